Source: an optimization exercise on an open RTL-to-GDS flow (aim: small area). Production flows keep margins and buffers that such runs may drop.
Only simulation tests tie the RTL to the original design; equivalence was not proved.
Runs are listed by start time; runs that overlapped did not see each other's results, and the first one shown may already differ from the original design.
The series may have gaps, and a smaller design here may also do less where the tests do not look.
The clock port is modelled as an ideal driver, which makes a skipped or thinned clock tree look cheaper than it is; a real chip needs a root buffer or a tree.
Power is estimated from default activity; no workload was simulated.

==> flow/design.v <==
module ir_capture #(
    parameter W      = 16,    
    parameter T      = 300,   
    parameter N_PINS = 8      
) (
    input  wire          clk,
    input  wire          rst,         
    input  wire          tick,        
    input  wire [15:0]   pin,         
    input  wire          bus_valid,
    input  wire          bus_we,
    input  wire [2:0]    bus_idx,
    input  wire [31:0]   bus_wdata,
    output reg  [31:0]   bus_rdata,
    output reg           evt_valid,
    output reg           evt_kind,
    output reg           evt_level,
    output reg  [3:0]    evt_sink,
    output reg  [W-1:0]  evt_dur
);
    localparam [2:0] IDX_SETUP    = 3'd0;
    localparam [2:0] IDX_CTRL     = 3'd1;
    localparam [2:0] IDX_STATUS   = 3'd2;
    localparam [2:0] IDX_CAPTURE  = 3'd3;
    localparam [2:0] IDX_CNT      = 3'd4;
    localparam [2:0] IDX_CTRL_SET = 3'd5;
    localparam [2:0] IDX_CTRL_CLR = 3'd6;
    localparam [1:0] POL_LOW  = 2'd0;
    localparam [1:0] POL_HIGH = 2'd1;
    localparam [1:0] POL_AUTO = 2'd2;
    reg [W-1:0] cnt;
    reg [W-1:0] capture;
    reg         ecie;
    reg         toie;
    reg         edge_sel;
    reg [1:0]   pol;
    reg [3:0]   pin_sel;
    reg [3:0]   dec_id;
    reg         pin_q;
    function sample;
        input [15:0] pins;
        input [3:0]  sel;
        begin
            if (sel < N_PINS)
                sample = pins[sel];
            else
                sample = 1'b0;
        end
    endfunction
    wire wr = bus_valid & bus_we;
    wire rd = bus_valid & ~bus_we;
    always @(*) begin
        bus_rdata = 32'd0;
        if (!rst && rd) begin
            case (bus_idx)
                IDX_SETUP:   bus_rdata = {20'd0, dec_id, pin_sel, 2'b00, pol};
                IDX_CTRL:    bus_rdata = {29'd0, edge_sel, toie, ecie};
                IDX_STATUS:  bus_rdata = {31'd0, sample(pin, pin_sel)};
                IDX_CAPTURE: bus_rdata = {{(32-W){1'b0}}, capture};
                IDX_CNT:     bus_rdata = {{(32-W){1'b0}}, cnt};
                default:     bus_rdata = 32'd0;
            endcase
        end
    end
    reg         w_ecie, w_toie, w_edge_sel;
    reg [1:0]   w_pol;
    reg [3:0]   w_pin_sel, w_dec_id;
    reg         w_setup;        
    always @(*) begin
        w_ecie     = ecie;
        w_toie     = toie;
        w_edge_sel = edge_sel;
        w_pol      = pol;
        w_pin_sel  = pin_sel;
        w_dec_id   = dec_id;
        w_setup    = 1'b0;
        if (wr) begin
            case (bus_idx)
                IDX_SETUP: begin
                    if (bus_wdata[1:0] != 2'd3) begin
                        w_setup   = 1'b1;
                        w_pol     = bus_wdata[1:0];
                        w_pin_sel = bus_wdata[7:4];
                        w_dec_id  = bus_wdata[11:8];
                        w_ecie    = 1'b1;
                        w_toie    = 1'b0;
                        case (bus_wdata[1:0])
                            POL_LOW:  w_edge_sel = 1'b0;
                            POL_HIGH: w_edge_sel = 1'b1;
                            default:  w_edge_sel = ~sample(pin, bus_wdata[7:4]);
                        endcase
                    end
                end
                IDX_CTRL: begin
                    w_ecie     = bus_wdata[0];
                    w_toie     = bus_wdata[1];
                    w_edge_sel = bus_wdata[2];
                end
                IDX_CTRL_SET: begin
                    w_ecie     = ecie     | bus_wdata[0];
                    w_toie     = toie     | bus_wdata[1];
                    w_edge_sel = edge_sel | bus_wdata[2];
                end
                IDX_CTRL_CLR: begin
                    w_ecie     = ecie     & ~bus_wdata[0];
                    w_toie     = toie     & ~bus_wdata[1];
                    w_edge_sel = edge_sel & ~bus_wdata[2];
                end
                default: ;
            endcase
        end
    end
    wire p        = sample(pin, w_pin_sel);
    wire pin_prev = w_setup ? p : pin_q;    
    wire hit      = (p != pin_prev) && w_ecie && (p == w_edge_sel);
    wire wrap    = (cnt == T - 1);
    wire do_tick = tick && !hit;
    wire timeout = do_tick && wrap && w_toie;
    reg [W-1:0] n_cnt, n_capture;
    reg         n_toie, n_edge_sel;
    always @(*) begin
        n_cnt      = cnt;
        n_capture  = capture;
        n_toie     = w_toie;
        n_edge_sel = w_edge_sel;
        if (hit) begin
            n_capture  = cnt;
            n_cnt      = {W{1'b0}};
            n_edge_sel = ~w_edge_sel;
            n_toie     = 1'b1;
        end else if (tick) begin
            if (wrap) begin
                n_cnt = {W{1'b0}};
                if (w_toie)
                    n_toie = 1'b0;
            end else begin
                n_cnt = cnt + 1'b1;
            end
        end
    end
    always @(*) begin
        evt_valid = 1'b0;
        evt_kind  = 1'b0;
        evt_level = 1'b0;
        evt_sink  = 4'd0;
        evt_dur   = {W{1'b0}};
        if (!rst && w_dec_id != 4'd0) begin
            if (hit) begin
                evt_valid = 1'b1;
                evt_level = p;
                evt_sink  = w_dec_id;
                evt_dur   = cnt;
            end else if (timeout) begin
                evt_valid = 1'b1;
                evt_kind  = 1'b1;
                evt_sink  = w_dec_id;
            end
        end
    end
    always @(posedge clk) begin
        if (rst) begin
            cnt      <= {W{1'b0}};
            capture  <= {W{1'b0}};
            ecie     <= 1'b0;
            toie     <= 1'b0;
            edge_sel <= 1'b0;
            pol      <= 2'd0;
            pin_sel  <= 4'd0;
            dec_id   <= 4'd0;
            pin_q    <= 1'b0;
        end else begin
            cnt      <= n_cnt;
            capture  <= n_capture;
            ecie     <= w_ecie;
            toie     <= n_toie;
            edge_sel <= n_edge_sel;
            pol      <= w_pol;
            pin_sel  <= w_pin_sel;
            dec_id   <= w_dec_id;
            pin_q    <= p;
        end
    end
endmodule
==> flow/run.sh <==
#!/bin/bash
# synth_recipe.tcl (not shown) runs the flow's synth.tcl, then flattens the netlist and writes it again
# the make line also repeats each setting of config.mk as NAME=value (left out here)
make -C /OpenROAD-flow-scripts/flow DESIGN_CONFIG=/design/flow/config.mk WORK_HOME=/design/flow/orfs CLKGATE_MAP_FILE= SYNTH_SCRIPT=/design/flow/synth_recipe.tcl finish
==> flow/config.mk <==
export PLATFORM = sky130hd
export DESIGN_NAME = ir_capture
export DESIGN_NICKNAME = ir_capture
export VERILOG_FILES = /design/flow/design.v
export SDC_FILE = /design/flow/constraint.sdc
export NUM_CORES = 4
export LEC_CHECK = 0
export CAP_MARGIN = 20
export CORE_MARGIN = 2
export CORE_UTILIZATION = 40
export SLEW_MARGIN = 20
==> flow/constraint.sdc <==
create_clock -name core_clock -period 10.0 [get_ports {clk}]
set_input_delay 2.0000 -clock core_clock [delete_from_list [all_inputs] [get_ports {clk}]]
set_output_delay 2.0000 -clock core_clock [all_outputs]
set_load 0.01 [all_outputs]
==> results of run 1 <==
==> kinds of logic after synthesis <==
group / count (synthesis) / share of synthesized area
and+or+nand+nor: 175 / 0.3051
AOI/OAI and AO/OA: 54 / 0.1200
DFF: 46 / 0.3014
buffers and inverters: 45 / 0.08272
muxes: 43 / 0.1482
xor gates and xnor gates: 13 / 0.03726
adders and majority gates: 1 / 0.004094
other: 1 / 0.001227
==> sequential cells by signal (all words and copies together) (netlist names) <==
signal    flops
edge_sel      1
ecie          1
cnt          16
pol           2
toie          1
pin_sel       4
capture      16
dec_id        4
pin_q         1
==> metrics by stage <==
step,setup WS (ns),total power (W),util
2_1_floorplan,3.984,0.0002222,-
3_3_place_gp,2.350,0.0002359,0.5018
3_5_place_dp,2.295,0.0002360,0.5018
4_1_cts,2.274,0.0003555,0.5143
5_1_grt,2.019,0.0003678,0.5143
6_report,2.309,0.0003527,0.5143
==> cell usage in the layout, fill, tap and decap left out, types with 2 or more instances in the layout <==
cell type                         count
sky130_fd_sc_hd__and3_1               6
sky130_fd_sc_hd__nor2b_1              3
sky130_fd_sc_hd__inv_1                6
sky130_fd_sc_hd__and2_1              18
sky130_fd_sc_hd__a31oi_1              4
sky130_fd_sc_hd__o21ai_0              7
sky130_fd_sc_hd__xor2_1               9
sky130_fd_sc_hd__nor2_1              45
sky130_fd_sc_hd__nor4_1               5
sky130_fd_sc_hd__clkbuf_8             6
sky130_fd_sc_hd__conb_1              16
sky130_fd_sc_hd__a21boi_0             4
sky130_fd_sc_hd__nor3_1              16
sky130_fd_sc_hd__nand2b_1            32
sky130_fd_sc_hd__nand4b_1             2
sky130_fd_sc_hd__a22oi_1             16
sky130_fd_sc_hd__xnor2_1              4
sky130_fd_sc_hd__mux2_2               8
sky130_fd_sc_hd__a21oi_1             10
sky130_fd_sc_hd__buf_4                3
sky130_fd_sc_hd__nand3b_1             4
sky130_fd_sc_hd__nand2_1             17
sky130_fd_sc_hd__clkdlybuf4s50_1     65
sky130_fd_sc_hd__nand4_1              3
sky130_fd_sc_hd__o21ai_1              2
sky130_fd_sc_hd__nand3_1             13
sky130_fd_sc_hd__or4_1                7
sky130_fd_sc_hd__dfxtp_1             46
sky130_fd_sc_hd__o21bai_1             2
sky130_fd_sc_hd__mux2i_1             34
==> final timing paths <==
path                                     to  cells after the start  slack [ns]
worst max-delay path             evt_dur[2]                      9        2.31
worst min-delay path             capture[1]                      2        0.48
worst max register to register  capture[15]                      8        7.54
worst min register to register   capture[1]                      2        0.48
==> per-layer routing <==
layer	share of wire	wire (um)
met3	0.066	547
met4	0.011	87
met5	0	0
met1	0.46	3827
met2	0.46	3769
==> worst min-delay path: stages, from the launching register on <==
cell	delay, ns
sky130_fd_sc_hd__dfxtp_1	0.32
sky130_fd_sc_hd__nand2b_1	0.06
sky130_fd_sc_hd__mux2i_1	0.05
==> where the power goes <==
part	internal (W)	leakage [nW]	switching [W]	total, W
registers	0.000185	0.371	0.00000272	0.000188
clock network	0.0000559	0.0482	0.0000646	0.000120
logic	0.0000204	0.909	0.0000243	0.0000447
==> layout make-up <==
| class | instances | area, um^2 |
|---|---|---|
| Timing Repair Buffer | 68 | 673.1 |
| Sequential cell | 46 | 920.9 |
| Clock buffer | 7 | 86.33 |
| Fill cell | 705 | 3561 |
| Tap cell | 99 | 123.9 |
| Clock inverter | 1 | 5.005 |
| Multi-Input combinational cell | 302 | 1938 |
| Inverter | 6 | 22.52 |
==> results.rst, run 1 <==
.. list-table::
   :header-rows: 1

   * - Metric
     - Value
   * - Status
     - no timing/DRC/antenna violations
   * - Cell type with the highest aggregate area in the netlist
     - sky130_fd_sc_hd__dfxtp_1
   * - Buffers inserted by post-CTS timing repair
     - 0
   * - Cts bufs inserted
     - 5
   * - Via count of the first global-routing pass
     - 2681
   * - DIE WIDTH
     - 91.40 um
   * - Most instantiated flip-flop cell in the synthesis netlist
     - sky130_fd_sc_hd__dfxtp_1
   * - Post-route standard cell area excluding fillers
     - 3770 um^2
   * - Time the worst path needs with I/O delays and setup
     - 7.691 ns
   * - Slew at the pin with the worst max-slew slack
     - 1.010 ns
   * - Endpoint type of the worst setup path
     - primary output
   * - Startpoint kind of the worst setup timing path
     - input pin
   * - H-Tree Level Count
     - 2
   * - Synth Register Bits
     - 46
   * - Part of the cycle the worst path needs
     - 0.7691
   * - VDD IR-drop max
     - 59.82 uV
   * - Clock root buffer
     - sky130_fd_sc_hd__clkbuf_8
   * - Final cell count without fillers
     - 529
   * - Setup TNS
     - 0 ns
   * - Total of cells resized after clock tree synthesis
     - 0
   * - Slew Viols, Final
     - 0
   * - Synthesized instance count
     - 378
   * - Antenna diode instance count
     - 0
   * - Via count
     - 2788
   * - Overflow left after global routing
     - 0
   * - Per-cell routed wire length
     - 15.56 um
   * - Worst slack on hold paths
     - 0.4808 ns
   * - Clk pin slew, worst setup/hold paths
     - 0.08 ns
   * - Slew margin rel.
     - 0.3240
   * - Power density of the placed cells
     - 93.56 nW/um^2
   * - Routability Congestion
     - 0.8073
   * - Peak-usage layer in the global routing report
     - met2
   * - Maximum number of pins on one net before global-route repair
     - 65
   * - Synthesized area divided by synthesized cell count
     - 8.083 um^2
   * - Worst-path cell chain
     - clkdlybuf4s50_1, nor2_1, o21bai_1, a21oi_1, a311o_1, a2111o_1, a21oi_2, and2_1, clkdlybuf4s50_1
   * - Number of synthesized flops with an enable pin
     - 0
   * - Worst path buffer plus inverter count
     - 2
   * - Number of antenna violations at the first check in global routing
     - 0
   * - Placement-stage cell area
     - 3679 um^2
   * - Count of unique library cells instantiated by Yosys
     - 47
   * - Hold-fix buffer count after cts
     - 0
   * - Routing usage on met2
     - 0.3211
   * - Final layout net count
     - 486
   * - Effective utilization at floorplan
     - 0.4168
   * - Detailed router's first-iteration violation count
     - 202
   * - Die area
     - 8354 um^2
   * - Most instantiated cells after synthesis
     - sky130_fd_sc_hd__dfxtp_1 (46), sky130_fd_sc_hd__nor2_1 (45), sky130_fd_sc_hd__mux2i_1 (34)
   * - Met3 global-route usage
     - 0.02905
   * - Setup violators final
     - 0
   * - Clock tree from TritonCTS
     - done
   * - Wire length of the first global-routing pass
     - 13450 um
   * - Cell at the slowest stage of the critical path
     - sky130_fd_sc_hd__clkdlybuf4s50_1
   * - Synthesis-to-layout area growth
     - 23.38%
   * - Synthesis Warnings
     - 1
   * - Data arrival time of the worst path
     - 5.69 ns
   * - Number of sinks driven by the clock tree
     - 46
   * - Category of the critical setup timing path
     - in2out
   * - Drt total wl
     - 8231 um
   * - Achievable Freq
     - 130.0 MHz
   * - Data required, critical path
     - 8.00 ns
   * - Number of antenna-violating nets in the routed design
     - 0
   * - Dominant cell by count in the synthesized netlist
     - sky130_fd_sc_hd__dfxtp_1
   * - Final Hold Vio Count
     - 0
   * - Post-Route Skew
     - 0.003885 ns
   * - DRC violation count after routing
     - 0
   * - Cell area after technology mapping
     - 3055 um^2
   * - Hpwl dp
     - 5826 um
   * - Met1 global-route usage
     - 0.2768
   * - Setup repair after global routing missed its margin
     - false
   * - Number of max-cap violations
     - 0
   * - Area of the placeable core
     - 7331 um^2
   * - Lkg Pwr
     - 1.329 nW
   * - Crit path from
     - bus_idx[2]
   * - Start point of the worst min-delay path
     - capture[1]
   * - Tightest Hold Check Type
     - reg2reg
   * - Latest clock arrival within the worst-skew pair
     - 0.30 ns
   * - Proportion of layout cells with a drive suffix above 1
     - 0.05116
   * - Synth area leaders
     - sky130_fd_sc_hd__dfxtp_1 (30%), sky130_fd_sc_hd__mux2i_1 (11%), sky130_fd_sc_hd__nand2b_1 (6.6%)
   * - Async SR Flop Fraction
     - 0
   * - Startpoint of the worst register-to-register path
     - pin_sel[1]
   * - Vias per cell
     - 5.270
   * - Max Fanout on Critical Path
     - 21
   * - Most common cell on crit path
     - sky130_fd_sc_hd__clkdlybuf4s50_1
   * - Cell type group with the largest total delay on the critical path
     - compound AO/OA/AOI/OAI gates
   * - Row Count
     - 31
   * - Number of port buffers
     - 65
   * - Number of primary I/O pins
     - 111
   * - Top cell type's share of synthesized area
     - 0.3014
   * - Gr usage total
     - 0.1991
   * - Die span in y
     - 91.40 um
   * - First drt pass iteration count
     - 4
   * - Cell total after placement
     - 521
   * - Sequential element share of the synthesized area
     - 0.3014
   * - Delay contributed by the slowest stage of the critical path
     - 1.05 ns
   * - Clock Tree Buf Depth
     - 2
==> run 2: changes to the inputs <==
==> flow/design.v (replaced) <==
module ir_capture (
    input  wire          clk,
    input  wire          rst,         
    input  wire          tick,        
    input  wire [15:0]   pin,         
    input  wire          bus_valid,
    input  wire          bus_we,
    input  wire [2:0]    bus_idx,
    input  wire [31:0]   bus_wdata,
    output wire [31:0]   bus_rdata,
    output wire          evt_valid,
    output wire          evt_kind,
    output wire          evt_level,
    output wire [3:0]    evt_sink,
    output wire [15:0]   evt_dur
);
    reg [8:0] cnt;
    reg [8:0] capture;
    reg       ecie;
    reg       toie;
    reg       edge_sel;
    reg [1:0] pol;
    reg [3:0] pin_sel;
    reg [3:0] dec_id;
    reg       pin_q;
    wire [31:0] wd = bus_wdata;
    wire wr = bus_valid & bus_we;
    wire rd = bus_valid & ~bus_we & ~rst;
    wire ws = wr & (bus_idx == 3'd0) & ~(wd[1] & wd[0]);
    wire w_set = wr & bus_idx[0] & ~bus_idx[1];
    wire w_ctl = wr & (bus_idx == 3'd1);
    wire w_clr = wr & (bus_idx == 3'd6);
    wire [2:0] c_q   = {edge_sel, toie, ecie};
    wire [2:0] c_set = {3{w_set}} & wd[2:0];
    wire [2:0] c_clr = ({3{w_ctl}} & ~wd[2:0]) | ({3{w_clr}} & wd[2:0]);
    wire [2:0] c_w   = c_set | (c_q & ~c_clr);    
    wire [3:0] sel = ws ? wd[7:4] : pin_sel;
    wire       p   = ~sel[3] & pin[sel[2:0]];
    wire hit  = ~ws & c_w[0] & (p ^ pin_q) & ~(p ^ c_w[2]);
    wire wrap = cnt[8] & cnt[5] & cnt[3] & cnt[1] & cnt[0];
    wire tw   = tick & wrap;
    wire timeout = ~hit & tw & c_w[1] & ~ws;
    wire has_sink = |dec_id;    
    wire ev_edge  = ~rst & has_sink & hit;
    wire ev_eof   = ~rst & has_sink & timeout;
    assign evt_valid = ev_edge | ev_eof;
    assign evt_kind  = ev_eof;
    assign evt_level = ev_edge & p;
    assign evt_sink  = {4{evt_valid}} & dec_id;
    assign evt_dur   = {7'd0, {9{ev_edge}} & cnt};
    wire r0 = rd & (bus_idx == 3'd0);
    wire r1 = rd & (bus_idx == 3'd1);
    wire r2 = rd & (bus_idx == 3'd2);
    wire r3 = rd & (bus_idx == 3'd3);
    wire r4 = rd & (bus_idx == 3'd4);
    wire [11:0] rv = ({12{r0}} & {dec_id, pin_sel, 2'b00, pol})
                   | ({12{r1}} & {9'd0, c_q})
                   | ({12{r2}} & {11'd0, p})
                   | ({12{r3}} & {3'd0, capture})
                   | ({12{r4}} & {3'd0, cnt});
    assign bus_rdata = {20'd0, rv};
    wire auto_es = wd[1] ? ~p : wd[0];    
    always @(posedge clk) begin
        if (rst) begin
            cnt      <= 9'd0;
            capture  <= 9'd0;
            ecie     <= 1'b0;
            toie     <= 1'b0;
            edge_sel <= 1'b0;
            pol      <= 2'd0;
            pin_sel  <= 4'd0;
            dec_id   <= 4'd0;
            pin_q    <= 1'b0;
        end else begin
            if (hit | tw)
                cnt <= 9'd0;
            else
                cnt <= cnt + {8'd0, tick};
            if (hit)
                capture <= cnt;
            ecie     <= ws | c_w[0];
            toie     <= hit | (~ws & c_w[1] & ~tw);
            edge_sel <= ws ? auto_es : (c_w[2] ^ hit);
            if (ws) begin
                pol     <= wd[1:0];
                pin_sel <= wd[7:4];
                dec_id  <= wd[11:8];
            end
            pin_q    <= p;
        end
    end
endmodule
==> run 2 against run 1 <==
  * Still clean on timing, DRC and antenna
  * Routed wire length fell by 28%
  * Via count fell by 23%
  * Worst setup slack improved by 0.10 ns
  * Synthesized cell count fell by 26%
  * Die area fell by 25%
  * Fmax rose by 1.3%
  * Global-route usage fell by 0.32 points
  * Core utilization fell by 0.14 points
==> results.rst, run 2 <==
.. list-table::
   :header-rows: 1

   * - Metric
     - Value
   * - Most common cell after layout, fill and taps aside
     - sky130_fd_sc_hd__clkdlybuf4s50_1
   * - Time the worst path needs with I/O delays and setup
     - 7.591 ns (-0.1002 ns)
   * - Die span in y
     - 79.16 um (-13%)
   * - Synthesis Warnings
     - 1 (unchanged)
   * - Post-route standard cell area excluding fillers
     - 2806 um^2 (-26%)
   * - Synth Register Bits
     - 32 (-30%)
   * - Row Count
     - 27 (-13%)
   * - Fill cell instance count of the final layout
     - 579 (-18%)
   * - Via count of the first global-routing pass
     - 2004 (-25%)
   * - Dominant cell by count in the synthesized netlist
     - sky130_fd_sc_hd__dfxtp_1
   * - Number of antenna violations at the first check in global routing
     - 0 (unchanged)
   * - Slew at the pin with the worst max-slew slack
     - 0.8715 ns (-0.1388 ns)
   * - Cell type with the highest aggregate area in the netlist
     - sky130_fd_sc_hd__dfxtp_1
   * - Critical path destination
     - evt_dur[2]
   * - Startpoint of the worst register-to-register path
     - pin_sel[0]
   * - Slew Viols, Final
     - 0 (unchanged)
   * - Most instantiated flip-flop cell in the synthesis netlist
     - sky130_fd_sc_hd__dfxtp_1
   * - Clock Tree Buf Depth
     - 2 (unchanged)
   * - Async SR Flop Fraction
     - 0 (unchanged)
   * - Number of max-cap violations
     - 0 (unchanged)
   * - Part of the cycle the worst path needs
     - 0.7591 (-0.01002)
   * - Synthesized instance count
     - 279 (-26%)
   * - Gr usage total
     - 0.1960 (-0.003155)
   * - Met1 global-route usage
     - 0.2619 (-0.01491)
   * - Adder-cell share of the synthesized area
     - 0.01107 (+0.006979)
   * - Wire length of the first global-routing pass
     - 9722 um (-28%)
   * - Die area
     - 6266 um^2 (-25%)
   * - Via count
     - 2141 (-23%)
   * - Startpoint kind of the worst setup timing path
     - input pin
   * - Latest clock arrival within the worst-skew pair
     - 0.29 ns (about the same)
   * - Detailed router's first-iteration violation count
     - 189 (-6.4%)
   * - Tightest Hold Check Type
     - reg2reg
   * - Largest registers
     - capture x9, cnt x9
   * - Overflow left after global routing
     - 0 (unchanged)
   * - Area used by multi-input combinational logic
     - 1395 um^2 (-28%)
   * - Per-cell routed wire length
     - 14.89 um (-4.3%)
   * - Category of the critical setup timing path
     - in2out
   * - Number of port buffers
     - 54 (-17%)
   * - Lkg Pwr
     - 1.014 nW (-24%)
   * - Effective utilization at floorplan
     - 0.4129 (-0.003900)
   * - Most instantiated cells after synthesis
     - sky130_fd_sc_hd__dfxtp_1 (32), sky130_fd_sc_hd__buf_4 (29), sky130_fd_sc_hd__nand2_1 (29)
   * - Cell area after technology mapping
     - 2260 um^2 (-26%)
   * - Worst Reg2Reg Path Length in Cells
     - 5 (-3)
   * - H-Tree Level Count
     - 2 (unchanged)
   * - Clock tree from TritonCTS
     - done
   * - Area of the placeable core
     - 5473 um^2 (-25%)
   * - Number of antenna-violating nets in the routed design
     - 0 (unchanged)
   * - Achievable Freq
     - 131.7 MHz (+1.3%)
   * - Endpoint type of the worst setup path
     - primary output
   * - Share of the synthesized area in compound gates (AO/OA/AOI/OAI)
     - 0.2353 (+0.1153)
   * - Dominant combinational cell family by area after synthesis
     - simple AND/OR/NAND/NOR gates
   * - Drt total wl
     - 5940 um (-28%)
   * - Routability Congestion
     - 0.8088 (+0.19%)
   * - Data required, critical path
     - 8.00 ns (about the same)
   * - Fraction of synthesized cell area in xor and xnor cells
     - 0.02713 (-0.01013)
   * - Final Hold Vio Count
     - 0 (unchanged)
   * - Post-Route Skew
     - 0.008225 ns (+0.004340 ns)
   * - Cts bufs inserted
     - 5 (unchanged)
   * - Total of cells resized after clock tree synthesis
     - 0 (unchanged)
   * - Setup repair after global routing missed its margin
     - false
   * - Synthesized area divided by synthesized cell count
     - 8.099 um^2 (+0.20%)
   * - VDD IR-drop max
     - 65.53 uV (+9.6%)
   * - Max Fanout on Critical Path
     - 15 (-29%)
   * - Status
     - no timing/DRC/antenna violations
   * - Hpwl dp
     - 4367 um (-25%)
   * - Count of unique library cells instantiated by Yosys
     - 54 (+15%)
   * - Clock root buffer
     - sky130_fd_sc_hd__clkbuf_8
   * - Buffers inserted by post-CTS timing repair
     - 0 (unchanged)
   * - Simple-gate portion of the synthesized area
     - 0.2519 (-0.05314)
   * - Sequential element share of the synthesized area
     - 0.2835 (-0.01789)
   * - Top library cells by usage in the layout, fill and taps aside
     - sky130_fd_sc_hd__clkdlybuf4s50_1 (54), sky130_fd_sc_hd__dfxtp_1 (32), sky130_fd_sc_hd__nand2_1 (29)
   * - DIE WIDTH
     - 79.16 um (-13%)
   * - Reg-to-reg setup timing slack
     - 7.36 ns (-0.18 ns)
   * - Proportion of layout cells with a drive suffix above 1
     - 0.07339 (+0.02223)
   * - Maximum number of pins on one net before global-route repair
     - 29 (-55%)
   * - Data arrival time of the worst path
     - 5.59 ns (-0.10 ns)
   * - Met3 global-route usage
     - 0.03636 (+0.007318)
   * - Number of sinks driven by the clock tree
     - 32 (-30%)
   * - Slew margin rel.
     - 0.4108 (+0.08682)
   * - Hold-fix buffer count after cts
     - 0 (unchanged)
   * - Number of synthesized flops with an enable pin
     - 0 (unchanged)
   * - Clk pin slew, worst setup/hold paths
     - 0.07 ns (about the same)
   * - Power density of the placed cells
     - 97.94 nW/um^2 (+4.7%)
   * - Final layout net count
     - 384 (-21%)
   * - Crit path from
     - bus_idx[1]
   * - Top cell type's share of synthesized area
     - 0.2835 (-0.01789)
   * - Setup TNS
     - 0 ns (unchanged)
   * - Number of primary I/O pins
     - 111 (unchanged)
   * - Synthesis-to-layout area growth
     - 24.20%
   * - Setup violators final
     - 0 (unchanged)
   * - Vias per cell
     - 5.366 (+1.8%)
   * - Synth area leaders
     - sky130_fd_sc_hd__dfxtp_1 (28%), sky130_fd_sc_hd__buf_4 (9.6%), sky130_fd_sc_hd__a21oi_1 (6.0%)
   * - Sequential standard cell area
     - 640.6 um^2 (-30%)
   * - Placement-stage cell area
     - 2719 um^2 (-26%)
   * - First drt pass iteration count
     - 4 (unchanged)
   * - Mux cell area share after synthesis
     - 0.04707 (-0.1012)
   * - Antenna diode instance count
     - 0 (unchanged)
   * - DRC violation count after routing
     - 0 (unchanged)
   * - Peak-usage layer in the global routing report
     - met2
   * - Routing usage on met2
     - 0.3212 (about the same)
   * - Worst r2r dst
     - cnt[6]
[run 2: changes by cell type after synthesis, sizes merged, moves of 7 or more]
cell	delta
a21oi	+16
a22oi	-16
buf	+9
dfxtp	-14
mux2	-7
mux2i	-29
nand2	+13
nand2b	-31
nor2	-36
nor3	-7
[run 2: routing by layer]
metal,up-vias,wire [um]
met5,-,0
met2,72,2836
li1,1059,-
met1,1006,2762
met3,4,305
met4,0,36
[run 2: critical path, cell delays in order]
cell and delay (ns):
sky130_fd_sc_hd__clkdlybuf4s50_1 0.73, sky130_fd_sc_hd__nor2_1 0.19, sky130_fd_sc_hd__nand3_1 0.57, sky130_fd_sc_hd__o2111ai_2 0.45
sky130_fd_sc_hd__a2111o_4 0.67, sky130_fd_sc_hd__o21ai_4 0.27, sky130_fd_sc_hd__and2_1 0.17, sky130_fd_sc_hd__clkdlybuf4s50_1 0.53
[run 2: logic make-up (layout without fill, tap and decap cells)]
kind of cell / after synthesis / count (layout)
flip-flops: 32 / 32
multiplexers: 8 / 8
AO/OA/AOI/OAI: 70 / 70
AND/OR/NAND/NOR: 107 / 107
XOR/XNOR: 7 / 7
buffers and inverters: 52 / 74
adder cells (fa/ha/maj): 2 / 2
other: 1 / 27
[run 2: area by class of cell]
| type | count | share of cell area |
|---|---|---|
| clock inverter | 3 | 0.006687 |
| sequential | 32 | 0.2283 |
| clock buffer | 5 | 0.02452 |
| timing repair buffer | 56 | 0.1979 |
| multi-input combinational | 221 | 0.4971 |
| tap | 72 | 0.03210 |
| inverter | 10 | 0.01337 |
[run 2: worst min-delay path by stage]
stage / from / endpoint / slack, ns / cells after the start
floorplan: pol[1] / pol[1] / 0.44 / 2
CTS: capture[8] / capture[8] / 0.47 / 2
detailed placement: pol[1] / pol[1] / 0.46 / 2
finish: pol[1] / pol[1] / 0.46 / 2
global route: pol[0] / pol[0] / 0.49 / 2
global placement: pol[0] / pol[0] / 0.45 / 2
[run 2: power by group]
part           internal [W]  switching, W
combinational     0.0000181     0.0000231
sequential         0.000130    0.00000292
clock             0.0000485     0.0000526
[run 2: stage by stage]
| step | setup slack, ns | utilization | hold slack (ns) | cells | total power (W) |
|---|---|---|---|---|---|
| 4_1_cts | 2.385 | 0.5128 | 0.4689 | 399 | 0.0002775 |
| 5_1_grt | 2.111 | 0.5128 | 0.4875 | 399 | 0.0002884 |
| 6_report | 2.409 | 0.5128 | 0.4635 | 399 | 0.0002749 |
| 3_3_place_gp | 2.379 | 0.4968 | 0.4466 | 391 | 0.0001762 |
| 3_5_place_dp | 2.369 | 0.4968 | 0.4586 | 391 | 0.0001765 |
| 2_1_floorplan | 4.242 | - | 0.4357 | 305 | 0.0001672 |
==> run 3: changes to the inputs <==
==> flow/flow/run.sh (new file) <==
#!/bin/bash
# Standard ORFS layout, with smaller port buffers (buf_1) and a single shared
# tie-low cell for the constant outputs.
set -euo pipefail
bash standard.sh \
  "BUFFER_PORTS_ARGS=-buffer_cell sky130_fd_sc_hd__buf_1" \
  SKIP_REPAIR_TIE_FANOUT=1 \
  finish > flow_make.log 2>&1
==> flow/standard.sh (new file) <==
#!/bin/bash
# synth_recipe.tcl (not shown) runs the flow's synth.tcl, then flattens the netlist and writes it again
# the make line also repeats each setting of config.mk as NAME=value (left out here)
make -C /OpenROAD-flow-scripts/flow DESIGN_CONFIG=/design/flow/config.mk WORK_HOME=/design/flow/orfs CLKGATE_MAP_FILE= SYNTH_SCRIPT=/design/flow/synth_recipe.tcl "${@:-finish}"
--- a/flow/config.mk
+++ b/flow/config.mk
@@ -5,6 +5,7 @@
 export SDC_FILE = /design/flow/constraint.sdc
 export NUM_CORES = 4
 export LEC_CHECK = 0
+export ABC_AREA = 1
 export CAP_MARGIN = 20
 export CORE_MARGIN = 2
 export CORE_UTILIZATION = 40
removed: flow/run.sh
==> run 3 against run 2 <==
  * Critical path depth rose by 7
  * Core utilization fell by 6.8 points
  * First-iteration DRC count fell by 64%
  * Sequential power barely moved
  * Clock power rose by 24%
  * Die area fell by 5.4%
  * Count of clock-buffer cells in the layout rose by 1
  * Largest cell class unchanged
  * Largest power group unchanged
  * Highest routed layer unchanged
==> results.rst, run 3 <==
.. list-table::
   :header-rows: 1

   * - Metric
     - Value
   * - Top cell type's share of synthesized area
     - 0.3005 (+0.01697)
   * - Number of antenna-violating nets in the routed design
     - 0 (unchanged)
   * - Synthesized area divided by synthesized cell count
     - 6.878 um^2 (-15%)
   * - Lkg Pwr
     - 0.8747 nW (-14%)
   * - Worst-path cell chain
     - buf_1, a21oi_4, nand2_8, clkinv_1, nand2_1, nand2_1, nand3_1, nand3b_2, nand3_4, nand2_1, nand3_2, nor2_2, nand2_2, a21oi_1, buf_1
   * - Cts bufs inserted
     - 5 (unchanged)
   * - Fill cell instance count of the final layout
     - 594 (+2.6%)
   * - Worst path buffer plus inverter count
     - 3 (+1)
   * - Via count of the first global-routing pass
     - 1855 (-7.4%)
   * - Overflow left after global routing
     - 0 (unchanged)
   * - Most common cell after layout, fill and taps aside
     - sky130_fd_sc_hd__nand2_1
   * - Proportion of layout cells with a drive suffix above 1
     - 0.08555 (+0.01215)
   * - Fraction of the core area covered by cells at the end of the flow
     - 0.4447 (-0.06806)
   * - DIE WIDTH
     - 77.01 um (-2.7%)
   * - Most instantiated cells after synthesis
     - sky130_fd_sc_hd__nand2_1 (58), sky130_fd_sc_hd__inv_1 (47), sky130_fd_sc_hd__nor2_1 (36)
   * - Final layout net count
     - 396 (+3.1%)
   * - Latest clock arrival within the worst-skew pair
     - 0.29 ns (about the same)
   * - Die span in y
     - 77.01 um (-2.7%)
   * - Startpoint kind of the worst setup timing path
     - input pin
   * - Most instantiated flip-flop cell in the synthesis netlist
     - sky130_fd_sc_hd__dfxtp_1
   * - Delay contributed by the slowest stage of the critical path
     - 0.40 ns (-0.33 ns)
   * - DP Worst Slack
     - 3.512 ns (+1.144 ns)
   * - Number of primary I/O pins
     - 111 (unchanged)
   * - Cell type group with the largest total delay on the critical path
     - simple AND/OR/NAND/NOR gates
   * - Post-route standard cell area excluding fillers
     - 2286 um^2 (-19%)
   * - Number of antenna violations at the first check in global routing
     - 0 (unchanged)
   * - Setup repair after global routing missed its margin
     - false
   * - DRC violation count after routing
     - 0 (unchanged)
   * - Post-Route Skew
     - 0.008701 ns (+0.0004757 ns)
   * - Cell at the slowest stage of the critical path
     - sky130_fd_sc_hd__nor2_2
   * - Hold-fix buffer count after cts
     - 0 (unchanged)
   * - Routability Congestion
     - 0.8990 (+11%)
   * - Synth area leaders
     - sky130_fd_sc_hd__dfxtp_1 (30%), sky130_fd_sc_hd__buf_4 (10%), sky130_fd_sc_hd__nand2_1 (10%)
   * - Time the worst path needs with I/O delays and setup
     - 6.486 ns (-1.105 ns)
   * - Synthesis Warnings
     - 1 (unchanged)
   * - Number of port buffers
     - 54 (unchanged)
   * - Area of the placeable core
     - 5140 um^2 (-6.1%)
   * - Clock tree from TritonCTS
     - done
   * - Number of synthesized flops with an enable pin
     - 0 (unchanged)
   * - Synthesized instance count
     - 310 (+11%)
   * - Antenna diode instance count
     - 0 (unchanged)
   * - Category of the critical setup timing path
     - in2out
   * - Die area
     - 5930 um^2 (-5.4%)
   * - Max Fanout on Critical Path
     - 25 (+10)
   * - Maximum number of pins on one net before global-route repair
     - 28 (-3.4%)
   * - Synth Register Bits
     - 32 (unchanged)
   * - Cell area after technology mapping
     - 2132 um^2 (-5.6%)
   * - Power density of the placed cells
     - 127.8 nW/um^2 (+31%)
   * - Placement-stage cell area
     - 2178 um^2 (-20%)
   * - Data required, critical path
     - 8.00 ns (about the same)
   * - Endpoint type of the worst setup path
     - primary output
   * - Synthesis-to-layout area growth
     - 7.218%
   * - Drt total wl
     - 4999 um (-16%)
   * - Per-cell routed wire length
     - 12.22 um (-18%)
   * - VDD IR-drop max
     - 81.25 uV (+24%)
   * - Status
     - no timing/DRC/antenna violations
   * - Clk pin slew, worst setup/hold paths
     - 0.07 ns (about the same)
   * - First drt pass iteration count
     - 4 (unchanged)
   * - Sequential element share of the synthesized area
     - 0.3005 (+0.01697)
   * - Row Count
     - 26 (-3.7%)
   * - Wire length of the first global-routing pass
     - 8645 um (-11%)
   * - Slew Viols, Final
     - 0 (unchanged)
   * - H-Tree Level Count
     - 2 (unchanged)
   * - Data arrival time of the worst path
     - 4.49 ns (-1.10 ns)
   * - Effective utilization at floorplan
     - 0.4148 (+0.001906)
   * - Tightest Hold Check Type
     - reg2reg
   * - Detailed router's first-iteration violation count
     - 68 (-64%)
   * - Total of cells resized after clock tree synthesis
     - 0 (unchanged)
   * - Via count
     - 1953 (-8.8%)
   * - Slew at the pin with the worst max-slew slack
     - 0.7520 ns (-0.1195 ns)
   * - Count of unique library cells instantiated by Yosys
     - 38 (-30%)
   * - Clock Tree Buf Depth
     - 2 (unchanged)
   * - Number of max-cap violations
     - 0 (unchanged)
   * - Setup TNS
     - 0 ns (unchanged)
   * - Top library cells by usage in the layout, fill and taps aside
     - sky130_fd_sc_hd__nand2_1 (58), sky130_fd_sc_hd__buf_1 (54), sky130_fd_sc_hd__inv_1 (47)
   * - Largest registers
     - capture x9, cnt x9
   * - Gr usage total
     - 0.1814 (-0.01456)
   * - Cell type with the highest aggregate area in the netlist
     - sky130_fd_sc_hd__dfxtp_1
   * - Slew margin rel.
     - 0.4959 (+0.08509)
   * - Async SR Flop Fraction
     - 0 (unchanged)
   * - Setup violators final
     - 0 (unchanged)
   * - Hpwl dp
     - 3711 um (-15%)
   * - Most common cell on crit path
     - sky130_fd_sc_hd__nand2_1
   * - Overall power of the completed layout
     - 0.0002922 W (+6.3%)
   * - Final Hold Vio Count
     - 0 (unchanged)
   * - Post-route worst setup slack
     - 3.514 ns (+1.105 ns)
   * - Vias per cell
     - 4.775 (-11%)
   * - Dominant cell by count in the synthesized netlist
     - sky130_fd_sc_hd__nand2_1
   * - Achievable Freq
     - 154.2 MHz (+17%)
   * - Number of sinks driven by the clock tree
     - 32 (unchanged)
   * - Buffers inserted by post-CTS timing repair
     - 0 (unchanged)
   * - Part of the cycle the worst path needs
     - 0.6486 (-0.1105)
   * - Clock root buffer
     - sky130_fd_sc_hd__clkbuf_8
run 3: changes by cell type after synthesis, sizes merged, moves of 6 or more:
cell,change
and3,-6
nand2,+35
clkbuf,-6
nor2,+29
and2,-15
inv,+39
a222oi,-6
run 3: worst register-to-register path, stage by stage, from the launching register on:
cell                       delay [ns]
sky130_fd_sc_hd__dfxtp_1         0.33
sky130_fd_sc_hd__inv_1           0.08
sky130_fd_sc_hd__nand2_4         0.10
sky130_fd_sc_hd__nand2_2         0.07
sky130_fd_sc_hd__nand2_1         0.06
sky130_fd_sc_hd__nand3_1         0.08
sky130_fd_sc_hd__nand3b_2        0.15
sky130_fd_sc_hd__nand3_4         0.11
sky130_fd_sc_hd__nand2_1         0.10
sky130_fd_sc_hd__nand3_2         0.09
sky130_fd_sc_hd__nor2_2          0.40
sky130_fd_sc_hd__nand2_1         0.10
sky130_fd_sc_hd__a21oi_1         0.17
run 3: kinds of logic (layout without fill, tap and decap cells):
logic type,Yosys count,count (layout),synth area share
and+or+nand+nor,135,135,0.3104
buffers and inverters,84,113,0.2060
AOI/OAI and AO/OA,50,50,0.1450
DFF,32,32,0.3005
xor gates and xnor gates,6,6,0.02465
adders and majority gates,2,2,0.01174
other,1,1,0.001759
run 3: area by class of cell:
type	instances	area, um^2	area share
clock buffers	6	72.57	0.03175
clock inverters	2	35.03	0.01533
inverters	50	187.7	0.08210
multi-input cells	194	1052	0.4603
flip-flops and latches	32	640.6	0.2802
well taps	70	87.58	0.03831
repair buffers	55	210.2	0.09195
run 3: metal layers:
layer	up-vias	track usage	routed length, um
met4	0	0.04643	44
met3	5	0.05059	284
met5	-	0	0
li1	1018	-	-
met1	875	0.2356	2442
met2	55	0.2974	2228
run 3: path summary, 6_finish.rpt:
| kind | from | end | slack [ns] | cells past startpoint |
|---|---|---|---|---|
| max | bus_wdata[0] | evt_sink[1] | 3.51 | 15 |
| min reg2reg | pol[0] | pol[0] | 0.45 | 2 |
| max reg2reg | pin_sel[0] | capture[6] | 8.10 | 12 |
| min | pol[0] | pol[0] | 0.45 | 2 |
run 3: power by group:
group	switching (W)	total (W)	leakage (nW)	internal, W
clock network	0.0000510	0.000125	0.0552	0.0000739
registers	0.00000199	0.000132	0.259	0.000130
logic	0.0000246	0.0000351	0.561	0.0000105
total	0.0000776	0.000292	0.875	0.000215
run 3: through the flow:
step | instances | hold WS (ns)
3_5_place_dp | 401 | 0.4459
6_report | 409 | 0.4530
5_1_grt | 409 | 0.4781
2_1_floorplan | 310 | 0.4248
4_1_cts | 409 | 0.4588
3_3_place_gp | 401 | 0.4437
==> run 4: changes to the inputs <==
--- a/flow/design.v
+++ b/flow/design.v
@@ -60,33 +60,21 @@
                    | ({12{r4}} & {3'd0, cnt});
     assign bus_rdata = {20'd0, rv};
     wire auto_es = wd[1] ? ~p : wd[0];    
+    wire cap_ld = ~rst & hit;
+    wire cap_hd = ~rst & ~hit;
+    wire set_ld = ~rst & ws;
+    wire set_hd = ~rst & ~ws;
+    wire cnt_run = ~rst & ~hit & ~tw;
+    wire [8:0] cnt_inc = cnt + {8'd0, tick};
     always @(posedge clk) begin
-        if (rst) begin
-            cnt      <= 9'd0;
-            capture  <= 9'd0;
-            ecie     <= 1'b0;
-            toie     <= 1'b0;
-            edge_sel <= 1'b0;
-            pol      <= 2'd0;
-            pin_sel  <= 4'd0;
-            dec_id   <= 4'd0;
-            pin_q    <= 1'b0;
-        end else begin
-            if (hit | tw)
-                cnt <= 9'd0;
-            else
-                cnt <= cnt + {8'd0, tick};
-            if (hit)
-                capture <= cnt;
-            ecie     <= ws | c_w[0];
-            toie     <= hit | (~ws & c_w[1] & ~tw);
-            edge_sel <= ws ? auto_es : (c_w[2] ^ hit);
-            if (ws) begin
-                pol     <= wd[1:0];
-                pin_sel <= wd[7:4];
-                dec_id  <= wd[11:8];
-            end
-            pin_q    <= p;
-        end
+        cnt      <= {9{cnt_run}} & cnt_inc;
+        capture  <= ({9{cap_ld}} & cnt) | ({9{cap_hd}} & capture);
+        pol      <= ({2{set_ld}} & wd[1:0])  | ({2{set_hd}} & pol);
+        pin_sel  <= ({4{set_ld}} & wd[7:4])  | ({4{set_hd}} & pin_sel);
+        dec_id   <= ({4{set_ld}} & wd[11:8]) | ({4{set_hd}} & dec_id);
+        ecie     <= ~rst & (ws | c_w[0]);
+        toie     <= ~rst & (hit | (~ws & c_w[1] & ~tw));
+        edge_sel <= ~rst & (ws ? auto_es : (c_w[2] ^ hit));
+        pin_q    <= ~rst & p;
     end
 endmodule
==> flow/flow/run.sh (replaced) <==
#!/bin/bash
# Standard ORFS layout with: an area-oriented ABC script in the standard
# synthesis (flow/synth.tcl, flow/area.abc), buf_1 port buffers, one shared
# tie-low cell for the constant outputs, and a clock tree of small buffers
# without dummy loads. make's full output goes to flow_make.log; each tool's
# own log is under orfs/logs/.
set -euo pipefail
here=$(pwd)
export MY_ABC=$here/flow/area.abc
bash standard.sh \
  SYNTH_SCRIPT=$here/flow/synth.tcl \
  "BUFFER_PORTS_ARGS=-buffer_cell sky130_fd_sc_hd__buf_1" \
  SKIP_REPAIR_TIE_FANOUT=1 \
  "CTS_ARGS=-sink_clustering_enable -sink_clustering_size 32 -sink_clustering_max_diameter 200 -buf_list sky130_fd_sc_hd__clkbuf_4 -root_buf sky130_fd_sc_hd__clkbuf_4 -dont_use_dummy_load -repair_clock_nets" \
  finish > flow_make.log 2>&1
==> flow/flow/area.abc (new file) <==
strash
dc2
dch -f
amap
topo
==> flow/flow/synth.tcl (new file) <==
# The standard synthesis (synth_recipe.tcl), with the final ABC mapping
# run on an area-oriented script (flow/area.abc) instead of ORFS's.
proc synth {args} { yosys synth -nofsm -noshare {*}$args }
proc abc {args} {
  set keep {}
  for {set i 0} {$i < [llength $args]} {incr i} {
    set a [lindex $args $i]
    if {$a eq "-script"} { incr i; continue }
    lappend keep $a
  }
  yosys abc -script $::env(MY_ABC) {*}$keep
}
source $::env(SCRIPTS_DIR)/synth.tcl
# left out here: clear keep_hierarchy, flatten, clean up, hide names made inside functions, write 1_2_yosys.v
--- a/flow/config.mk
+++ b/flow/config.mk
@@ -9,4 +9,5 @@
 export CAP_MARGIN = 20
 export CORE_MARGIN = 2
 export CORE_UTILIZATION = 40
+export GPL_TIMING_DRIVEN = 0
 export SLEW_MARGIN = 20
==> run 4 against run 3 <==
  * First-iteration DRC count rose by 56%
  * Register-to-register slack got worse by 1.7 ns
  * Highest routed layer unchanged
  * Synthesized cell count fell by 20%
  * Critical path depth rose by 4
  * Sequential power barely moved
  * Core utilization rose by 3.6 points
==> results.rst, run 4 <==
.. list-table::
   :header-rows: 1

   * - Metric
     - Value
   * - Status
     - no timing/DRC/antenna violations
   * - Effective utilization at floorplan
     - 0.4097 (-0.005078)
   * - Slew Viols, Final
     - 0 (unchanged)
   * - Drt total wl
     - 4567 um (-8.6%)
   * - Reg-to-reg setup timing slack
     - 6.41 ns (-1.69 ns)
   * - Startpoint kind of the worst setup timing path
     - input pin
   * - First drt pass iteration count
     - 4 (unchanged)
   * - Slew at the pin with the worst max-slew slack
     - 0.8508 ns (+0.09882 ns)
   * - Synth area leaders
     - sky130_fd_sc_hd__dfxtp_1 (36%), sky130_fd_sc_hd__buf_4 (11%), sky130_fd_sc_hd__clkinv_1 (10%)
   * - Switching power
     - 0.00006220 W (-20%)
   * - Post-route standard cell area excluding fillers
     - 2077 um^2 (-9.1%)
   * - Gr usage total
     - 0.1869 (+0.005473)
   * - Number of antenna-violating nets in the routed design
     - 0 (unchanged)
   * - Synth Register Bits
     - 32 (unchanged)
   * - Top cell type's share of synthesized area
     - 0.3616 (+0.06111)
   * - Detailed router's first-iteration violation count
     - 106 (+56%)
   * - Fraction of power spent switching nets
     - 0.2707 (+0.004988)
   * - Setup violators final
     - 0 (unchanged)
   * - Buffers inserted by post-CTS timing repair
     - 0 (unchanged)
   * - Time the worst path needs with I/O delays and setup
     - 8.907 ns (+2.421 ns)
   * - Data arrival time of the worst path
     - 6.91 ns (+2.42 ns)
   * - DRC violation count after routing
     - 0 (unchanged)
   * - Most instantiated flip-flop cell in the synthesis netlist
     - sky130_fd_sc_hd__dfxtp_1
   * - Setup TNS
     - 0 ns (unchanged)
   * - Via count of the first global-routing pass
     - 1595 (-14%)
   * - Cell type with the highest aggregate area in the netlist
     - sky130_fd_sc_hd__dfxtp_1
   * - Dominant cell by count in the synthesized netlist
     - sky130_fd_sc_hd__clkinv_1
   * - Slew margin rel.
     - 0.4268 (-0.06914)
   * - DIE WIDTH
     - 70.55 um (-8.4%)
   * - Fill cell instance count of the final layout
     - 489 (-18%)
   * - VDD IR-drop max
     - 66.21 uV (-19%)
   * - Clock root buffer
     - sky130_fd_sc_hd__clkbuf_4
   * - Most instantiated cells after synthesis
     - sky130_fd_sc_hd__clkinv_1 (47), sky130_fd_sc_hd__nor2_1 (46), sky130_fd_sc_hd__dfxtp_1 (32)
   * - Antenna diode instance count
     - 0 (unchanged)
   * - Endpoint type of the worst setup path
     - primary output
   * - Flop pwr share
     - 0.572 (+0.120)
   * - Synthesis Warnings
     - 1 (unchanged)
   * - Wire length of the first global-routing pass
     - 7348 um (-15%)
   * - Sequential element share of the synthesized area
     - 0.3616 (+0.06111)
   * - Total of cells resized after clock tree synthesis
     - 0 (unchanged)
   * - Data required, critical path
     - 8.00 ns (about the same)
   * - Area of the placeable core
     - 4324 um^2 (-16%)
   * - Clk pin slew, worst setup/hold paths
     - 0.09 ns (+0.02 ns)
   * - Power density of the placed cells
     - 110.6 nW/um^2 (-13%)
   * - Lkg Pwr
     - 0.7090 nW (-19%)
   * - Final Hold Vio Count
     - 0 (unchanged)
   * - Number of primary I/O pins
     - 111 (unchanged)
   * - Maximum number of pins on one net before global-route repair
     - 28 (unchanged)
   * - Placement-stage cell area
     - 2039 um^2 (-6.4%)
   * - Setup repair after global routing missed its margin
     - false
   * - Clock Tree Buf Depth
     - 2 (unchanged)
   * - Cts bufs inserted
     - 5 (unchanged)
   * - Clock tree from TritonCTS
     - done
   * - Tightest Hold Check Type
     - reg2reg
   * - Routability Congestion
     - 0.7865 (-13%)
   * - Max Fanout on Critical Path
     - 11 (-56%)
   * - Hpwl dp
     - 3494 um (-5.9%)
   * - Worst slack on hold paths
     - 0.4636 ns (+0.01067 ns)
   * - Met1 global-route usage
     - 0.2413 (+0.005682)
   * - Met3 global-route usage
     - 0.03989 (-0.01070)
   * - Achievable Freq
     - 112.3 MHz (-27%)
   * - Top library cells by usage in the layout, fill and taps aside
     - sky130_fd_sc_hd__buf_1 (54), sky130_fd_sc_hd__clkinv_1 (47), sky130_fd_sc_hd__nor2_1 (46)
   * - Combinational Power Share
     - 0.152 (+0.032)
   * - Cell area after technology mapping
     - 1772 um^2 (-17%)
   * - Vias per cell
     - 5.070 (+6.2%)
   * - Part of the cycle the worst path needs
     - 0.8907 (+0.2421)
   * - Post-Route Skew
     - 0.01471 ns (+0.006011 ns)
   * - Internal power consumption
     - 0.0001676 W (-22%)
   * - Per-cell routed wire length
     - 12.76 um (+4.4%)
   * - Synthesized instance count
     - 247 (-20%)
   * - Via count
     - 1815 (-7.1%)
   * - Number of sinks driven by the clock tree
     - 32 (unchanged)
   * - Die span in y
     - 70.55 um (-8.4%)
   * - H-Tree Level Count
     - 2 (unchanged)
   * - Synthesized area divided by synthesized cell count
     - 7.173 um^2 (+4.3%)
   * - Synthesis-to-layout area growth
     - 17.23%
   * - Peak-usage layer in the global routing report
     - met2
   * - Proportion of layout cells with a drive suffix above 1
     - 0.1046 (+0.01903)
   * - Overflow left after global routing
     - 0 (unchanged)
   * - Count of unique library cells instantiated by Yosys
     - 25 (-34%)
   * - Category of the critical setup timing path
     - in2out
   * - Number of port buffers
     - 54 (unchanged)
   * - Die area
     - 4977 um^2 (-16%)
   * - Number of max-cap violations
     - 0 (unchanged)
   * - Routing usage on met2
     - 0.3029 (+0.005567)
   * - Latest clock arrival within the worst-skew pair
     - 0.33 ns (+0.04 ns)
   * - Number of antenna violations at the first check in global routing
     - 0 (unchanged)
   * - Async SR Flop Fraction
     - 0 (unchanged)
   * - Final layout net count
     - 366 (-7.6%)
   * - Number of synthesized flops with an enable pin
     - 0 (unchanged)
   * - Hold-fix buffer count after cts
     - 0 (unchanged)
   * - Most common cell after layout, fill and taps aside
     - sky130_fd_sc_hd__buf_1
   * - Row Count
     - 24 (-7.7%)
   * - Largest registers
     - capture x9, cnt x9
   * - Clock group share of total power
     - 0.276 (-0.152)
[run 4: changes by cell type after synthesis, moves of 5 or more]
cell and delta:
sky130_fd_sc_hd__a21oi_1 -20, sky130_fd_sc_hd__o22ai_1 +23, sky130_fd_sc_hd__nand3_1 -12, sky130_fd_sc_hd__xor2_1 -5, sky130_fd_sc_hd__nor2_1 +10, sky130_fd_sc_hd__nand2_1 -39
sky130_fd_sc_hd__clkinv_1 +46, sky130_fd_sc_hd__inv_1 -47
[run 4: worst max-delay path: stages]
cell                        delay, ns
sky130_fd_sc_hd__buf_1           0.09
sky130_fd_sc_hd__clkinv_1        0.13
sky130_fd_sc_hd__o21ai_0         0.71
sky130_fd_sc_hd__clkinv_1        0.42
sky130_fd_sc_hd__o22ai_1         0.50
sky130_fd_sc_hd__clkinv_1        0.23
sky130_fd_sc_hd__o22ai_1         0.20
sky130_fd_sc_hd__o21ai_0         0.10
sky130_fd_sc_hd__o221ai_1        0.59
sky130_fd_sc_hd__clkinv_1        0.20
sky130_fd_sc_hd__o2111ai_1       0.27
sky130_fd_sc_hd__clkinv_1        0.12
sky130_fd_sc_hd__o211ai_1        0.14
sky130_fd_sc_hd__clkinv_1        0.16
sky130_fd_sc_hd__nand2_1         0.35
sky130_fd_sc_hd__nor2_1          0.12
sky130_fd_sc_hd__nor2_1          0.31
sky130_fd_sc_hd__clkinv_1        0.10
sky130_fd_sc_hd__buf_1           0.14
[run 4: through the flow]
step	power [W]	worst slack (ns)	cells	util
finish	0.0002298	1.093	358	0.4803
global route	0.0002426	0.2995	358	0.4803
CTS	0.0002312	1.063	358	0.4803
detailed placement	0.0001686	1.077	353	0.4716
global placement	0.0001684	1.039	353	0.4716
floorplan	0.0001590	2.137	247	-
[run 4: metal layers]
| metal | vias up | wire [um] |
|---|---|---|
| met5 | - | 0 |
| met4 | 0 | 55 |
| met3 | 6 | 396 |
| met2 | 71 | 2067 |
| met1 | 795 | 2047 |
| li1 | 943 | - |
[run 4: worst paths after layout]
| kind | start | endpoint | cells after the start |
|---|---|---|---|
| setup / recovery | bus_wdata[1] | evt_valid | 19 |
| hold / removal | capture[8] | capture[8] | 2 |
| setup reg to reg | pin_sel[0] | cnt[3] | 12 |
| hold reg to reg | capture[8] | capture[8] | 2 |
[run 4: area by class of cell]
type | count | area [um^2] | share of cell area
Multi-Input combinational cell | 141 | 752.0 | 0.3620
Sequential cell | 32 | 640.6 | 0.3084
Timing Repair Buffer | 54 | 202.7 | 0.09759
Buffer | 27 | 202.7 | 0.09759
Inverter | 47 | 176.4 | 0.08494
Tap cell | 52 | 65.06 | 0.03133
Clock buffer | 5 | 37.54 | 0.01807
[run 4: kinds of logic after synthesis]
kind of cell    Yosys count  synth area share
compound gates           56            0.2126
fa+ha+maj                 2           0.01412
buf+inv                  74            0.2140
flops                    32            0.3616
other cells               1          0.002117
simple gates             82            0.1956
[run 4: power by group through the flow]
stage	clock network (W)	logic, W	registers, W
finish	0.0000635	0.0000348	0.000132
global route	0.0000721	0.0000386	0.000132
CTS	0.0000654	0.0000344	0.000131
detailed placement	0	0.0000342	0.000134
global placement	0	0.0000340	0.000134
floorplan	0	0.0000250	0.000134
==> run 5: changes to the inputs <==
--- a/flow/design.v
+++ b/flow/design.v
@@ -14,15 +14,25 @@
     output wire [3:0]    evt_sink,
     output wire [15:0]   evt_dur
 );
-    reg [8:0] cnt;
-    reg [8:0] capture;
-    reg       ecie;
-    reg       toie;
-    reg       edge_sel;
-    reg [1:0] pol;
-    reg [3:0] pin_sel;
-    reg [3:0] dec_id;
-    reg       pin_q;
+    localparam [8:0] ICNT = 9'h1ff;
+    localparam [8:0] ICAP = 9'h1bf;
+    localparam [9:0] ISET = 10'h3c9;
+    localparam [3:0] ICTL = 4'h7;
+    reg [8:0] cnt_r;
+    reg [8:0] cap_r;
+    reg [9:0] set_r;      
+    reg [3:0] ctl_r;      
+    wire [8:0] cnt     = cnt_r ^ ICNT;
+    wire [8:0] capture = cap_r ^ ICAP;
+    wire [9:0] setup_v = set_r ^ ISET;
+    wire [3:0] ctl_v   = ctl_r ^ ICTL;
+    wire [1:0] pol     = setup_v[1:0];
+    wire [3:0] pin_sel = setup_v[5:2];
+    wire [3:0] dec_id  = setup_v[9:6];
+    wire       ecie     = ctl_v[0];
+    wire       toie     = ctl_v[1];
+    wire       edge_sel = ctl_v[2];
+    wire       pin_q    = ctl_v[3];
     wire [31:0] wd = bus_wdata;
     wire wr = bus_valid & bus_we;
     wire rd = bus_valid & ~bus_we & ~rst;
@@ -66,15 +76,18 @@
     wire set_hd = ~rst & ~ws;
     wire cnt_run = ~rst & ~hit & ~tw;
     wire [8:0] cnt_inc = cnt + {8'd0, tick};
+    wire [8:0] n_cnt = {9{cnt_run}} & cnt_inc;
+    wire [8:0] n_cap = ({9{cap_ld}} & cnt) | ({9{cap_hd}} & capture);
+    wire [9:0] n_set = ({10{set_ld}} & {wd[11:8], wd[7:4], wd[1:0]}) | ({10{set_hd}} & setup_v);
+    wire [3:0] n_ctl;
+    assign n_ctl[0] = ~rst & (ws | c_w[0]);
+    assign n_ctl[1] = ~rst & (hit | (~ws & c_w[1] & ~tw));
+    assign n_ctl[2] = ~rst & (ws ? auto_es : (c_w[2] ^ hit));
+    assign n_ctl[3] = ~rst & p;
     always @(posedge clk) begin
-        cnt      <= {9{cnt_run}} & cnt_inc;
-        capture  <= ({9{cap_ld}} & cnt) | ({9{cap_hd}} & capture);
-        pol      <= ({2{set_ld}} & wd[1:0])  | ({2{set_hd}} & pol);
-        pin_sel  <= ({4{set_ld}} & wd[7:4])  | ({4{set_hd}} & pin_sel);
-        dec_id   <= ({4{set_ld}} & wd[11:8]) | ({4{set_hd}} & dec_id);
-        ecie     <= ~rst & (ws | c_w[0]);
-        toie     <= ~rst & (hit | (~ws & c_w[1] & ~tw));
-        edge_sel <= ~rst & (ws ? auto_es : (c_w[2] ^ hit));
-        pin_q    <= ~rst & p;
+        cnt_r <= n_cnt ^ ICNT;
+        cap_r <= n_cap ^ ICAP;
+        set_r <= n_set ^ ISET;
+        ctl_r <= n_ctl ^ ICTL;
     end
 endmodule
--- a/flow/flow/run.sh
+++ b/flow/flow/run.sh
@@ -10,6 +10,6 @@
 bash standard.sh \
   SYNTH_SCRIPT=$here/flow/synth.tcl \
   "BUFFER_PORTS_ARGS=-buffer_cell sky130_fd_sc_hd__buf_1" \
-  SKIP_REPAIR_TIE_FANOUT=1 \
+  SKIP_REPAIR_TIE_FANOUT=1 SYNTH_INSBUF=0 \
   "CTS_ARGS=-sink_clustering_enable -sink_clustering_size 32 -sink_clustering_max_diameter 200 -buf_list sky130_fd_sc_hd__clkbuf_4 -root_buf sky130_fd_sc_hd__clkbuf_4 -dont_use_dummy_load -repair_clock_nets" \
   finish > flow_make.log 2>&1
==> run 5 against run 4 <==
  * Still clean on timing, DRC and antenna
  * Combinational power shrank 29%
  * Via count shrank 10%
  * Routed wire length is 9.3% lower
  * Global-route usage increased by 1.8 points
  * Worst hold slack improved by 0.017 ns
  * Clock power is 3% higher
  * Synthesized area down 15%
  * Core utilization up 1.8 points
  * Sequential power about the same
  * Total power down 3.3%
  * Die area down 14%
  * Critical path type unchanged
==> results.rst, run 5 <==
.. list-table::
   :header-rows: 1

   * - Metric
     - Value
   * - Number of synthesized flops with an enable pin
     - 0 (unchanged)
   * - Top library cells by usage in the layout, fill and taps aside
     - sky130_fd_sc_hd__buf_1 (54), sky130_fd_sc_hd__nor2_1 (44), sky130_fd_sc_hd__dfxtp_1 (32)
   * - Start point of the worst min-delay path
     - cap_r[6]
   * - Post-Route Skew
     - 0.02350 ns (+0.008786 ns)
   * - Vias per cell
     - 5.384 (+6.2%)
   * - Maximum number of pins on one net before global-route repair
     - 28 (unchanged)
   * - Count of unique library cells instantiated by Yosys
     - 28 (+12%)
   * - Register ranked first by flip-flop count
     - set_r
   * - Max Fanout on Critical Path
     - 11 (unchanged)
   * - Reg-to-reg setup timing slack
     - 6.33 ns (-0.08 ns)
   * - Proportion of layout cells with a drive suffix above 1
     - 0.01969 (-0.08489)
   * - Drt total wl
     - 4141 um (-9.3%)
   * - Post-route worst setup slack
     - 1.013 ns (-0.08053 ns)
   * - Largest registers
     - set_r x10, cap_r x9, cnt_r x9
   * - Fill cell instance count of the final layout
     - 402 (-18%)
   * - Worst slack on hold paths
     - 0.4806 ns (+0.01695 ns)
   * - Most instantiated cells after synthesis
     - sky130_fd_sc_hd__nor2_1 (44), sky130_fd_sc_hd__dfxtp_1 (32), sky130_fd_sc_hd__clkinv_1 (21)
   * - DRC violation count after routing
     - 0 (unchanged)
   * - Dominant combinational cell family by area after synthesis
     - compound AO/OA/AOI/OAI gates
   * - Startpoint kind of the worst setup timing path
     - input pin
   * - Clock root buffer
     - sky130_fd_sc_hd__clkbuf_4
   * - Mux cell area share after synthesis
     - 0 (unchanged)
   * - Overall power of the completed layout
     - 0.0002222 W (-3.3%)
   * - Total of cells resized after clock tree synthesis
     - 0 (unchanged)
   * - Via count of the first global-routing pass
     - 1449 (-9.2%)
   * - Power density of the placed cells
     - 122.6 nW/um^2 (+11%)
   * - H-Tree Level Count
     - 2 (unchanged)
   * - Number of sinks driven by the clock tree
     - 32 (unchanged)
   * - Number of antenna violations at the first check in global routing
     - 0 (unchanged)
   * - DIE WIDTH
     - 65.47 um (-7.2%)
   * - Buffers inserted by post-CTS timing repair
     - 0 (unchanged)
   * - Area of the placeable core
     - 3633 um^2 (-16%)
   * - First drt pass iteration count
     - 4 (unchanged)
   * - Achievable Freq
     - 111.3 MHz (-0.90%)
   * - Die area
     - 4286 um^2 (-14%)
   * - Startpoint of the worst register-to-register path
     - set_r[2]
   * - Setup TNS
     - 0 ns (unchanged)
   * - Category of the critical setup timing path
     - in2out
   * - Top cell type's share of synthesized area
     - 0.4238 (+0.06226)
   * - Overflow left after global routing
     - 0 (unchanged)
   * - Setup repair after global routing missed its margin
     - false
   * - VDD IR-drop max
     - 63.93 uV (-3.5%)
   * - Row Count
     - 22 (-8.3%)
   * - Tightest Hold Check Type
     - reg2reg
   * - Cell type with the highest aggregate area in the netlist
     - sky130_fd_sc_hd__dfxtp_1
   * - Slew margin rel.
     - 0.4053 (-0.02152)
   * - Share of the synthesized area in compound gates (AO/OA/AOI/OAI)
     - 0.2848 (+0.07220)
   * - Synthesized area divided by synthesized cell count
     - 7.751 um^2 (+8.1%)
   * - Area used by multi-input combinational logic
     - 792.0 um^2 (+5.3%)
   * - Clock tree from TritonCTS
     - done
   * - Hpwl dp
     - 3131 um (-10%)
   * - Data required, critical path
     - 8.00 ns (about the same)
   * - Sequential element share of the synthesized area
     - 0.4238 (+0.06226)
   * - WHS Endpoint
     - cap_r[6]
   * - Number of port buffers
     - 54 (unchanged)
   * - Synthesized instance count
     - 195 (-21%)
   * - Simple-gate portion of the synthesized area
     - 0.2202 (+0.02458)
   * - Effective utilization at floorplan
     - 0.4160 (+0.006256)
   * - Number of max-cap violations
     - 0 (unchanged)
   * - Most instantiated flip-flop cell in the synthesis netlist
     - sky130_fd_sc_hd__dfxtp_1
   * - Max reg flops
     - 10
   * - Clock Tree Buf Depth
     - 2 (unchanged)
   * - Die span in y
     - 65.47 um (-7.2%)
   * - Antenna diode instance count
     - 0 (unchanged)
   * - Final layout net count
     - 314 (-14%)
   * - Fraction of synthesized cell area in xor and xnor cells
     - 0 (unchanged)
   * - Gr usage total
     - 0.2044 (+0.01754)
   * - Lkg Pwr
     - 0.5568 nW (-21%)
   * - Synth area leaders
     - sky130_fd_sc_hd__dfxtp_1 (42%), sky130_fd_sc_hd__nor2_1 (11%), sky130_fd_sc_hd__o22a_1 (7.0%)
   * - Count of cells along the worst hold path
     - 2 (unchanged)
   * - Endpoint type of the worst setup path
     - primary output
   * - Detailed router's first-iteration violation count
     - 85 (-20%)
   * - Part of the cycle the worst path needs
     - 0.8987 (+0.008053)
   * - Worst Reg2Reg Path Length in Cells
     - 12 (unchanged)
   * - Synthesis Warnings
     - 1 (unchanged)
   * - Cell area after technology mapping
     - 1511 um^2 (-15%)
   * - Setup violators final
     - 0 (unchanged)
   * - Status
     - no timing/DRC/antenna violations
   * - Adder-cell share of the synthesized area
     - 0.01656 (+0.002432)
   * - Hold-fix buffer count after cts
     - 0 (unchanged)
   * - Most common cell after layout, fill and taps aside
     - sky130_fd_sc_hd__buf_1
   * - Data arrival time of the worst path
     - 6.99 ns (+0.08 ns)
   * - Slew at the pin with the worst max-slew slack
     - 0.8828 ns (+0.03194 ns)
   * - Synth Register Bits
     - 32 (unchanged)
   * - Worst r2r dst
     - cnt_r[8]
   * - Routability Congestion
     - 0.8652 (+10%)
   * - Number of antenna-violating nets in the routed design
     - 0 (unchanged)
   * - Dominant cell by count in the synthesized netlist
     - sky130_fd_sc_hd__nor2_1
   * - Sequential standard cell area
     - 640.6 um^2 (unchanged)
   * - Via count
     - 1626 (-10%)
   * - Cts bufs inserted
     - 5 (unchanged)
   * - Async SR Flop Fraction
     - 0 (unchanged)
   * - Number of primary I/O pins
     - 111 (unchanged)
   * - Clk pin slew, worst setup/hold paths
     - 0.10 ns (about the same)
   * - Latest clock arrival within the worst-skew pair
     - 0.34 ns (about the same)
   * - Per-cell routed wire length
     - 13.71 um (+7.5%)
   * - Synthesis-to-layout area growth
     - 19.87%
   * - Final Hold Vio Count
     - 0 (unchanged)
   * - DP Worst Slack
     - 0.9977 ns (-0.07884 ns)
   * - Slew Viols, Final
     - 0 (unchanged)
   * - Time the worst path needs with I/O delays and setup
     - 8.987 ns (+0.08053 ns)
   * - Wire length of the first global-routing pass
     - 6693 um (-8.9%)
## run 5: changes by cell type in the layout (fill, tap and decap cells not counted), moves of 2 or more
cell / before / now
sky130_fd_sc_hd__a211oi_1: 4 / 1
sky130_fd_sc_hd__a21oi_1: 4 / 6
sky130_fd_sc_hd__a31oi_1: 0 / 5
sky130_fd_sc_hd__buf_4: 27 / 0
sky130_fd_sc_hd__clkinv_1: 47 / 21
sky130_fd_sc_hd__nor2_1: 46 / 44
sky130_fd_sc_hd__o211ai_1: 2 / 4
sky130_fd_sc_hd__o22a_1: 1 / 12
sky130_fd_sc_hd__o22ai_1: 23 / 12
## run 5: power breakdown
part,internal [W],leakage [nW],switching [W]
sequential,0.000130,0.260,0.00000231
combinational,0.00000735,0.274,0.0000174
clock,0.0000235,0.0230,0.0000418
## run 5: stage by stage
step,utilization,area [um^2],cells
3_5_place_dp,0.4883,1774,297
6_report,0.4986,1812,302
4_1_cts,0.4986,1812,302
3_3_place_gp,0.4883,1774,297
5_1_grt,0.4986,1812,302
2_1_floorplan,-,1511,195
## run 5: worst max-delay path by stage
stage | start | end | slack [ns] | depth (start not counted)
after floorplan | bus_wdata[1] | evt_sink[0] | 2.27 | 15
after global placement | bus_wdata[0] | evt_level | 0.98 | 17
after detailed placement | bus_wdata[0] | evt_level | 1.0 | 17
after CTS | bus_wdata[0] | evt_level | 1.0 | 17
after global routing | bus_wdata[0] | evt_dur[8] | 0.18 | 17
final | bus_wdata[0] | evt_level | 1.01 | 17
## run 5: kinds of logic after synthesis
kind of cell               after synthesis
DFF                                     32
buffers and inverters                   21
AOI/OAI and AO/OA                       61
and+or+nand+nor                         78
other                                    1
adders and majority gates                2
## run 5: critical path: stages
cell                       delay [ns]
sky130_fd_sc_hd__buf_1           0.09
sky130_fd_sc_hd__clkinv_1        0.12
sky130_fd_sc_hd__o21ai_0         0.72
sky130_fd_sc_hd__clkinv_1        0.56
sky130_fd_sc_hd__o22ai_1         0.52
sky130_fd_sc_hd__clkinv_1        0.22
sky130_fd_sc_hd__o221ai_1        0.17
sky130_fd_sc_hd__o21ai_0         0.11
sky130_fd_sc_hd__o221ai_1        0.38
sky130_fd_sc_hd__clkinv_1        0.26
sky130_fd_sc_hd__a211oi_1        0.32
sky130_fd_sc_hd__nor2b_1         0.30
sky130_fd_sc_hd__nand2_1         0.31
sky130_fd_sc_hd__nor2_1          0.23
sky130_fd_sc_hd__clkinv_1        0.30
sky130_fd_sc_hd__nor2_1          0.18
sky130_fd_sc_hd__buf_1           0.17
## run 5: final cells by class
type / count / area share
multi-input combinational: 142 / 0.4372
sequential: 32 / 0.3536
timing repair buffer: 54 / 0.1119
inverter: 21 / 0.04351
tap: 48 / 0.03315
clock buffer: 5 / 0.02072
## run 5: layer usage
| layer | GRT usage | share of wire | vias up |
|---|---|---|---|
| met5 | 0 | 0 | - |
| met4 | 0.07813 | 0.014 | 0 |
| met3 | 0.04281 | 0.042 | 7 |
| met2 | 0.3214 | 0.47 | 28 |
| met1 | 0.2749 | 0.47 | 758 |
| li1 | - | - | 833 |
==> run 6: changes to the inputs <==
==> flow/flow/run.sh (replaced) <==
#!/bin/bash
# Standard ORFS layout (standard.sh) with:
#  - the standard synthesis with its final ABC mapping run on an area-oriented
#    script (flow/synth.tcl, flow/area.abc); registers are unchanged;
#  - buf_1 port buffers and one shared tie-low cell for the constant outputs;
#  - a clock tree of one clkbuf_16 (flow/one_clkbuf.tcl collapses the tree
#    CTS builds), with no non-default routing rule on the clock net.
# make's full output goes to flow_make.log; each tool's own log is under
# orfs/logs/.
set -euo pipefail
here=$(pwd)
export MY_ABC=$here/flow/area.abc
export CLKBUF_CELL=sky130_fd_sc_hd__clkbuf_16
bash standard.sh \
  SYNTH_SCRIPT=$here/flow/synth.tcl \
  "BUFFER_PORTS_ARGS=-buffer_cell sky130_fd_sc_hd__buf_1" \
  SKIP_REPAIR_TIE_FANOUT=1 SYNTH_INSBUF=0 \
  "CTS_ARGS=-sink_clustering_enable -sink_clustering_size 32 -sink_clustering_max_diameter 200 -buf_list sky130_fd_sc_hd__clkbuf_4 -root_buf sky130_fd_sc_hd__clkbuf_4 -dont_use_dummy_load -apply_ndr none -repair_clock_nets" \
  POST_CTS_TCL=$here/flow/one_clkbuf.tcl \
  finish > flow_make.log 2>&1
==> flow/flow/one_clkbuf.tcl (new file) <==
# POST_CTS hook: collapse the clock tree CTS built into a single buffer.
# Every flip-flop clock pin is moved from the leaf buffers onto the root
# buffer's net, the leaf buffers are deleted and the root is sized to
# CLKBUF_CELL; then the placement is legalised again.
set root_inst [get_cells clkbuf_0_clk]
set root_net [get_nets -of_objects [get_pins clkbuf_0_clk/X]]
set leaves {}
foreach inst [get_cells clkbuf_*_clk] {
  if { [get_full_name $inst] ne "clkbuf_0_clk" } { lappend leaves $inst }
}
foreach inst [get_cells clkload*] { lappend leaves $inst }
foreach leaf $leaves {
  set lname [get_full_name $leaf]
  set opin [get_pins -quiet $lname/X]
  if { $opin ne "" } {
    set onet [get_nets -of_objects $opin]
    foreach p [get_pins -of_objects $onet] {
      if { [get_property $p direction] eq "input" } {
        disconnect_pin $onet $p
        connect_pin $root_net $p
      }
    }
    disconnect_pin $onet $opin
    set ipin [get_pins $lname/A]
    disconnect_pin $root_net $ipin
    delete_instance $leaf
    delete_net $onet
  } else {
    foreach p [get_pins -of_objects $leaf] {
      set n [get_nets -quiet -of_objects $p]
      if { $n ne "" } { disconnect_pin $n $p }
    }
    delete_instance $leaf
  }
}
replace_cell $root_inst $::env(CLKBUF_CELL)
detailed_placement
estimate_parasitics -placement
report_clock_skew
report_checks -path_delay min_max -format end
==> run 6 against run 5 <==
  * Sequential cell count unchanged
  * Design area decreased by 0.69%
  * Final cell count decreased by 1.3%
  * Register-to-register slack about the same
  * Clock power decreased by about 20%
  * Sequential power about the same
  * Global-route usage decreased by 1.7 points
  * Combinational power about the same
==> results.rst, run 6 <==
.. list-table::
   :header-rows: 1

   * - Metric
     - Value
   * - Most instantiated flip-flop cell in the synthesis netlist
     - sky130_fd_sc_hd__dfxtp_1
   * - Worst Reg2Reg Path Length in Cells
     - 12 (unchanged)
   * - Via count
     - 1582 (-2.7%)
   * - Overflow left after global routing
     - 0 (unchanged)
   * - Synth Register Bits
     - 32 (unchanged)
   * - Antenna diode instance count
     - 0 (unchanged)
   * - Data required, critical path
     - 8.00 ns (about the same)
   * - Number of max-cap violations
     - 0 (unchanged)
   * - Sequential element share of the synthesized area
     - 0.4238 (unchanged)
   * - Die area
     - 4286 um^2 (unchanged)
   * - Effective utilization at floorplan
     - 0.4160 (unchanged)
   * - Switching power
     - 0.00005294 W (-14%)
   * - Synthesized area divided by synthesized cell count
     - 7.751 um^2 (unchanged)
   * - Setup TNS
     - 0 ns (unchanged)
   * - Latest clock arrival within the worst-skew pair
     - 0.18 ns (-0.16 ns)
   * - Slew Viols, Final
     - 0 (unchanged)
   * - Post-route standard cell area excluding fillers
     - 1799 um^2 (-0.69%)
   * - Post-Route Skew
     - 0.003993 ns (-0.01951 ns)
   * - Most instantiated cells after synthesis
     - sky130_fd_sc_hd__nor2_1 (44), sky130_fd_sc_hd__dfxtp_1 (32), sky130_fd_sc_hd__clkinv_1 (21)
   * - Register ranked first by flip-flop count
     - set_r
   * - Clk pin slew, worst setup/hold paths
     - 0.12 ns (+0.02 ns)
   * - Cell area after technology mapping
     - 1511 um^2 (unchanged)
   * - Via count of the first global-routing pass
     - 1405 (-3.0%)
   * - Max reg flops
     - 10 (unchanged)
   * - Synthesized instance count
     - 195 (unchanged)
   * - Number of synthesized flops with an enable pin
     - 0 (unchanged)
   * - Async SR Flop Fraction
     - 0 (unchanged)
   * - Synthesis Warnings
     - 1 (unchanged)
   * - Clock group share of total power
     - 0.249 (-0.045)
   * - Combinational Power Share
     - 0.118 (+0.007)
   * - Row Count
     - 22 (unchanged)
   * - WHS Endpoint
     - cap_r[6]
   * - First drt pass iteration count
     - 4 (unchanged)
   * - Proportion of layout cells with a drive suffix above 1
     - 0.004000 (-0.01569)
   * - Setup repair after global routing missed its margin
     - false
   * - Synth area leaders
     - sky130_fd_sc_hd__dfxtp_1 (42%), sky130_fd_sc_hd__nor2_1 (11%), sky130_fd_sc_hd__o22a_1 (7.0%)
   * - Routability Congestion
     - 0.8652 (unchanged)
   * - Wire length of the first global-routing pass
     - 6534 um (-2.4%)
   * - Gr usage total
     - 0.1870 (-0.01740)
   * - Count of cells along the worst hold path
     - 2 (unchanged)
   * - Max Fanout on Critical Path
     - 11 (unchanged)
   * - Startpoint kind of the worst setup timing path
     - input pin
   * - Startpoint of the worst register-to-register path
     - set_r[2]
   * - Number of primary I/O pins
     - 111 (unchanged)
   * - Power density of the placed cells
     - 116.2 nW/um^2 (-5.3%)
   * - Cell at the slowest stage of the critical path
     - sky130_fd_sc_hd__o21ai_0
   * - Flop pwr share
     - 0.633 (+0.038)
   * - Internal power consumption
     - 0.0001561 W (-2.9%)
   * - Lkg Pwr
     - 0.5462 nW (-1.9%)
   * - Overall power of the completed layout
     - 0.0002090 W (-5.9%)
   * - Status
     - no timing/DRC/antenna violations
   * - Maximum number of pins on one net before global-route repair
     - 33 (+18%)
   * - Worst r2r dst
     - cnt_r[8]
   * - Hpwl dp
     - 3131 um (unchanged)
   * - Setup violators final
     - 0 (unchanged)
   * - Placement-stage cell area
     - 1774 um^2 (unchanged)
   * - Part of the cycle the worst path needs
     - 0.8944 (-0.004310)
   * - Achievable Freq
     - 111.8 MHz (+0.48%)
   * - Largest registers
     - set_r x10, cap_r x9, cnt_r x9
   * - Most common cell on crit path
     - sky130_fd_sc_hd__clkinv_1
   * - Detailed router's first-iteration violation count
     - 72 (-15%)
   * - Area of the placeable core
     - 3633 um^2 (unchanged)
   * - Synthesis-to-layout area growth
     - 19.04%
   * - Number of antenna-violating nets in the routed design
     - 0 (unchanged)
   * - Tightest Hold Check Type
     - reg2reg
   * - Top cell type's share of synthesized area
     - 0.4238 (unchanged)
   * - Endpoint type of the worst setup path
     - primary output
   * - Number of port buffers
     - 54 (unchanged)
   * - Die span in y
     - 65.47 um (unchanged)
   * - Category of the critical setup timing path
     - in2out
   * - Fraction of power spent switching nets
     - 0.2533 (-0.02347)
   * - Most common cell after layout, fill and taps aside
     - sky130_fd_sc_hd__buf_1
   * - Number of sinks driven by the clock tree
     - 32 (unchanged)
   * - Worst-path cell chain
     - buf_1, clkinv_1, o21ai_0, clkinv_1, o22ai_1, clkinv_1, o221ai_1, o21ai_0, o221ai_1, clkinv_1, a211oi_1, nor2b_1, nand2_1, nor2_1, clkinv_1, nor2_1, buf_1
   * - Number of antenna violations at the first check in global routing
     - 0 (unchanged)
   * - Reg-to-reg setup timing slack
     - 6.32 ns (about the same)
   * - Final layout net count
     - 310 (-1.3%)
   * - Fraction of the core area covered by cells at the end of the flow
     - 0.4952 (-0.003444)
   * - Vias per cell
     - 5.309 (-1.4%)
   * - Top library cells by usage in the layout, fill and taps aside
     - sky130_fd_sc_hd__buf_1 (54), sky130_fd_sc_hd__nor2_1 (44), sky130_fd_sc_hd__dfxtp_1 (32)
   * - Per-cell routed wire length
     - 13.51 um (-1.5%)
   * - Final cell count without fillers
     - 298 (-1.3%)
   * - DIE WIDTH
     - 65.47 um (unchanged)
   * - VDD IR-drop max
     - 69.82 uV (+9.2%)
   * - Delay contributed by the slowest stage of the critical path
     - 0.72 ns (about the same)
   * - Cell type with the highest aggregate area in the netlist
     - sky130_fd_sc_hd__dfxtp_1
   * - Dominant cell by count in the synthesized netlist
     - sky130_fd_sc_hd__nor2_1
   * - Drt total wl
     - 4026 um (-2.8%)
   * - Slew margin rel.
     - 0.4053 (about the same)
   * - Cell total after placement
     - 297 (unchanged)
   * - DRC violation count after routing
     - 0 (unchanged)
   * - Time the worst path needs with I/O delays and setup
     - 8.944 ns (-0.04310 ns)
   * - Final Hold Vio Count
     - 0 (unchanged)
   * - Start point of the worst min-delay path
     - cap_r[6]
   * - Count of unique library cells instantiated by Yosys
     - 28 (unchanged)
   * - Data arrival time of the worst path
     - 6.94 ns (-0.05 ns)
   * - Slew at the pin with the worst max-slew slack
     - 0.8827 ns (-0.00007367 ns)
## run 6: cell counts after synthesis
No cell type changed its count.
## run 6: cell families (layout without fill, tap and decap cells)
logic type               Yosys count  count (layout)  synth area share
other                              1               1          0.002481
flip-flops                        32              32            0.4238
buffers and inverters             21              76           0.05216
AND/OR/NAND/NOR                   78              78            0.2202
adder cells (fa/ha/maj)            2               2           0.01655
AO/OA/AOI/OAI                     61              61            0.2848
## run 6: worst max path at each step
stage,start,endpoint,slack (ns),depth (start not counted)
final,bus_wdata[0],evt_level,1.06,17
after global routing,bus_wdata[0],evt_dur[8],0.18,17
after detailed placement,bus_wdata[0],evt_level,1.0,17
after global placement,bus_wdata[0],evt_level,0.98,17
after floorplan,bus_wdata[1],evt_sink[0],2.27,15
## run 6: layout make-up
class	instances	area (um^2)
Clock buffer	1	25.02
Inverter	21	78.83
Fill cell	398	1834
Sequential cell	32	640.6
Timing Repair Buffer	54	202.7
Tap cell	48	60.06
Multi-Input combinational cell	142	792.0
## run 6: metal layers
layer | global-route usage | part of all wire | vias up | wire, um
met4 | 0.01302 | 0.0072 | 0 | 29
li1 | - | - | 827 | -
met1 | 0.2684 | 0.48 | 738 | 1950
met3 | 0.008562 | 0.021 | 2 | 85
met2 | 0.3253 | 0.49 | 15 | 1961
met5 | 0 | 0 | - | 0
## run 6: metrics by stage
step	worst slack (ns)	hold slack [ns]
after global routing	0.1798	0.5068
after floorplan	2.271	0.4460
final	1.056	0.4835
after global placement	0.9785	0.4587
after detailed placement	0.9977	0.4654
## run 6: power groups by stage
stage          Sequential, W  Combinational [W]   Clock, W
3_3_place_gp        0.000135          0.0000248          0
3_5_place_dp        0.000135          0.0000248          0
6_report            0.000132          0.0000247  0.0000520
2_1_floorplan       0.000134          0.0000166          0
5_1_grt             0.000133          0.0000285  0.0000585
## run 6: critical path: cells and delay by family
family	cells	cell delay, ns
AOI/OAI and AO/OA	6	2.22
buffers and inverters	7	1.72
and+or+nand+nor	4	1.00
==> run 7: changes to the inputs <==
==> flow/flow/run.sh (replaced) <==
#!/bin/bash
# Standard ORFS layout (standard.sh) with:
#  - the standard synthesis with its final ABC mapping run on an area-oriented
#    script (flow/synth.tcl, flow/area.abc) and without the separate adder
#    mapping step (ADDER_MAP_FILE empty); registers are unchanged;
#  - buf_1 port buffers and one shared tie-low cell for the constant outputs;
#  - a clock tree of one clkbuf_16 (flow/one_clkbuf.tcl collapses the tree
#    CTS builds), with no non-default routing rule on the clock net.
# make's full output goes to flow_make.log; each tool's own log is under
# orfs/logs/.
set -euo pipefail
here=$(pwd)
export MY_ABC=$here/flow/area.abc
export CLKBUF_CELL=sky130_fd_sc_hd__clkbuf_16
bash standard.sh \
  SYNTH_SCRIPT=$here/flow/synth.tcl ADDER_MAP_FILE= \
  "BUFFER_PORTS_ARGS=-buffer_cell sky130_fd_sc_hd__buf_1" \
  SKIP_REPAIR_TIE_FANOUT=1 SYNTH_INSBUF=0 \
  "CTS_ARGS=-sink_clustering_enable -sink_clustering_size 32 -sink_clustering_max_diameter 200 -buf_list sky130_fd_sc_hd__clkbuf_4 -root_buf sky130_fd_sc_hd__clkbuf_4 -dont_use_dummy_load -apply_ndr none -repair_clock_nets" \
  POST_CTS_TCL=$here/flow/one_clkbuf.tcl \
  finish > flow_make.log 2>&1
==> run 7 against run 6 <==
  * Critical endpoint is now evt_valid
  * Largest power group unchanged
  * Fmax increased by 6.9%
  * Die area shrank 2.2%
  * Synthesized area fell by 2.3%
  * Highest routed layer unchanged
==> results.rst, run 7 <==
.. list-table::
   :header-rows: 1

   * - Metric
     - Value
   * - Status
     - no timing/DRC/antenna violations
   * - Most instantiated cells after synthesis
     - sky130_fd_sc_hd__nor2_1 (44), sky130_fd_sc_hd__dfxtp_1 (32), sky130_fd_sc_hd__clkinv_1 (22)
   * - Hpwl dp
     - 3071 um (-1.9%)
   * - Number of antenna-violating nets in the routed design
     - 0 (unchanged)
   * - Data required, critical path
     - 8.00 ns (about the same)
   * - Reg-to-reg setup timing slack
     - 6.57 ns (+0.25 ns)
   * - Vias per cell
     - 5.322 (+0.25%)
   * - Antenna diode instance count
     - 0 (unchanged)
   * - Post-Route Skew
     - 0.01039 ns (+0.006395 ns)
   * - Count of unique library cells instantiated by Yosys
     - 27 (-3.6%)
   * - Drt total wl
     - 3947 um (-2.0%)
   * - Sequential standard cell area
     - 640.6 um^2 (unchanged)
   * - Number of sinks driven by the clock tree
     - 32 (unchanged)
   * - Via count
     - 1570 (-0.76%)
   * - Data arrival time of the worst path
     - 6.37 ns (-0.57 ns)
   * - Slew margin rel.
     - 0.5034 (+0.09806)
   * - Largest registers
     - set_r x10, cap_r x9, cnt_r x9
   * - Post-route worst setup slack
     - 1.634 ns (+0.5784 ns)
   * - DP Worst Slack
     - 1.340 ns (+0.3424 ns)
   * - Per-cell routed wire length
     - 13.38 um (-0.97%)
   * - Die area
     - 4193 um^2 (-2.2%)
   * - Worst slack on hold paths
     - 0.4805 ns (-0.002975 ns)
   * - DIE WIDTH
     - 64.76 um (-1.1%)
   * - Area used by multi-input combinational logic
     - 753.2 um^2 (-4.9%)
   * - Final layout net count
     - 305 (-1.6%)
   * - Number of primary I/O pins
     - 111 (unchanged)
   * - Maximum number of pins on one net before global-route repair
     - 33 (unchanged)
   * - Synth area leaders
     - sky130_fd_sc_hd__dfxtp_1 (43%), sky130_fd_sc_hd__nor2_1 (11%), sky130_fd_sc_hd__o22a_1 (5.9%)
   * - Achievable Freq
     - 119.5 MHz (+6.9%)
   * - Power density of the placed cells
     - 118.6 nW/um^2 (+2.1%)
   * - Part of the cycle the worst path needs
     - 0.8366 (-0.05784)
   * - Cell area after technology mapping
     - 1476 um^2 (-2.3%)
   * - Worst Reg2Reg Path Length in Cells
     - 12 (unchanged)
   * - First drt pass iteration count
     - 4 (unchanged)
   * - Time the worst path needs with I/O delays and setup
     - 8.366 ns (-0.5784 ns)
   * - Final Hold Vio Count
     - 0 (unchanged)
   * - Wire length of the first global-routing pass
     - 6437 um (-1.5%)
   * - Synthesized area divided by synthesized cell count
     - 7.690 um^2 (-0.79%)
   * - Effective utilization at floorplan
     - 0.4094 (-0.006540)
   * - Most common cell after layout, fill and taps aside
     - sky130_fd_sc_hd__buf_1
   * - Number of antenna violations at the first check in global routing
     - 0 (unchanged)
   * - Synthesis Warnings
     - 1 (unchanged)
   * - Startpoint of the worst register-to-register path
     - set_r[2]
   * - WHS Endpoint
     - cap_r[6]
   * - Fill cell instance count of the final layout
     - 390 (-2.0%)
   * - Die span in y
     - 64.76 um (-1.1%)
   * - Number of port buffers
     - 54 (unchanged)
   * - Synthesized instance count
     - 192 (-1.5%)
   * - Clk pin slew, worst setup/hold paths
     - 0.12 ns (about the same)
   * - Tightest Hold Check Type
     - reg2reg
   * - Proportion of layout cells with a drive suffix above 1
     - 0.004049 (+0.00004858)
   * - Routability Congestion
     - 0.8555 (-1.1%)
   * - VDD IR-drop max
     - 78.24 uV (+12%)
   * - Endpoint type of the worst setup path
     - primary output
   * - Number of max-cap violations
     - 0 (unchanged)
   * - Dominant cell by count in the synthesized netlist
     - sky130_fd_sc_hd__nor2_1
   * - Synthesis-to-layout area growth
     - 19.49%
   * - Latest clock arrival within the worst-skew pair
     - 0.18 ns (about the same)
   * - Gr usage total
     - 0.1864 (-0.0006457)
   * - Area of the placeable core
     - 3606 um^2 (-0.76%)
   * - Row Count
     - 22 (unchanged)
   * - Async SR Flop Fraction
     - 0 (unchanged)
   * - Via count of the first global-routing pass
     - 1395 (-0.71%)
   * - Slew at the pin with the worst max-slew slack
     - 0.7400 ns (-0.1427 ns)
   * - Slew Viols, Final
     - 0 (unchanged)
   * - Max Fanout on Critical Path
     - 11 (unchanged)
   * - Lkg Pwr
     - 0.5297 nW (-3.0%)
   * - DRC violation count after routing
     - 0 (unchanged)
   * - Number of synthesized flops with an enable pin
     - 0 (unchanged)
   * - Register ranked first by flip-flop count
     - set_r
   * - Top library cells by usage in the layout, fill and taps aside
     - sky130_fd_sc_hd__buf_1 (54), sky130_fd_sc_hd__nor2_1 (44), sky130_fd_sc_hd__dfxtp_1 (32)
   * - Count of cells along the worst hold path
     - 2 (unchanged)
   * - Most instantiated flip-flop cell in the synthesis netlist
     - sky130_fd_sc_hd__dfxtp_1
   * - Max reg flops
     - 10 (unchanged)
   * - Setup violators final
     - 0 (unchanged)
   * - Setup TNS
     - 0 ns (unchanged)
   * - Category of the critical setup timing path
     - in2out
   * - Overflow left after global routing
     - 0 (unchanged)
   * - Sequential element share of the synthesized area
     - 0.4339 (+0.01006)
   * - Worst r2r dst
     - cnt_r[8]
   * - Start point of the worst min-delay path
     - cap_r[6]
   * - Cell type with the highest aggregate area in the netlist
     - sky130_fd_sc_hd__dfxtp_1
   * - Setup repair after global routing missed its margin
     - false
   * - Top cell type's share of synthesized area
     - 0.4339 (+0.01006)
   * - Startpoint kind of the worst setup timing path
     - input pin
   * - Synth Register Bits
     - 32 (unchanged)
   * - Detailed router's first-iteration violation count
     - 53 (-26%)
==> run 7: changes by cell type in the layout (fill, tap and decap cells not counted), moves of 2 or more <==
cell,before,now
sky130_fd_sc_hd__o22ai_1,12,10
sky130_fd_sc_hd__o211ai_1,4,7
sky130_fd_sc_hd__ha_1,2,0
sky130_fd_sc_hd__a31oi_1,5,1
sky130_fd_sc_hd__o22a_1,12,10
sky130_fd_sc_hd__a21oi_1,6,10
sky130_fd_sc_hd__nand3_1,4,2
sky130_fd_sc_hd__o21ai_0,9,7
==> run 7: worst max path at each step <==
stage	start	endpoint	cells past startpoint
floorplan	bus_wdata[0]	evt_sink[0]	16
global placement	bus_wdata[0]	evt_valid	19
detailed placement	bus_wdata[0]	evt_dur[7]	18
global route	bus_idx[0]	evt_dur[6]	21
finish	bus_idx[0]	evt_valid	20
==> run 7: worst max-delay path, stage by stage <==
cell and delay, ns:
sky130_fd_sc_hd__buf_1 0.18, sky130_fd_sc_hd__or2_0 0.21, sky130_fd_sc_hd__nor3_1 0.09, sky130_fd_sc_hd__o21ai_1 0.41, sky130_fd_sc_hd__clkinv_1 0.31, sky130_fd_sc_hd__o22ai_1 0.46, sky130_fd_sc_hd__o22ai_1 0.14, sky130_fd_sc_hd__o21ai_0 0.17
sky130_fd_sc_hd__o21ai_0 0.09, sky130_fd_sc_hd__a31oi_1 0.48, sky130_fd_sc_hd__clkinv_1 0.26, sky130_fd_sc_hd__a22oi_1 0.21, sky130_fd_sc_hd__nor2_1 0.09, sky130_fd_sc_hd__o221ai_1 0.11, sky130_fd_sc_hd__clkinv_1 0.15, sky130_fd_sc_hd__nand2_1 0.35
sky130_fd_sc_hd__nor2_1 0.12, sky130_fd_sc_hd__nor2_1 0.28, sky130_fd_sc_hd__clkinv_1 0.10, sky130_fd_sc_hd__buf_1 0.13
==> run 7: layout make-up <==
class / instances / area share
Tap cell: 48 / 0.03404
Inverter: 22 / 0.04681
Timing Repair Buffer: 54 / 0.1149
Clock buffer: 1 / 0.01418
Multi-Input combinational cell: 138 / 0.4270
Sequential cell: 32 / 0.3631
==> run 7: where the power goes <==
part	total (W)	leakage, nW	internal [W]	switching, W
registers	0.000132	0.260	0.000130	0.00000199
clock network	0.0000533	0.0123	0.0000188	0.0000345
logic	0.0000242	0.257	0.00000696	0.0000172
total	0.000209	0.530	0.000156	0.0000537
==> run 7: through the flow <==
step,instance area (um^2),util,cells,total power [W]
after detailed placement,1739,0.4823,294,0.0001584
final,1764,0.4892,295,0.0002093
after global routing,1764,0.4892,295,0.0002179
after floorplan,1476,-,192,0.0001497
after global placement,1739,0.4823,294,0.0001583
==> run 7: kinds of logic after synthesis <==
logic type / synth area share
AOI/OAI and AO/OA: 0.2924
buffers and inverters: 0.05593
DFF: 0.4339
other: 0.002540
and+or+nand+nor: 0.2153
==> run 7: layer usage <==
layer / up-vias / track usage / share of wire
met5: - / 0 / 0
li1: 805 / - / -
met3: 2 / 0.006944 / 0.036
met2: 34 / 0.3402 / 0.48
met1: 729 / 0.2546 / 0.48
met4: 0 / 0.01064 / 0.0053
==> run 8: changes to the inputs <==
--- a/flow/design.v
+++ b/flow/design.v
@@ -14,9 +14,9 @@
     output wire [3:0]    evt_sink,
     output wire [15:0]   evt_dur
 );
-    localparam [8:0] ICNT = 9'h1ff;
+    localparam [8:0] ICNT = 9'h1f7;
     localparam [8:0] ICAP = 9'h1bf;
-    localparam [9:0] ISET = 10'h3c9;
+    localparam [9:0] ISET = 10'h3c8;
     localparam [3:0] ICTL = 4'h7;
     reg [8:0] cnt_r;
     reg [8:0] cap_r;
@@ -35,7 +35,7 @@
     wire       pin_q    = ctl_v[3];
     wire [31:0] wd = bus_wdata;
     wire wr = bus_valid & bus_we;
-    wire rd = bus_valid & ~bus_we & ~rst;
+    wire rd = bus_valid & ~(bus_we | rst);
     wire ws = wr & (bus_idx == 3'd0) & ~(wd[1] & wd[0]);
     wire w_set = wr & bus_idx[0] & ~bus_idx[1];
     wire w_ctl = wr & (bus_idx == 3'd1);
==> run 8 against run 7 <==
  * Synthesized cell count shrank 1.0%
  * Synthesized area shrank 0.59%
  * Combinational power is 2% lower
  * Die area shrank 0.56%
  * Critical path depth decreased by 2
  * Sequential share of layout area is 0.18 points higher
  * Register-to-register slack hardly changed
  * First-iteration DRC count grew 94%
  * Sequential cell count stayed put
  * Design area is 0.50% lower
  * Count of clock-buffer cells in the layout stayed put
  * Critical path type unchanged
  * Largest power group unchanged
==> results.rst, run 8 <==
.. list-table::
   :header-rows: 1

   * - Metric
     - Value
   * - Status
     - no timing/DRC/antenna violations
   * - Maximum number of pins on one net before global-route repair
     - 33 (unchanged)
   * - Synth Register Bits
     - 32 (unchanged)
   * - Detailed router's first-iteration violation count
     - 103 (+94%)
   * - Tightest Hold Check Type
     - reg2reg
   * - Data required, critical path
     - 8.00 ns (about the same)
   * - Drt total wl
     - 3771 um (-4.5%)
   * - Internal power consumption
     - 0.0001552 W (-0.24%)
   * - Number of antenna-violating nets in the routed design
     - 0 (unchanged)
   * - Flop pwr share
     - 0.641 (+0.011)
   * - Die area
     - 4170 um^2 (-0.56%)
   * - Max reg flops
     - 10 (unchanged)
   * - Area of the placeable core
     - 3606 um^2 (unchanged)
   * - Synthesis Warnings
     - 1 (unchanged)
   * - Most instantiated cells after synthesis
     - sky130_fd_sc_hd__nor2_1 (41), sky130_fd_sc_hd__dfxtp_1 (32), sky130_fd_sc_hd__clkinv_1 (21)
   * - DRC violation count after routing
     - 0 (unchanged)
   * - Time the worst path needs with I/O delays and setup
     - 9.029 ns (+0.6632 ns)
   * - Count of unique library cells instantiated by Yosys
     - 24 (-11%)
   * - Synthesis-to-layout area growth
     - 19.61% (about the same)
   * - Setup repair after global routing missed its margin
     - false
   * - Setup TNS
     - 0 ns (unchanged)
   * - Overall power of the completed layout
     - 0.0002057 W (-1.7%)
   * - Proportion of layout cells with a drive suffix above 1
     - 0.004082 (+0.00003305)
   * - Post-Route Skew
     - 0.003022 ns (-0.007366 ns)
   * - Fraction of power spent switching nets
     - 0.2452 (-0.01139)
   * - Sequential element share of the synthesized area
     - 0.4365 (+0.002589)
   * - Slew margin rel.
     - 0.4160 (-0.08742)
   * - Via count
     - 1540 (-1.9%)
   * - Slew at the pin with the worst max-slew slack
     - 0.8669 ns (+0.1269 ns)
   * - DIE WIDTH
     - 64.58 um (-0.28%)
   * - Combinational Power Share
     - 0.115 (about the same)
   * - Most common cell on crit path
     - sky130_fd_sc_hd__clkinv_1
   * - Max Fanout on Critical Path
     - 11 (unchanged)
   * - Register ranked first by flip-flop count
     - set_r
   * - Largest registers
     - set_r x10, cap_r x9, cnt_r x9
   * - Lkg Pwr
     - 0.5284 nW (-0.23%)
   * - Setup violators final
     - 0 (unchanged)
   * - Fill cell instance count of the final layout
     - 393 (+0.77%)
   * - Endpoint type of the worst setup path
     - primary output
   * - Number of sinks driven by the clock tree
     - 32 (unchanged)
   * - Via count of the first global-routing pass
     - 1394 (-0.072%)
   * - Die span in y
     - 64.58 um (-0.28%)
   * - Part of the cycle the worst path needs
     - 0.9029 (+0.06632)
   * - Most common cell after layout, fill and taps aside
     - sky130_fd_sc_hd__buf_1
   * - Routability Congestion
     - 0.8458 (-1.1%)
   * - Effective utilization at floorplan
     - 0.4070 (-0.002429)
   * - Slew Viols, Final
     - 0 (unchanged)
   * - Overflow left after global routing
     - 0 (unchanged)
   * - Most instantiated flip-flop cell in the synthesis netlist
     - sky130_fd_sc_hd__dfxtp_1
   * - Number of max-cap violations
     - 0 (unchanged)
   * - Switching power
     - 0.00005043 W (-6.1%)
   * - Achievable Freq
     - 110.8 MHz (-7.3%)
   * - Startpoint kind of the worst setup timing path
     - input pin
   * - Synth area leaders
     - sky130_fd_sc_hd__dfxtp_1 (44%), sky130_fd_sc_hd__nor2_1 (10%), sky130_fd_sc_hd__o22a_1 (6.6%)
   * - Vias per cell
     - 5.256 (-1.2%)
   * - Gr usage total
     - 0.1837 (-0.002720)
   * - Area used by multi-input combinational logic
     - 748.2 um^2 (-0.66%)
   * - Number of primary I/O pins
     - 111 (unchanged)
   * - Category of the critical setup timing path
     - in2out
   * - Worst slack on hold paths
     - 0.4851 ns (+0.004588 ns)
   * - Synthesized area divided by synthesized cell count
     - 7.725 um^2 (+0.45%)
   * - Clk pin slew, worst setup/hold paths
     - 0.11 ns (about the same)
   * - Number of synthesized flops with an enable pin
     - 0 (unchanged)
   * - Worst Reg2Reg Path Length in Cells
     - 12 (unchanged)
   * - Number of port buffers
     - 54 (unchanged)
   * - Async SR Flop Fraction
     - 0 (unchanged)
   * - Top library cells by usage in the layout, fill and taps aside
     - sky130_fd_sc_hd__buf_1 (54), sky130_fd_sc_hd__nor2_1 (41), sky130_fd_sc_hd__dfxtp_1 (32)
   * - Delay contributed by the slowest stage of the critical path
     - 0.72 ns (+0.24 ns)
   * - Synthesized instance count
     - 190 (-1.0%)
   * - Hpwl dp
     - 2959 um (-3.7%)
   * - Cell type with the highest aggregate area in the netlist
     - sky130_fd_sc_hd__dfxtp_1
   * - Row Count
     - 22 (unchanged)
   * - Sequential standard cell area
     - 640.6 um^2 (unchanged)
   * - Per-cell routed wire length
     - 12.87 um (-3.8%)
   * - Final Hold Vio Count
     - 0 (unchanged)
   * - Number of antenna violations at the first check in global routing
     - 0 (unchanged)
   * - Worst-path cell chain
     - buf_1, clkinv_1, o21ai_0, clkinv_1, o22ai_1, clkinv_1, o221ai_1, nand2_1, o221ai_1, clkinv_1, a211oi_1, o221ai_1, clkinv_1, nand2_1, nor2_1, clkinv_1, nor2_1, buf_1
   * - VDD IR-drop max
     - 76.72 uV (-1.9%)
   * - Cell area after technology mapping
     - 1468 um^2 (-0.59%)
   * - Cell at the slowest stage of the critical path
     - sky130_fd_sc_hd__o21ai_0
   * - Power density of the placed cells
     - 117.2 nW/um^2 (-1.3%)
   * - Top cell type's share of synthesized area
     - 0.4365 (+0.002589)
   * - Antenna diode instance count
     - 0 (unchanged)
   * - First drt pass iteration count
     - 4 (unchanged)
   * - Latest clock arrival within the worst-skew pair
     - 0.17 ns (about the same)
   * - Final layout net count
     - 303 (-0.66%)
   * - Wire length of the first global-routing pass
     - 6375 um (-0.96%)
   * - Dominant cell by count in the synthesized netlist
     - sky130_fd_sc_hd__nor2_1
   * - Data arrival time of the worst path
     - 7.03 ns (+0.66 ns)
   * - Fraction of the core area covered by cells at the end of the flow
     - 0.4868 (-0.002429)
   * - Count of cells along the worst hold path
     - 2 (unchanged)
   * - Clock group share of total power
     - 0.245 (-0.010)
[run 8: cell count changes after synthesis, sizes merged, moves of 2 or more]
cell,delta
nor2,-3
o21ai,+2
a31oi,+3
a21oi,-4
o22ai,+3
o211ai,-2
[run 8: critical path: cells and delay by family]
kind                   cells  cell delay (ns)
AO/OA/AOI/OAI              6             2.42
buffers and inverters      8             1.88
AND/OR/NAND/NOR            4             0.73
[run 8: logic make-up after synthesis]
family | count (synthesis) | share of synthesized area
and+or+nand+nor | 74 | 0.2123
AOI/OAI and AO/OA | 62 | 0.2950
DFF | 32 | 0.4365
buffers and inverters | 21 | 0.05371
other | 1 | 0.002555
[run 8: path summary, 6_finish.rpt]
check,slack (ns),start,end
hold reg to reg,0.49,cap_r[6],cap_r[6]
setup reg to reg,6.56,set_r[2],cnt_r[0]
setup / recovery,0.97,bus_wdata[0],evt_dur[4]
hold / removal,0.49,cap_r[6],cap_r[6]
[run 8: final cells by class]
class | instances | area share
inverters | 21 | 0.04490
repair buffers | 54 | 0.1155
multi-input cells | 137 | 0.4262
clock buffers | 1 | 0.01426
flip-flops and latches | 32 | 0.3649
well taps | 48 | 0.03421
[run 8: per-layer routing]
layer | vias up | part of all wire | global-route usage
met5 | - | 0 | 0
met4 | 0 | 0.0050 | 0.007979
met3 | 2 | 0.045 | 0.01042
met2 | 37 | 0.43 | 0.3060
met1 | 693 | 0.52 | 0.2757
li1 | 808 | - | -
[run 8: power by group through the flow]
stage	sequential, W	clock [W]	combinational (W)
finish	0.000132	0.0000503	0.0000236
global route	0.000132	0.0000572	0.0000266
detailed placement	0.000135	0	0.0000234
global placement	0.000135	0	0.0000235
floorplan	0.000134	0	0.0000156
[run 8: per-stage QoR]
stage,std cells,setup WS (ns),cell area (um^2)
final,293,0.9709,1755
after global routing,293,0.2845,1755
after detailed placement,292,0.9365,1730
after global placement,292,0.9870,1730
after floorplan,190,2.216,1468
==> run 9: changes to the inputs <==
==> flow/flow/run.sh (replaced) <==
#!/bin/bash
# Standard ORFS layout (standard.sh) with:
#  - the standard synthesis with its final ABC mapping run on an area-oriented
#    script (flow/synth.tcl, flow/area.abc) and without the separate adder
#    mapping step (ADDER_MAP_FILE empty); registers are unchanged;
#  - buf_1 port buffers and one shared tie-low cell for the constant outputs;
#  - a clock tree of clkbuf_4 cells without dummy loads.
# make's full output goes to flow_make.log; each tool's own log is under
# orfs/logs/.
set -euo pipefail
here=$(pwd)
export MY_ABC=$here/flow/area.abc
bash standard.sh \
  SYNTH_SCRIPT=$here/flow/synth.tcl ADDER_MAP_FILE= \
  "BUFFER_PORTS_ARGS=-buffer_cell sky130_fd_sc_hd__buf_1" \
  SKIP_REPAIR_TIE_FANOUT=1 SYNTH_INSBUF=0 \
  "CTS_ARGS=-sink_clustering_enable -sink_clustering_size 32 -sink_clustering_max_diameter 200 -buf_list sky130_fd_sc_hd__clkbuf_4 -root_buf sky130_fd_sc_hd__clkbuf_4 -dont_use_dummy_load -repair_clock_nets" \
  finish > flow_make.log 2>&1
removed: flow/flow/one_clkbuf.tcl
==> run 9 against run 8 <==
  * Still clean
  * First-iteration DRC count fell by 45%
  * Synthesized area did not move
  * Total power rose by 5.5%
  * Clock skew rose by 0.019 ns
  * Synthesized cell count did not move
  * Count of clock-buffer cells in the layout rose by 4
  * Sequential power barely moved
  * Critical path depth did not move
  * Register-to-register slack barely moved
  * Fmax fell by 0.54%
  * Clock power rose by 23%
  * Combinational power barely moved
  * Largest power group unchanged
  * Highest routed layer unchanged
==> results.rst, run 9 <==
.. list-table::
   :header-rows: 1

   * - Metric
     - Value
   * - Status
     - no timing/DRC/antenna violations
   * - Via count
     - 1540 (unchanged)
   * - Number of antenna violations at the first check in global routing
     - 0 (unchanged)
   * - Max Fanout on Critical Path
     - 11 (unchanged)
   * - Row Count
     - 22 (unchanged)
   * - Max reg flops
     - 10 (unchanged)
   * - Data arrival time of the worst path
     - 7.08 ns (+0.05 ns)
   * - Startpoint of the worst register-to-register path
     - set_r[2]
   * - Worst-path cell chain
     - buf_1, clkinv_1, o21ai_0, clkinv_1, o22ai_1, clkinv_1, o221ai_1, o21ai_0, o221ai_1, clkinv_1, a211oi_1, o221ai_1, clkinv_1, nand2_1, nor2_1, clkinv_1, nor2_1, buf_1
   * - Antenna diode instance count
     - 0 (unchanged)
   * - First drt pass iteration count
     - 4 (unchanged)
   * - Cts bufs inserted
     - 5
   * - Number of port buffers
     - 54 (unchanged)
   * - Drt total wl
     - 3828 um (+1.5%)
   * - Effective utilization at floorplan
     - 0.4070 (unchanged)
   * - Setup TNS
     - 0 ns (unchanged)
   * - Time the worst path needs with I/O delays and setup
     - 9.078 ns (+0.04937 ns)
   * - Sequential element share of the synthesized area
     - 0.4365 (unchanged)
   * - Area of the placeable core
     - 3606 um^2 (unchanged)
   * - Data required, critical path
     - 8.00 ns (about the same)
   * - Buffers inserted by post-CTS timing repair
     - 0
   * - Total of cells resized after clock tree synthesis
     - 0
   * - Proportion of layout cells with a drive suffix above 1
     - 0.02008 (+0.01600)
   * - DIE WIDTH
     - 64.58 um (unchanged)
   * - Latest clock arrival within the worst-skew pair
     - 0.33 ns (+0.16 ns)
   * - Via count of the first global-routing pass
     - 1425 (+2.2%)
   * - Tightest Hold Check Type
     - reg2reg
   * - Die area
     - 4170 um^2 (unchanged)
   * - Synthesis Warnings
     - 1 (unchanged)
   * - Part of the cycle the worst path needs
     - 0.9078 (+0.004937)
   * - Final Hold Vio Count
     - 0 (unchanged)
   * - Detailed router's first-iteration violation count
     - 57 (-45%)
   * - Hpwl dp
     - 2959 um (unchanged)
   * - Most common cell on crit path
     - sky130_fd_sc_hd__clkinv_1
   * - Cell type with the highest aggregate area in the netlist
     - sky130_fd_sc_hd__dfxtp_1
   * - Maximum number of pins on one net before global-route repair
     - 28 (-15%)
   * - Slew Viols, Final
     - 0 (unchanged)
   * - Clock root buffer
     - sky130_fd_sc_hd__clkbuf_4
   * - Clock Tree Buf Depth
     - 2
   * - Number of max-cap violations
     - 0 (unchanged)
   * - Synth area leaders
     - sky130_fd_sc_hd__dfxtp_1 (44%), sky130_fd_sc_hd__nor2_1 (10%), sky130_fd_sc_hd__o22a_1 (6.6%)
   * - Cell at the slowest stage of the critical path
     - sky130_fd_sc_hd__o21ai_0
   * - Per-cell routed wire length
     - 12.89 um (+0.14%)
   * - Most common cell after layout, fill and taps aside
     - sky130_fd_sc_hd__buf_1
   * - Startpoint kind of the worst setup timing path
     - input pin
   * - Fraction of power spent switching nets
     - 0.2633 (+0.01811)
   * - Sequential standard cell area
     - 640.6 um^2 (unchanged)
   * - Top cell type's share of synthesized area
     - 0.4365 (unchanged)
   * - Flop pwr share
     - 0.607 (-0.034)
   * - Top library cells by usage in the layout, fill and taps aside
     - sky130_fd_sc_hd__buf_1 (54), sky130_fd_sc_hd__nor2_1 (41), sky130_fd_sc_hd__dfxtp_1 (32)
   * - Post-Route Skew
     - 0.02178 ns (+0.01875 ns)
   * - Wire length of the first global-routing pass
     - 6430 um (+0.86%)
   * - VDD IR-drop max
     - 59.11 uV (-23%)
   * - Synthesis-to-layout area growth
     - 20.46%
   * - Final layout net count
     - 307 (+1.3%)
   * - Dominant cell by count in the synthesized netlist
     - sky130_fd_sc_hd__nor2_1
   * - Reg-to-reg setup timing slack
     - 6.56 ns (about the same)
   * - Most instantiated flip-flop cell in the synthesis netlist
     - sky130_fd_sc_hd__dfxtp_1
   * - Internal power consumption
     - 0.0001599 W (+3.0%)
   * - Most instantiated cells after synthesis
     - sky130_fd_sc_hd__nor2_1 (41), sky130_fd_sc_hd__dfxtp_1 (32), sky130_fd_sc_hd__clkinv_1 (21)
   * - Clock group share of total power
     - 0.285 (+0.040)
   * - Number of sinks driven by the clock tree
     - 32 (unchanged)
   * - Register ranked first by flip-flop count
     - set_r
   * - Slew margin rel.
     - 0.3977 (-0.01828)
   * - Number of synthesized flops with an enable pin
     - 0 (unchanged)
   * - Async SR Flop Fraction
     - 0 (unchanged)
   * - Switching power
     - 0.00005715 W (+13%)
   * - Fill cell instance count of the final layout
     - 397 (+1.0%)
   * - Endpoint type of the worst setup path
     - primary output
   * - Hold-fix buffer count after cts
     - 0
   * - Synthesized area divided by synthesized cell count
     - 7.725 um^2 (unchanged)
   * - Cell total after placement
     - 292 (unchanged)
   * - Category of the critical setup timing path
     - in2out
   * - Clock tree from TritonCTS
     - done
   * - Cell area after technology mapping
     - 1468 um^2 (unchanged)
   * - Slew at the pin with the worst max-slew slack
     - 0.8941 ns (+0.02714 ns)
   * - Crit path from
     - bus_wdata[0]
   * - Lkg Pwr
     - 0.5391 nW (+2.0%)
   * - Area used by multi-input combinational logic
     - 748.2 um^2 (unchanged)
   * - DRC violation count after routing
     - 0 (unchanged)
   * - Number of primary I/O pins
     - 111 (unchanged)
   * - Synth Register Bits
     - 32 (unchanged)
   * - Vias per cell
     - 5.185 (-1.3%)
   * - Routability Congestion
     - 0.8458 (unchanged)
   * - Clk pin slew, worst setup/hold paths
     - 0.06 ns (-0.05 ns)
   * - Overflow left after global routing
     - 0 (unchanged)
   * - Largest registers
     - set_r x10, cap_r x9, cnt_r x9
   * - Setup repair after global routing missed its margin
     - false
   * - Count of unique library cells instantiated by Yosys
     - 24 (unchanged)
   * - Synthesized instance count
     - 190 (unchanged)
   * - H-Tree Level Count
     - 2
   * - Power density of the placed cells
     - 122.8 nW/um^2 (+4.8%)
   * - Gr usage total
     - 0.1980 (+0.01435)
   * - Number of antenna-violating nets in the routed design
     - 0 (unchanged)
   * - Combinational Power Share
     - 0.109 (-0.006)
   * - Start point of the worst min-delay path
     - set_r[0]
   * - Delay contributed by the slowest stage of the critical path
     - 0.74 ns (+0.02 ns)
   * - Achievable Freq
     - 110.2 MHz (-0.54%)
   * - Setup violators final
     - 0 (unchanged)
   * - Final cell count without fillers
     - 297 (+1.4%)
   * - Die span in y
     - 64.58 um (unchanged)
-- run 9: area by class of cell --
cell class,count,share of cell area
Clock buffer,5,0.02123
Inverter,21,0.04459
Multi-Input combinational cell,137,0.4232
Sequential cell,32,0.3623
Tap cell,48,0.03397
Timing Repair Buffer,54,0.1146
-- run 9: routing by layer --
metal	wire, um	global-route usage
met3	224	0.03993
met1	1907	0.2735
met4	63	0.07979
met2	1633	0.3021
met5	0	0
-- run 9: critical path, delay by kind of cell --
kind                   cells  cell delay [ns]
AND/OR/NAND/NOR            3             0.65
AO/OA/AOI/OAI              7             2.55
buffers and inverters      8             1.88
-- run 9: kinds of logic after synthesis --
logic type	after synthesis	synth area share
simple gates	74	0.2123
other cells	1	0.002555
buf+inv	21	0.05371
flops	32	0.4365
compound gates	62	0.2950
-- run 9: worst paths after layout --
kind	cells after the start	end
worst min-delay path	2	set_r[0]
worst max register to register	12	cnt_r[5]
worst min register to register	2	set_r[0]
worst max-delay path	18	evt_dur[4]
-- run 9: through the flow --
stage,utilization,area [um^2],setup slack [ns],total power (W),hold slack (ns)
5_1_grt,0.4903,1768,0.2845,0.0002272,0.5115
3_5_place_dp,0.4799,1730,0.9365,0.0001580,0.4628
3_3_place_gp,0.4799,1730,0.9870,0.0001580,0.4575
2_1_floorplan,-,1468,2.216,0.0001495,0.4458
6_report,0.4903,1768,0.9216,0.0002170,0.4779
4_1_cts,0.4903,1768,0.9263,0.0002190,0.4776
-- run 9: power by group through the flow --
stage	combinational [W]	clock (W)	sequential, W
final	0.0000236	0.0000618	0.000132
after global routing	0.0000266	0.0000686	0.000132
after CTS	0.0000236	0.0000639	0.000132
after detailed placement	0.0000234	0	0.000135
after global placement	0.0000235	0	0.000135
after floorplan	0.0000156	0	0.000134

what the ideal ports hide:
The flow's constraints put no driver on any port. The routed layouts listed below were extracted and timed again, unchanged, in two steps. Step 1, drivers: a clkbuf_16 drives clk and a buf_2 each remaining input, both assumed. Step 2 adds t to the input delays and takes it off the output delays; t is the mean of the earliest and latest rising clock arrival at the registers after step 1. Input paths then give back, and output paths get back, about the clock's delay inside the block. Slacks: ideal ports / drivers / drivers and shift; pairs: ideal ports / drivers.
run	t (ns)	setup slack, ns	hold slack, ns	worst setup path after step 2	pins driven straight from the clock port
run 1	0.331	2.309 / 2.287 / 2.287	0.481 / 0.481 / 0.481	input to output	1
run 2	0.310	2.409 / 2.387 / 2.387	0.464 / 0.464 / 0.464	input to output	1
run 3	0.316	3.514 / 3.491 / 3.491	0.453 / 0.453 / 0.453	input to output	1
run 4	0.354	1.093 / 1.071 / 1.071	0.464 / 0.464 / 0.464	input to output	1
run 5	0.354	1.013 / 0.991 / 0.991	0.481 / 0.481 / 0.481	input to output	1
run 6	0.205	1.056 / 1.034 / 1.034	0.484 / 0.484 / 0.484	input to output	1
run 7	0.206	1.634 / 1.612 / 1.612	0.481 / 0.481 / 0.481	input to output	1
run 8	0.200	0.971 / 0.949 / 0.949	0.485 / 0.485 / 0.485	input to output	1
run 9	0.343	0.922 / 0.900 / 0.900	0.478 / 0.478 / 0.478	input to output	1
After both steps every run listed still meets setup and hold. For run 3, which loses most, drivers alone change the setup slack by -0.023 ns; drivers and shift together by -0.023 ns.
